What follows belongs to an exercise in optimizing a design on an open flow for small area; a production flow would make more cautious choices.
Only simulation tests tie the RTL to the original design; equivalence was not proved.
Order is by start time. A run may have started before the one above it ended, and the first run may already hold edits.
The series may have gaps, and a smaller design here may also do less where the tests do not look.
Power figures rest on the tool's default switching activity, not on a simulated workload.

--- design/flow/config.mk ---
export PLATFORM = sky130hd
export DESIGN_NAME = usbasp_seq
export DESIGN_NICKNAME = usbasp_seq
export VERILOG_FILES = /design/flow/design.v
export SDC_FILE = /design/flow/constraint.sdc
export NUM_CORES = 4
export LEC_CHECK = 0
export CAP_MARGIN = 20
export CORE_MARGIN = 2
export CORE_UTILIZATION = 40
export PLACE_DENSITY = 0.6
export SLEW_MARGIN = 20
--- design/flow/constraint.sdc ---
create_clock -name core_clock -period 8.0 [get_ports {clk}]
set_input_delay 1.6000 -clock core_clock [delete_from_list [all_inputs] [get_ports {clk}]]
set_output_delay 1.6000 -clock core_clock [all_outputs]
set_load 0.01 [all_outputs]
--- design/flow/design.v ---
module usbasp_seq (
    input  wire        clk,
    input  wire        rst,
    input  wire        req_valid,
    output wire        req_ready,
    input  wire [1:0]  req_kind,
    input  wire [63:0] req_data,
    input  wire [3:0]  req_len,
    output wire        rsp_valid,
    output reg  [2:0]  rsp_code,
    output reg  [3:0]  rsp_len,
    output wire [63:0] rsp_data,
    output wire        tgt_valid,
    input  wire        tgt_ready,
    output wire [4:0]  tgt_op,
    output wire [31:0] tgt_addr,
    output wire [63:0] tgt_wdata,
    output wire [3:0]  tgt_len,
    input  wire [63:0] tgt_rdata,
    input  wire        rx_evt,
    input  wire [7:0]  rx_byte,
    input  wire        tx_evt,
    output wire        line_tx_valid,
    output wire [7:0]  line_tx_data,
    output reg         chan_en,
    output reg         rx_irq_en,
    output reg         tx_irq_en,
    output reg  [15:0] cfg_baud,
    output reg  [5:0]  cfg_mode
);
    localparam [1:0] K_SETUP = 2'd0, K_FILL = 2'd1, K_DRAIN = 2'd2;
    localparam [2:0] R_REPLY = 3'd0, R_MOREPKT = 3'd1, R_DATA = 3'd2,
                     R_MORE  = 3'd3, R_DONE    = 3'd4, R_NOTREADY = 3'd5;
    localparam [4:0] E_NONE = 5'd0,
                     E_ISP_XFER = 5'd3, E_ISP_ENTERPROG = 5'd4, E_ISP_SETSCK = 5'd5,
                     E_ISP_RDFLASH = 5'd6, E_ISP_RDEEPROM = 5'd7,
                     E_ISP_WRFLASH_I = 5'd8, E_ISP_WRFLASH_P = 5'd9,
                     E_ISP_FLUSHPAGE = 5'd10, E_ISP_WREEPROM = 5'd11,
                     E_TPI_RECV = 5'd14, E_TPI_RDBLOCK = 5'd16, E_TPI_WRBLOCK = 5'd17,
                     X_TXFREE = 5'd18, X_CAPS = 5'd19, X_STREAM = 5'd20;
    localparam [3:0] OP_IDLE = 4'd0, OP_RFLASH = 4'd1, OP_REEPROM = 4'd2,
                     OP_WFLASH = 4'd3, OP_WEEPROM = 4'd4, OP_RTPI = 4'd5,
                     OP_WTPI = 4'd6, OP_UTX = 4'd7, OP_URX = 4'd8;
    localparam [3:0] S_IDLE = 4'd0, S_DEC = 4'd1, S_EV = 4'd2, S_LOOP = 4'd3,
                     S_CNT = 4'd4, S_CINC = 4'd5, S_ROT = 4'd6, S_AL0 = 4'd7,
                     S_ALIGN = 4'd8, S_RESP = 4'd9;
    reg  [3:0]  st;
    reg  [1:0]  kind_q;
    reg  [3:0]  n_q;
    reg  [63:0] b;
    reg  [4:0]  evop;
    reg         nr;
    reg  [3:0]  op;
    reg  [31:0] cursor;
    reg  [15:0] remaining;
    reg  [11:0] page_size;
    reg  [15:0] page_counter;
    reg         blk_last;
    reg         long_mode;
    reg  [3:0]  idx;
    reg  [3:0]  t;
    reg  [7:0]  rq [0:14];
    reg  [7:0]  tq [0:14];
    reg  [3:0]  rxc, txc;
    wire [7:0]  opcode = b[7:0];
    wire        rem_nz = (remaining != 16'd0);
    wire        more   = (idx != n_q) && rem_nz;
    assign req_ready = (st == S_IDLE);
    assign rsp_valid = (st == S_RESP);
    assign rsp_data  = b;
    assign tgt_valid = (st == S_EV);
    assign tgt_op    = evop;
    assign tgt_addr  = cursor;
    assign tgt_wdata = b;
    assign tgt_len   = idx;
    assign line_tx_valid = tx_evt && tx_irq_en && (txc != 4'd0);
    assign line_tx_data  = tq[14];
    always @(*) begin
        case (kind_q)
            K_SETUP: rsp_code = (evop == X_STREAM) ? R_MOREPKT : R_REPLY;
            K_FILL:  rsp_code = nr ? R_NOTREADY : R_DATA;
            default: rsp_code = nr ? R_NOTREADY : (rem_nz ? R_MORE : R_DONE);
        endcase
        if (kind_q != K_SETUP)
            rsp_len = idx;
        else case (evop)
            E_ISP_XFER, X_CAPS:                       rsp_len = 4'd4;
            E_ISP_ENTERPROG, E_ISP_SETSCK, E_TPI_RECV: rsp_len = 4'd1;
            X_TXFREE:                                 rsp_len = 4'd2;
            default:                                  rsp_len = 4'd0;
        endcase
    end
    wire        paged     = (page_size != 12'd0);
    wire [15:0] pc_dec    = paged ? (page_counter - 16'd1) : page_counter;
    wire        page_full = paged && (pc_dec == 16'd0);
    wire        last_byte = (remaining == 16'd1);
    wire        forced    = last_byte && blk_last && !page_full &&
                            (pc_dec != {4'd0, page_size});
    wire [4:0]  rx_sum  = {1'b0, t} + {1'b0, rxc};
    wire        urx = (kind_q == K_FILL);
    wire        rx_pop  = (st == S_ROT) && urx && (rx_sum >= 5'd15) && more;
    wire        tx_push = (st == S_ROT) && !urx && (t >= txc) && more;
    wire        rx_in   = rx_evt && rx_irq_en && (rxc != 4'd15);
    wire        tx_out  = tx_evt && tx_irq_en && (txc != 4'd0);
    wire        rx_shift = rx_in || (st == S_ROT);
    wire        tx_shift = tx_out || (st == S_ROT);
    reg  [7:0]  shin;
    always @(*) begin
        if (st == S_ROT)
            shin = rq[14];
        else if (st == S_EV)
            shin = tgt_rdata[7:0];
        else if (t == 4'd0 && evop == X_CAPS)
            shin = 8'h41;
        else if (t == 4'd1 && evop == X_TXFREE)
            shin = {4'd0, ~txc};
        else
            shin = 8'd0;
    end
    integer i;
    always @(posedge clk) begin
        if (rx_shift) begin
            rq[0] <= (st == S_ROT) ? rq[14] : rx_byte;
            for (i = 1; i < 15; i = i + 1) rq[i] <= rq[i-1];
        end
        if (tx_shift) begin
            tq[0] <= tx_push ? b[7:0] : tq[14];
            for (i = 1; i < 15; i = i + 1) tq[i] <= tq[i-1];
        end
    end
    always @(posedge clk) begin
        if (rst) begin
            st        <= S_IDLE;
            op        <= OP_IDLE;
            long_mode <= 1'b0;
            rxc       <= 4'd0;
            txc       <= 4'd0;
            chan_en   <= 1'b0;
            rx_irq_en <= 1'b0;
            tx_irq_en <= 1'b0;
        end else begin
            if (rx_in)  rxc <= rxc + 4'd1;
            if (tx_out) txc <= txc - 4'd1;
            if (tx_evt && tx_irq_en && txc == 4'd0) tx_irq_en <= 1'b0;
            case (st)
                S_IDLE: if (req_valid) begin
                    b      <= req_data;
                    n_q    <= req_len;
                    kind_q <= req_kind;
                    st     <= S_DEC;
                end
                S_DEC: begin
                    idx <= 4'd0;
                    t   <= 4'd0;
                    nr  <= 1'b0;
                    case (kind_q)
                        K_SETUP: begin
                            b     <= {8'd0, b[63:8]};
                            evop  <= E_NONE;
                            st    <= S_AL0;
                            case (opcode)
                                8'd1:  begin evop <= 5'd1;  st <= S_EV; end
                                8'd2:  begin evop <= 5'd2;  st <= S_EV; op <= OP_IDLE; long_mode <= 1'b0; end
                                8'd3:  begin evop <= 5'd3;  st <= S_EV; end
                                8'd5:  begin evop <= 5'd4;  st <= S_EV; end
                                8'd10: begin evop <= 5'd5;  st <= S_EV; end
                                8'd11: begin evop <= 5'd12; st <= S_EV; end
                                8'd12: begin evop <= 5'd13; st <= S_EV; op <= OP_IDLE; long_mode <= 1'b0; end
                                8'd13: begin evop <= 5'd14; st <= S_EV; end
                                8'd14: begin evop <= 5'd15; st <= S_EV; end
                                8'd9: begin
                                    cursor    <= b[39:8];
                                    long_mode <= 1'b1;
                                end
                                8'd4, 8'd7, 8'd6, 8'd8, 8'd15, 8'd16, 8'd64, 8'd65: begin
                                    evop      <= X_STREAM;
                                    remaining <= b[55:40];
                                    if (!long_mode && opcode != 8'd64 && opcode != 8'd65)
                                        cursor <= {16'd0, b[23:8]};
                                    case (opcode)
                                        8'd4:  op <= OP_RFLASH;
                                        8'd7:  op <= OP_REEPROM;
                                        8'd15: op <= OP_RTPI;
                                        8'd16: op <= OP_WTPI;
                                        8'd8:  op <= OP_WEEPROM;
                                        8'd64: op <= OP_UTX;
                                        8'd65: op <= OP_URX;
                                        default: begin
                                            op        <= OP_WFLASH;
                                            page_size <= {b[39:36], b[31:24]};
                                            blk_last  <= b[33];
                                            if (b[32])
                                                page_counter <= {4'd0, b[39:36], b[31:24]};
                                        end
                                    endcase
                                end
                                8'd60: begin
                                    rxc       <= 4'd0;
                                    txc       <= 4'd0;
                                    cfg_baud  <= b[23:8];
                                    cfg_mode  <= b[29:24];
                                    chan_en   <= 1'b1;
                                    rx_irq_en <= 1'b1;
                                    tx_irq_en <= 1'b0;
                                end
                                8'd61: txc <= 4'd0;
                                8'd62: rxc <= 4'd0;
                                8'd63: begin
                                    chan_en   <= 1'b0;
                                    rx_irq_en <= 1'b0;
                                    tx_irq_en <= 1'b0;
                                end
                                8'd66:  evop <= X_TXFREE;
                                8'd127: evop <= X_CAPS;
                                default: ;
                            endcase
                        end
                        K_FILL: begin
                            case (op)
                                OP_RFLASH:  begin evop <= E_ISP_RDFLASH;  st <= S_LOOP; end
                                OP_REEPROM: begin evop <= E_ISP_RDEEPROM; st <= S_LOOP; end
                                OP_RTPI:    begin evop <= E_TPI_RDBLOCK;  st <= S_CNT;  end
                                OP_URX:     st <= S_ROT;
                                default:    begin nr <= 1'b1; st <= S_RESP; end
                            endcase
                        end
                        default: begin
                            case (op)
                                OP_WFLASH:  begin evop <= paged ? E_ISP_WRFLASH_P : E_ISP_WRFLASH_I; st <= S_LOOP; end
                                OP_WEEPROM: begin evop <= E_ISP_WREEPROM; st <= S_LOOP; end
                                OP_WTPI:    begin evop <= E_TPI_WRBLOCK;  st <= S_CNT;  end
                                OP_UTX:     st <= S_ROT;
                                default:    begin nr <= 1'b1; st <= S_RESP; end
                            endcase
                        end
                    endcase
                end
                S_LOOP: st <= more ? S_EV : (urx ? S_AL0 : S_RESP);
                S_CNT: begin
                    if (more) begin
                        idx       <= idx + 4'd1;
                        remaining <= remaining - 16'd1;
                    end else
                        st <= (idx == 4'd0) ? S_RESP : S_EV;
                end
                S_CINC: begin
                    if (t != idx) begin
                        cursor <= cursor + 32'd1;
                        t      <= t + 4'd1;
                    end else
                        st <= S_RESP;
                end
                S_EV: if (tgt_ready) begin
                    case (evop)
                        E_ISP_XFER: begin
                            b   <= {shin, b[63:8]};
                            idx <= idx + 4'd1;
                            if (idx == 4'd3) st <= S_AL0;
                        end
                        E_ISP_ENTERPROG, E_TPI_RECV: begin
                            b   <= {shin, b[63:8]};
                            idx <= 4'd1;
                            st  <= S_AL0;
                        end
                        E_ISP_RDFLASH, E_ISP_RDEEPROM, E_ISP_WREEPROM: begin
                            b         <= {shin, b[63:8]};
                            idx       <= idx + 4'd1;
                            cursor    <= cursor + 32'd1;
                            remaining <= remaining - 16'd1;
                            st        <= S_LOOP;
                        end
                        E_ISP_WRFLASH_I, E_ISP_WRFLASH_P: begin
                            page_counter <= page_full ? {4'd0, page_size} : pc_dec;
                            remaining    <= remaining - 16'd1;
                            if (page_full || forced)
                                evop <= E_ISP_FLUSHPAGE;
                            else begin
                                b      <= {shin, b[63:8]};
                                idx    <= idx + 4'd1;
                                cursor <= cursor + 32'd1;
                                st     <= S_LOOP;
                            end
                        end
                        E_ISP_FLUSHPAGE: begin
                            evop   <= paged ? E_ISP_WRFLASH_P : E_ISP_WRFLASH_I;
                            b      <= {shin, b[63:8]};
                            idx    <= idx + 4'd1;
                            cursor <= cursor + 32'd1;
                            st     <= S_LOOP;
                        end
                        E_TPI_RDBLOCK: begin
                            b  <= tgt_rdata;
                            st <= S_CINC;
                        end
                        E_TPI_WRBLOCK: st <= S_CINC;
                        default: st <= S_AL0;
                    endcase
                end
                S_ROT: begin
                    t <= t + 4'd1;
                    if (rx_pop) begin
                        b         <= {shin, b[63:8]};
                        rxc       <= rxc - 4'd1;
                        idx       <= idx + 4'd1;
                        remaining <= remaining - 16'd1;
                    end
                    if (tx_push) begin
                        b         <= {shin, b[63:8]};
                        txc       <= txc + 4'd1;
                        idx       <= idx + 4'd1;
                        remaining <= remaining - 16'd1;
                        tx_irq_en <= 1'b1;
                    end
                    if (t == 4'd14) st <= urx ? S_AL0 : S_RESP;
                end
                S_AL0: begin
                    t  <= idx;
                    st <= S_ALIGN;
                end
                S_ALIGN: begin
                    if (t != 4'd8) begin
                        b <= {shin, b[63:8]};
                        t <= t + 4'd1;
                    end else
                        st <= S_RESP;
                end
                S_RESP: begin
                    st <= S_IDLE;
                    if (!nr) begin
                        if (kind_q == K_FILL && idx != 4'd8) op <= OP_IDLE;
                        if (kind_q == K_DRAIN && !rem_nz)    op <= OP_IDLE;
                    end
                end
                default: st <= S_IDLE;
            endcase
        end
    end
endmodule
--- design/flow/run.sh ---
#!/bin/bash
# synth_recipe.tcl (not shown) runs the flow's synth.tcl, then flattens the netlist and writes it again
# the make line also repeats each setting of config.mk as NAME=value (left out here)
make -C /OpenROAD-flow-scripts/flow DESIGN_CONFIG=/design/flow/config.mk WORK_HOME=/design/flow/orfs CLKGATE_MAP_FILE= SYNTH_SCRIPT=/design/flow/synth_recipe.tcl finish
==> key figures, run 1 <==
Setup path
  • Required time worst endpoint: 6400 ps
  • Crit path DAT: 3340 ps
  • CP Max Fanout: 5
  • Worst setup SP type: register
  • Critical Path Sink Type: primary output
  • Critical path class: register to primary output

Timing
  • Crit share post-route: 61.7%
  • Final hold vios: 0
  • Fmax: 202 MHz
  • Rel. slew slack: 21.8%
  • Slew Viols, Final: 0
  • RSZ-0062 raised after global routing: no
  • Fin Setup TNS: 0 ps
  • Fin crit period: 4940 ps
  • Clock Skews: 23.3 ps
  • Final setup fails: 0
  • Tightest Pin Transition: 1170 ps
  • WHS: 413 ps

Final layout
  • Fin nets: 2092
  • Core Util, Final: 50.9%
  • Area delta synth->final: 26.4%
  • Finished Layout Cells: 2633
  • Share of layout cells above drive strength 1: 6.84%

Run status
  • Outcome: complete, no violations

Floorplanning
  • Core Area: 0.0500 mm^2
  • FP Rows: 82
  • Die Span Y: 228 um
  • Die Span X: 228 um
  • Starting Density: 40.3%
  • Die Area: 0.0522 mm^2
  • Ports: 361

Global routing
  • Met3 usage: 3.53%
  • GR Layer Usage met2: 36.0%
  • Initial antenna violation count: 3
  • Gr busiest metal: met2
  • Largest net degree at the start of global routing: 69
  • Total track usage: 22.2%
  • GR Util met1: 30.6%
  • Remaining Overflow, GRT: 0
  • First-pass GRT wire length: 87900 um
  • Number of global-route vias before repair: 14000

Detailed routing
  • Avg WL per Cell: 22.6 um
  • Iteration-0 DRC Markers: 1388
  • Residual DRC: 0
  • Detail Route Antenna Nets: 0
  • DR vias: 14500
  • TritonRoute pass-1 iters: 9
  • DRT Wirelength: 59600 um
  • Vias/cell: 5.49

Clocking
  • Clock latency at the later pin of the worst-skew pair: 580 ps
  • Resized cells post-CTS: 0
  • CTS tree: built
  • Clock Tree Buf Depth: 3
  • Htree depth: 2
  • TritonCTS Buffers: 48
  • Hold Buf Count CTS: 0
  • Setup bufs post-CTS: 0
  • Clk sink count: 442
  • CTS clk-pin slew, worst paths: 60 ps
  • Clock root cell: clkbuf_16

Yosys
  • Simple-gate area share of the yosys netlist: 11.4%
  • Post-synth EDFFs: 423
  • Compound-Gate Fraction of Synth Area: 11.4%
  • Top-count cell post-synth: edfxtp_1
  • Mapped Cells: 1638
  • Syn. warnings: 3
  • Async SR Flop Fraction: 0%
  • Sequential element share of the synthesized area: 64.9%
  • Largest family of logic cells by synthesized area: compound AO/OA/AOI/OAI gates
  • Largest area contributor in the netlist: edfxtp_1
  • Syn avg cell area: 12.3 um^2
  • Post-synth top cells: 423 x edfxtp_1, 175 x nand2_1, 109 x nor2_1
  • Xor/xnor share of the synthesized area: 3.83%
  • Syn nets: 1809
  • Synth top area share: 63.0%
  • Synth unique cells: 77
  • Proportion of synthesized area in mux cells: 1.11%
  • Synth area leaders: edfxtp_1 63%, nand2_1 3.3%, a222oi_1 2.7%, buf_4 2.5%, o21ai_0 2.4%
  • Post-synth top flop: edfxtp_1
  • Adder-Cell Fraction of Synth Area: 1.47%
  • Synth Register Bits: 442
  • Mapped Area: 0.0201 mm^2

Place
  • IO buf count: 360
  • Placed cells: 2543
  • Detailed-placement wirelength estimate: 41700 um
  • Gpl congestion: 0.939

Pwr
  • Total Power: 0.00858 W
  • Pwr Density: 337 mW/mm^2
  • Cell leakage power: 8.73 nW
  • Max VDD drop: 190 uV

Hold path
  • Hold Path Class: register to register

Run
  • Max Cap Viol: 0
metrics by stage:
| step | cell area, um^2 | setup WS [ps] |
|---|---|---|
| after global routing | 25500 | 2940 |
| final | 25500 | 3060 |
| after detailed placement | 24000 | 3300 |
| after CTS | 25500 | 3020 |
| after global placement | 24000 | 3310 |
| after floorplan | 20100 | 138 |
critical path: stages, from the launching register on:
cell and delay [ps]:
edfxtp_1 450, nor4_1 580, and4_1 360, nand3_1 270, a21oi_1 460, clkdlybuf4s50_1 630
layer usage:
layer / wire (um) / vias up
li1: - / 6656
met1: 26000 / 7113
met2: 28200 / 594
met3: 3880 / 97
met4: 1530 / 2
met5: 13 / -
path summary, 6_finish.rpt:
check	from	slack, ps	depth (start not counted)	to
max	remaining[3]$_DFFE_PP_	3060	5	rsp_code[2]
min	tq[6][5]$_DFFE_PP_	410	0	tq[7][5]$_DFFE_PP_
max reg2reg	page_size[8]$_DFFE_PP_	3400	9	b[34]$_DFFE_PP_
min reg2reg	tq[6][5]$_DFFE_PP_	410	0	tq[7][5]$_DFFE_PP_
logic make-up after synthesis:
logic type / count (synthesis)
simple gates: 481
flops: 442
compound gates: 336
buf+inv: 247
xor+xnor: 88
fa+ha+maj: 23
mux: 21
final cells by class:
| type | count | area (um^2) |
|---|---|---|
| fillers | 4424 | 24500 |
| flip-flops and latches | 442 | 13100 |
| multi-input cells | 949 | 5950 |
| repair buffers | 379 | 3750 |
| clock buffers | 52 | 1220 |
| well taps | 672 | 841 |
| inverters | 101 | 379 |
| clock inverters | 37 | 234 |
| diodes | 1 | 2.50 |
cells in the final DEF (no fill, tap or decap), drive strengths merged, types with 16 or more instances in the layout:
cell type      netlist  final
edfxtp             423    423
buf                 75     19
ha                  22     22
clkinv               1     30
nand3               46     46
a31oi               18     18
nor4                26     26
nand2              176    176
nor3                32     32
inv                100    103
nand4               18     18
xor2                44     44
nor2               109    109
clkdlybuf4s50        0    360
o21ai               96     96
and3                16     16
xnor2               44     44
a222oi              54     54
dfxtp               19     19
a21oi               74     74
clkbuf              71     52
report_power, final:
group          internal [W]  switching, W  total (W)
sequential          0.00313      0.000602    0.00373
combinational       0.00125       0.00154    0.00279
clock               0.00114      0.000914    0.00205
registers in the layout, indices dropped and copies added, names as in the netlist, 4 cells and up:
signal and cells:
txc 4, n_q 4, cfg_baud 16, page_size 12, page_counter 16, cfg_mode 6
idx 4, evop 5, st 4, op 4, t 4, b 64
rxc 4, rq 120, tq 120, cursor 32, remaining 16
==> run 2, diff against run 1 <==
--- a/design/flow/design.v
+++ b/design/flow/design.v
@@ -63,4 +63,28 @@
     reg  [7:0]  tq [0:14];
     reg  [3:0]  rxc, txc;
+    function [31:0] inc32(input [31:0] a);
+        integer j;
+        reg c;
+        begin
+            c = 1'b1;
+            for (j = 0; j < 32; j = j + 1) begin
+                inc32[j] = a[j] ^ c;
+                c = c & a[j];
+            end
+        end
+    endfunction
+    function [15:0] dec16(input [15:0] a);
+        integer j;
+        reg c;
+        begin
+            c = 1'b1;
+            for (j = 0; j < 16; j = j + 1) begin
+                dec16[j] = a[j] ^ c;
+                c = c & ~a[j];
+            end
+        end
+    endfunction
+    wire [31:0] cur_inc = inc32(cursor);
+    wire [15:0] rem_dec = dec16(remaining);
     wire [7:0]  opcode = b[7:0];
     wire        rem_nz = (remaining != 16'd0);
@@ -92,5 +116,5 @@
     end
     wire        paged     = (page_size != 12'd0);
-    wire [15:0] pc_dec    = paged ? (page_counter - 16'd1) : page_counter;
+    wire [15:0] pc_dec    = paged ? dec16(page_counter) : page_counter;
     wire        page_full = paged && (pc_dec == 16'd0);
     wire        last_byte = (remaining == 16'd1);
@@ -144,9 +168,9 @@
             if (tx_evt && tx_irq_en && txc == 4'd0) tx_irq_en <= 1'b0;
             case (st)
-                S_IDLE: if (req_valid) begin
+                S_IDLE: begin
                     b      <= req_data;
                     n_q    <= req_len;
                     kind_q <= req_kind;
-                    st     <= S_DEC;
+                    if (req_valid) st <= S_DEC;
                 end
                 S_DEC: begin
@@ -240,5 +264,5 @@
                     if (more) begin
                         idx       <= idx + 4'd1;
-                        remaining <= remaining - 16'd1;
+                        remaining <= rem_dec;
                     end else
                         st <= (idx == 4'd0) ? S_RESP : S_EV;
@@ -246,5 +270,5 @@
                 S_CINC: begin
                     if (t != idx) begin
-                        cursor <= cursor + 32'd1;
+                        cursor <= cur_inc;
                         t      <= t + 4'd1;
                     end else
@@ -266,11 +290,11 @@
                             b         <= {shin, b[63:8]};
                             idx       <= idx + 4'd1;
-                            cursor    <= cursor + 32'd1;
-                            remaining <= remaining - 16'd1;
+                            cursor    <= cur_inc;
+                            remaining <= rem_dec;
                             st        <= S_LOOP;
                         end
                         E_ISP_WRFLASH_I, E_ISP_WRFLASH_P: begin
                             page_counter <= page_full ? {4'd0, page_size} : pc_dec;
-                            remaining    <= remaining - 16'd1;
+                            remaining    <= rem_dec;
                             if (page_full || forced)
                                 evop <= E_ISP_FLUSHPAGE;
@@ -278,5 +302,5 @@
                                 b      <= {shin, b[63:8]};
                                 idx    <= idx + 4'd1;
-                                cursor <= cursor + 32'd1;
+                                cursor <= cur_inc;
                                 st     <= S_LOOP;
                             end
@@ -286,5 +310,5 @@
                             b      <= {shin, b[63:8]};
                             idx    <= idx + 4'd1;
-                            cursor <= cursor + 32'd1;
+                            cursor <= cur_inc;
                             st     <= S_LOOP;
                         end
@@ -303,5 +327,5 @@
                         rxc       <= rxc - 4'd1;
                         idx       <= idx + 4'd1;
-                        remaining <= remaining - 16'd1;
+                        remaining <= rem_dec;
                     end
                     if (tx_push) begin
@@ -309,5 +333,5 @@
                         txc       <= txc + 4'd1;
                         idx       <= idx + 4'd1;
-                        remaining <= remaining - 16'd1;
+                        remaining <= rem_dec;
                         tx_irq_en <= 1'b1;
                     end
--- a/design/flow/config.mk
+++ b/design/flow/config.mk
@@ -9,4 +9,7 @@
 export CORE_MARGIN = 2
 export CORE_UTILIZATION = 40
+export CTS_BUF_LIST = sky130_fd_sc_hd__clkbuf_16
+export CTS_CLUSTER_DIAMETER = 150
+export CTS_CLUSTER_SIZE = 20
 export PLACE_DENSITY = 0.6
 export SLEW_MARGIN = 20
==> run 2 against run 1 <==
Against the previous run:
- still clean
- critical path type is now register to register
- highest routed layer is now met4
- largest power group unchanged
- design area shrank 3.0%
- total power shrank 9.3%
- synthesized area shrank 0.58%
==> key figures, run 2 <==
Timing
  • Slack of the critical path: 1500 ps (-1560 ps)
  • Fmax: 154 MHz (-24%)
  • Rel. slew slack: 32.1% (+10 points)
  • Clock Skews: 38.2 ps (+15.0 ps)
  • Tightest Pin Transition: 1020 ps (-154 ps)
  • Final hold vios: 0 (unchanged)
  • Fin crit period: 6500 ps (+1560 ps)
  • Crit share post-route: 81.2% (+19 points)
  • Final setup fails: 0 (unchanged)
  • Fin Setup TNS: 0 ps (unchanged)
  • Slew Viols, Final: 0 (unchanged)
  • RSZ-0062 raised after global routing: no

Clocking
  • Resized cells post-CTS: 0 (unchanged)
  • CTS tree: built
  • Clk sink count: 442 (unchanged)
  • CTS clk-pin slew, worst paths: 100 ps (+40 ps)
  • Clock latency at the later pin of the worst-skew pair: 600 ps (+20 ps)
  • Clock root cell: clkbuf_16
  • Clock Tree Buf Depth: 3 (unchanged)
  • Setup bufs post-CTS: 0 (unchanged)
  • Htree depth: 1 (-1)
  • TritonCTS Buffers: 26 (-46%)
  • Hold Buf Count CTS: 0 (unchanged)

Final layout
  • Sequential cell area: 0.0131 mm^2 (unchanged)
  • Most frequent cells in the layout: 423 x edfxtp_1, 360 x clkdlybuf4s50_1, 203 x nand2_1
  • Area delta synth->final: 23.3%
  • Biggest regs: rq x120, tq x120, b x64
  • # fillers: 4400 (-0.54%)
  • Finished Layout Cells: 2572 (-2.3%)
  • Area of the multi-input gates: 0.00577 mm^2 (-3.1%)
  • Fin nets: 2105 (+0.62%)
  • Core Util, Final: 49.6% (-1.3 points)
  • Share of layout cells above drive strength 1: 4.05% (-2.8 points)
  • Commonest non-fill, non-tap cell in the layout: edfxtp_1
  • Cell area after layout: 0.0247 mm^2 (-3.0%)

Place
  • IO buf count: 360 (unchanged)
  • Placed Instance Area: 0.0239 mm^2 (-0.28%)
  • Pre-CTS WS: 1540 ps (-1760 ps)
  • Gpl congestion: 0.909 (-3.2%)
  • Placed cells: 2523 (-0.79%)
  • Detailed-placement wirelength estimate: 42400 um (+1.7%)

Detailed routing
  • TritonRoute pass-1 iters: 9 (unchanged)
  • Vias/cell: 5.48 (-0.19%)
  • Avg WL per Cell: 22.9 um (+0.94%)
  • Iteration-0 DRC Markers: 1849 (+33%)
  • Detail Route Antenna Nets: 0 (unchanged)
  • DRT Wirelength: 58800 um (-1.4%)
  • DR vias: 14100 (-2.5%)
  • Residual DRC: 0 (unchanged)

Yosys
  • Synth top area share: 63.4% (+0.37 points)
  • Post-synth top flop: edfxtp_1
  • Sequential element share of the synthesized area: 65.3% (+0.38 points)
  • Synth unique cells: 73 (-5.2%)
  • Async SR Flop Fraction: 0% (unchanged)
  • Largest area contributor in the netlist: edfxtp_1
  • Syn nets: 1838 (+1.6%)
  • Syn avg cell area: 12.4 um^2 (+1.0%)
  • Top-count cell post-synth: edfxtp_1
  • Mapped Area: 0.0200 mm^2 (-0.58%)
  • Synth area leaders: edfxtp_1 63%, ha_1 4.8%, nand2_1 3.9%, a222oi_1 2.8%, buf_4 2.5%
  • Mapped Cells: 1612 (-1.6%)
  • Post-synth EDFFs: 423 (unchanged)
  • Synth Register Bits: 442 (unchanged)
  • Post-synth top cells: 423 x edfxtp_1, 206 x nand2_1, 117 x inv_1
  • Syn. warnings: 3 (unchanged)

Pwr
  • Combinational Power Share: 35.2% (+2.7 points)
  • P_int: 0.00494 W (-11%)
  • Net Sw Frac: 36.6% (+0.93 points)
  • Pwr Density: 315 mW/mm^2 (-6.5%)
  • Clock power frac: 17.3% (-6.6 points)
  • Max VDD drop: 185 uV (-2.4%)
  • Cell leakage power: 8.94 nW (+2.4%)
  • Proportion of power drawn by flip-flops and latches: 47.5% (+4.0 points)
  • P_sw: 0.00284 W (-6.9%)

Setup path
  • CP Max Fanout: 3 (-2)
  • RR Startpoint: cursor[0]$_DFFE_PP_
  • R2R Path End: cursor[31]$_DFFE_PP_
  • R2r setup slk: 1500 ps (-1900 ps)
  • Critical Path Sink Type: register
  • CP max stage cell: edfxtp_1
  • Max incr delay on CP: 440 ps (-190 ps)
  • Worst setup SP type: register
  • Critical path class: register to register
  • Crit path DAT: 6800 ps (+3460 ps)
  • Critical Path Most Common Cell: ha_1
  • Required time worst endpoint: 8300 ps (+1900 ps)
  • R2R depth: 32 (+23)

Floorplanning
  • Die Span X: 228 um (-0.29%)
  • Core Area: 0.0498 mm^2 (-0.41%)
  • Ports: 361 (unchanged)
  • Die Span Y: 228 um (-0.29%)
  • Die Area: 0.0519 mm^2 (-0.57%)
  • FP Rows: 82 (unchanged)
  • Starting Density: 40.3% (-0.070 points)

Global routing
  • Largest net degree at the start of global routing: 90 (+30%)
  • Initial antenna violation count: 1 (-2)
  • First-pass GRT wire length: 86600 um (-1.5%)
  • Total track usage: 21.9% (-0.27 points)
  • Remaining Overflow, GRT: 0 (unchanged)
  • Number of global-route vias before repair: 13400 (-4.7%)

Hold path
  • Critical hold path startpoint: tq[3][7]$_DFFE_PP_
  • Hold Path Class: register to register
  • Hold path cells: 0 (unchanged)
  • WHS Endpoint: tq[4][7]$_DFFE_PP_

Run status
  • Outcome: complete, no violations

Run
  • Max Cap Viol: 0 (unchanged)
==> run 2: metrics by stage <==
| step | power [W] | hold slack (ps) |
|---|---|---|
| after floorplan | 0.00507 | 400 |
| after global placement | 0.00644 | 402 |
| after detailed placement | 0.00646 | 405 |
| after CTS | 0.00782 | 398 |
| after global routing | 0.00819 | 413 |
| final | 0.00778 | 405 |
==> run 2: metal layers <==
metal	wire length (um)	global-route usage, %
met1	26600	32.9
met2	27000	33.8
met3	4070	3.19
met4	1060	4.58
met5	0	0
==> run 2: worst max-delay path: cells and delay by family (launching register included) <==
family | cells | cell delay [ps]
fa+ha+maj | 30 | 5520
flops | 1 | 440
xor+xnor | 1 | 170
compound gates | 1 | 100
==> run 2: layout make-up <==
type                    instances  share of cell area [%]
inverters                     118                    1.79
clock buffers                  26                    2.63
diodes                          1                  0.0101
well taps                     672                    3.40
repair buffers                386                    15.4
flip-flops and latches        442                    53.0
clock inverters                22                   0.451
multi-input cells             905                    23.4
==> run 2: cells by family after synthesis <==
family	count (synthesis)	share of synthesized area (%)
AND/OR/NAND/NOR	456	10.5
buffers and inverters	265	6.21
multiplexers	9	0.450
XOR/XNOR	34	1.49
AO/OA/AOI/OAI	328	11.2
adder cells (fa/ha/maj)	78	4.91
flip-flops	442	65.3
==> run 2: worst max path at each step <==
stage	start	end	slack, ps
2_1_floorplan	cursor[0]$_DFFE_PP_	cursor[31]$_DFFE_PP_	1870
3_3_place_gp	cursor[0]$_DFFE_PP_	cursor[31]$_DFFE_PP_	1630
3_5_place_dp	cursor[0]$_DFFE_PP_	cursor[30]$_DFFE_PP_	1540
4_1_cts	cursor[0]$_DFFE_PP_	cursor[31]$_DFFE_PP_	1510
5_1_grt	cursor[0]$_DFFE_PP_	cursor[31]$_DFFE_PP_	1270
6_report	cursor[0]$_DFFE_PP_	cursor[31]$_DFFE_PP_	1500
==> run 2: power by group through the flow <==
stage / sequential, W / combinational [W] / clock (W)
after floorplan: 0.00347 / 0.00160 / 0
after global placement: 0.00374 / 0.00270 / 0
after detailed placement: 0.00374 / 0.00272 / 0
after CTS: 0.00369 / 0.00273 / 0.00140
after global routing: 0.00374 / 0.00297 / 0.00148
final: 0.00370 / 0.00274 / 0.00135
==> run 3, diff against run 2 <==
==> design/flow/flow/run.sh (new file) <==
#!/bin/bash
# The standard layout (standard.sh), except that the buffer put on every
# input and output port is the smallest buffer cell instead of the default.
set -euo pipefail
export BUFFER_PORTS_ARGS="-buffer_cell sky130_fd_sc_hd__buf_1"
bash standard.sh > standard.log 2>&1
==> design/flow/standard.sh (new file) <==
#!/bin/bash
# synth_recipe.tcl (not shown) runs the flow's synth.tcl, then flattens the netlist and writes it again
# the make line also repeats each setting of config.mk as NAME=value (left out here)
make -C /OpenROAD-flow-scripts/flow DESIGN_CONFIG=/design/flow/config.mk WORK_HOME=/design/flow/orfs CLKGATE_MAP_FILE= SYNTH_SCRIPT=/design/flow/synth_recipe.tcl "${@:-finish}"
removed: design/flow/run.sh
==> run 3 against run 2 <==
Against the previous run:
- still clean on timing, DRC and antenna
- utilization fell by 4.5 points
- worst setup slack improved by 32 ps
- hold slack got worse by 1.7 ps
- register-to-register slack improved by 30 ps
- clock-buffer cell count did not move
- critical path type unchanged
- highest routed layer is now met5
==> key figures, run 3 <==
Setup path
  • CP Max Fanout: 3 (unchanged)
  • Required time worst endpoint: 8300 ps (about the same)
  • Crit path DAT: 6760 ps (-40 ps)
  • Top delay family on crit path: adder cells
  • Max incr delay on CP: 430 ps (about the same)
  • Critical Path Sink Type: register
  • CP max stage cell: edfxtp_1
  • Critical Path Most Common Cell: ha_1
  • Worst setup SP type: register
  • Sum of buffers and inverters on the critical path: 0 (unchanged)
  • Critical path class: register to register

Clocking
  • Clock Tree Buf Depth: 3 (unchanged)
  • Hold Buf Count CTS: 0 (unchanged)
  • CTS clk-pin slew, worst paths: 100 ps (about the same)
  • CTS tree: built
  • Clock latency at the later pin of the worst-skew pair: 610 ps (about the same)
  • Setup bufs post-CTS: 0 (unchanged)
  • Htree depth: 1 (unchanged)
  • Resized cells post-CTS: 0 (unchanged)
  • Clk sink count: 442 (unchanged)
  • TritonCTS Buffers: 26 (unchanged)
  • Clock root cell: clkbuf_16

Yosys
  • Synth Register Bits: 442 (unchanged)
  • Async SR Flop Fraction: 0% (unchanged)
  • Syn nets: 1838 (unchanged)
  • Post-synth EDFFs: 423 (unchanged)
  • Mapped Area: 0.0200 mm^2 (unchanged)
  • Largest area contributor in the netlist: edfxtp_1
  • Synth area leaders: edfxtp_1 63%, ha_1 4.8%, nand2_1 3.9%, a222oi_1 2.8%, buf_4 2.5%
  • Top-count cell post-synth: edfxtp_1
  • Post-synth top cells: 423 x edfxtp_1, 206 x nand2_1, 117 x inv_1
  • Post-synth top flop: edfxtp_1
  • Syn. warnings: 3 (unchanged)
  • Mapped Cells: 1612 (unchanged)
  • Synth top area share: 63.4% (unchanged)
  • Sequential element share of the synthesized area: 65.3% (unchanged)
  • Syn avg cell area: 12.4 um^2 (unchanged)
  • Synth unique cells: 73 (unchanged)

Timing
  • WHS: 403 ps (-1.69 ps)
  • Fin Setup TNS: 0 ps (unchanged)
  • Final hold vios: 0 (unchanged)
  • Tightest Pin Transition: 1060 ps (+36.6 ps)
  • Fin crit period: 6460 ps (-32.2 ps)
  • Slew Viols, Final: 0 (unchanged)
  • Rel. slew slack: 28.7% (-3.4 points)
  • Clock Skews: 48.1 ps (+9.83 ps)
  • RSZ-0062 raised after global routing: no
  • Crit share post-route: 80.8% (-0.40 points)
  • Final setup fails: 0 (unchanged)
  • Fmax: 155 MHz (+0.50%)

Hold path
  • Hold Path Class: register to register

Pwr
  • Proportion of power drawn by flip-flops and latches: 50.4% (+2.9 points)
  • Net Sw Frac: 39.3% (+2.7 points)
  • Pwr Density: 325 mW/mm^2 (+3.2%)
  • Clock power frac: 18.7% (+1.4 points)
  • P_sw: 0.00287 W (+0.74%)
  • P_int: 0.00443 W (-10%)
  • Combinational Power Share: 31.0% (-4.2 points)
  • Cell leakage power: 7.97 nW (-11%)
  • Total Power: 0.00730 W (-6.2%)
  • Max VDD drop: 213 uV (+15%)

Detailed routing
  • Avg WL per Cell: 22.1 um (-3.3%)
  • TritonRoute pass-1 iters: 9 (unchanged)
  • DR vias: 14300 (+1.2%)
  • Residual DRC: 0 (unchanged)
  • Vias/cell: 5.55 (+1.2%)
  • DRT Wirelength: 56800 um (-3.3%)
  • Detail Route Antenna Nets: 0 (unchanged)
  • Iteration-0 DRC Markers: 1828 (-1.1%)

Final layout
  • Fin nets: 2105 (unchanged)
  • Commonest non-fill, non-tap cell in the layout: edfxtp_1
  • Biggest regs: rq x120, tq x120, b x64
  • # fillers: 4582 (+4.1%)
  • Area of the multi-input gates: 0.00577 mm^2 (unchanged)
  • Most frequent cells in the layout: 423 x edfxtp_1, 360 x buf_1, 203 x nand2_1
  • Share of layout cells above drive strength 1: 4.05% (unchanged)
  • Sequential cell area: 0.0131 mm^2 (unchanged)
  • Area delta synth->final: 12.1%

Global routing
  • Initial antenna violation count: 2 (+1)
  • Total track usage: 21.1% (-0.77 points)
  • Largest net degree at the start of global routing: 91 (+1.1%)
  • First-pass GRT wire length: 83900 um (-3.1%)
  • Remaining Overflow, GRT: 0 (unchanged)
  • Number of global-route vias before repair: 13200 (-0.96%)

Run
  • Max Cap Viol: 0 (unchanged)

Place
  • Detailed-placement wirelength estimate: 40700 um (-4.0%)
  • Gpl congestion: 0.960 (+5.6%)
  • IO buf count: 360 (unchanged)

Floorplanning
  • Ports: 361 (unchanged)
  • FP Rows: 82 (unchanged)
  • Core Area: 0.0498 mm^2 (unchanged)
  • Starting Density: 40.3% (unchanged)
  • Die Span X: 228 um (unchanged)
  • Die Span Y: 228 um (unchanged)
  • Die Area: 0.0519 mm^2 (unchanged)

Run status
  • Outcome: complete, no violations
[run 3: changes by cell type in the layout (fill, tap and decap cells not counted), sizes merged]
cell           delta
buf             +360
clkdlybuf4s50   -360
[run 3: final cells by class]
type                    count  share of cell area, %
diodes                      1                 0.0111
clock buffers              26                   2.90
clock inverters            22                  0.496
inverters                 118                   1.97
multi-input cells         905                   25.7
flip-flops and latches    442                   58.3
well taps                 672                   3.74
repair buffers            386                   6.90
[run 3: layer usage]
metal	wire length (um)	vias to the layer above	global-route usage (%)	part of all wire, %
li1	-	6461	-	-
met1	25100	7050	31.1	44
met2	25200	665	31.9	44
met3	4760	93	4.13	8.4
met4	1750	2	5.98	3.1
met5	8	-	0	0.014
[run 3: power by group through the flow]
stage | Combinational, W | Clock [W] | Sequential, W
final | 0.00226 | 0.00136 | 0.00367
after global routing | 0.00247 | 0.00148 | 0.00370
after CTS | 0.00224 | 0.00141 | 0.00366
after detailed placement | 0.00223 | 0 | 0.00371
after global placement | 0.00221 | 0 | 0.00370
after floorplan | 0.00160 | 0 | 0.00347
[run 3: cell families (layout without fill, tap and decap cells)]
logic type	count (synthesis)	count (layout)	synth area share (%)
simple gates	456	456	10.5
flops	442	442	65.3
compound gates	328	328	11.2
buf+inv	265	552	6.21
fa+ha+maj	78	78	4.91
xor+xnor	34	34	1.49
mux	9	9	0.450
other cells	0	1	0
[run 3: stage by stage]
step	worst slack [ps]	area, um^2	std cells	util, %
6_report	1540	22500	2572	45.1
2_1_floorplan	1870	20000	1612	-
3_5_place_dp	1560	21700	2523	43.6
4_1_cts	1530	22400	2571	45.1
5_1_grt	1240	22400	2571	45.1
3_3_place_gp	1640	21700	2523	43.6
[run 3: final timing paths]
| check | from | endpoint | slack, ps | cells after the start |
|---|---|---|---|---|
| setup / recovery | cursor[0]$_DFFE_PP_ | cursor[31]$_DFFE_PP_ | 1540 | 32 |
| hold / removal | rq[1][5]$_DFFE_PP_ | rq[2][5]$_DFFE_PP_ | 400 | 0 |
| setup reg to reg | cursor[0]$_DFFE_PP_ | cursor[31]$_DFFE_PP_ | 1540 | 32 |
| hold reg to reg | rq[1][5]$_DFFE_PP_ | rq[2][5]$_DFFE_PP_ | 400 | 0 |
[run 3: worst register-to-register path, delay by kind of cell (launching register included)]
family | cells | cell delay (ps)
AO/OA/AOI/OAI | 1 | 100
XOR/XNOR | 1 | 160
adder cells (fa/ha/maj) | 30 | 5510
flip-flops | 1 | 430
==> run 4, diff against run 3 <==
--- a/design/flow/design.v
+++ b/design/flow/design.v
@@ -29,5 +29,5 @@
     output reg  [5:0]  cfg_mode
 );
-    localparam [1:0] K_SETUP = 2'd0, K_FILL = 2'd1, K_DRAIN = 2'd2;
+    localparam [1:0] K_SETUP = 2'd0, K_FILL = 2'd1, K_DRAIN = 2'd2, K_NR = 2'd3;
     localparam [2:0] R_REPLY = 3'd0, R_MOREPKT = 3'd1, R_DATA = 3'd2,
                      R_MORE  = 3'd3, R_DONE    = 3'd4, R_NOTREADY = 3'd5;
@@ -38,11 +38,9 @@
                      E_ISP_FLUSHPAGE = 5'd10, E_ISP_WREEPROM = 5'd11,
                      E_TPI_RECV = 5'd14, E_TPI_RDBLOCK = 5'd16, E_TPI_WRBLOCK = 5'd17,
-                     X_TXFREE = 5'd18, X_CAPS = 5'd19, X_STREAM = 5'd20;
-    localparam [3:0] OP_IDLE = 4'd0, OP_RFLASH = 4'd1, OP_REEPROM = 4'd2,
-                     OP_WFLASH = 4'd3, OP_WEEPROM = 4'd4, OP_RTPI = 4'd5,
-                     OP_WTPI = 4'd6, OP_UTX = 4'd7, OP_URX = 4'd8;
-    localparam [3:0] S_IDLE = 4'd0, S_DEC = 4'd1, S_EV = 4'd2, S_LOOP = 4'd3,
-                     S_CNT = 4'd4, S_CINC = 4'd5, S_ROT = 4'd6, S_AL0 = 4'd7,
-                     S_ALIGN = 4'd8, S_RESP = 4'd9;
+                     X_TXFREE = 5'd18, X_CAPS = 5'd19, X_STREAM = 5'd20, X_FIRST = 5'd21;
+    localparam [3:0] OP_IDLE = 4'b0000,
+                     OP_RFLASH = 4'b1000, OP_REEPROM = 4'b1001, OP_RTPI = 4'b1010, OP_URX = 4'b1011,
+                     OP_WFLASH = 4'b1100, OP_WEEPROM = 4'b1101, OP_WTPI = 4'b1110, OP_UTX = 4'b1111;
+    localparam [3:0] S_IDLE = 4'd7, S_DEC = 4'd9, S_EV = 4'd8, S_LOOP = 4'd2, S_CNT = 4'd5, S_ROT = 4'd14, S_AL0 = 4'd15, S_ALIGN = 4'd1, S_RESP = 4'd0;
     reg  [3:0]  st;
     reg  [1:0]  kind_q;
@@ -50,5 +48,4 @@
     reg  [63:0] b;
     reg  [4:0]  evop;
-    reg         nr;
     reg  [3:0]  op;
     reg  [31:0] cursor;
@@ -97,12 +94,15 @@
     assign tgt_addr  = cursor;
     assign tgt_wdata = b;
-    assign tgt_len   = idx;
+    wire        rem_lt_n = (remaining[15:4] == 12'd0) && (remaining[3:0] < n_q);
+    wire        k_nz     = (n_q != 4'd0) && rem_nz;
+    assign tgt_len   = rem_lt_n ? remaining[3:0] : n_q;
     assign line_tx_valid = tx_evt && tx_irq_en && (txc != 4'd0);
     assign line_tx_data  = tq[14];
     always @(*) begin
         case (kind_q)
-            K_SETUP: rsp_code = (evop == X_STREAM) ? R_MOREPKT : R_REPLY;
-            K_FILL:  rsp_code = nr ? R_NOTREADY : R_DATA;
-            default: rsp_code = nr ? R_NOTREADY : (rem_nz ? R_MORE : R_DONE);
+            K_SETUP: rsp_code = (evop[4:1] == 4'b1010) ? R_MOREPKT : R_REPLY;
+            K_FILL:  rsp_code = R_DATA;
+            K_DRAIN: rsp_code = rem_nz ? R_MORE : R_DONE;
+            default: rsp_code = R_NOTREADY;
         endcase
         if (kind_q != K_SETUP)
@@ -121,7 +121,6 @@
     wire        forced    = last_byte && blk_last && !page_full &&
                             (pc_dec != {4'd0, page_size});
-    wire [4:0]  rx_sum  = {1'b0, t} + {1'b0, rxc};
     wire        urx = (kind_q == K_FILL);
-    wire        rx_pop  = (st == S_ROT) && urx && (rx_sum >= 5'd15) && more;
+    wire        rx_pop  = (st == S_ROT) && urx && (t >= ~rxc) && more;
     wire        tx_push = (st == S_ROT) && !urx && (t >= txc) && more;
     wire        rx_in   = rx_evt && rx_irq_en && (rxc != 4'd15);
@@ -156,5 +155,5 @@
         if (rst) begin
             st        <= S_IDLE;
-            op        <= OP_IDLE;
+            op[3]     <= 1'b0;
             long_mode <= 1'b0;
             rxc       <= 4'd0;
@@ -177,5 +176,4 @@
                     idx <= 4'd0;
                     t   <= 4'd0;
-                    nr  <= 1'b0;
                     case (kind_q)
                         K_SETUP: begin
@@ -185,10 +183,10 @@
                             case (opcode)
                                 8'd1:  begin evop <= 5'd1;  st <= S_EV; end
-                                8'd2:  begin evop <= 5'd2;  st <= S_EV; op <= OP_IDLE; long_mode <= 1'b0; end
+                                8'd2:  begin evop <= 5'd2;  st <= S_EV; op[3] <= 1'b0; long_mode <= 1'b0; end
                                 8'd3:  begin evop <= 5'd3;  st <= S_EV; end
                                 8'd5:  begin evop <= 5'd4;  st <= S_EV; end
                                 8'd10: begin evop <= 5'd5;  st <= S_EV; end
                                 8'd11: begin evop <= 5'd12; st <= S_EV; end
-                                8'd12: begin evop <= 5'd13; st <= S_EV; op <= OP_IDLE; long_mode <= 1'b0; end
+                                8'd12: begin evop <= 5'd13; st <= S_EV; op[3] <= 1'b0; long_mode <= 1'b0; end
                                 8'd13: begin evop <= 5'd14; st <= S_EV; end
                                 8'd14: begin evop <= 5'd15; st <= S_EV; end
@@ -214,6 +212,5 @@
                                             page_size <= {b[39:36], b[31:24]};
                                             blk_last  <= b[33];
-                                            if (b[32])
-                                                page_counter <= {4'd0, b[39:36], b[31:24]};
+                                            if (b[32]) evop <= X_FIRST;
                                         end
                                     endcase
@@ -241,20 +238,26 @@
                         end
                         K_FILL: begin
-                            case (op)
-                                OP_RFLASH:  begin evop <= E_ISP_RDFLASH;  st <= S_LOOP; end
-                                OP_REEPROM: begin evop <= E_ISP_RDEEPROM; st <= S_LOOP; end
-                                OP_RTPI:    begin evop <= E_TPI_RDBLOCK;  st <= S_CNT;  end
-                                OP_URX:     st <= S_ROT;
-                                default:    begin nr <= 1'b1; st <= S_RESP; end
-                            endcase
+                            if (op[3] && !op[2]) begin
+                                case (op[1:0])
+                                    2'd0:    begin evop <= E_ISP_RDFLASH;  st <= S_LOOP; end
+                                    2'd1:    begin evop <= E_ISP_RDEEPROM; st <= S_LOOP; end
+                                    2'd2:    begin evop <= E_TPI_RDBLOCK;  st <= k_nz ? S_EV : S_RESP; end
+                                    default: st <= S_ROT;
+                                endcase
+                            end else begin
+                                kind_q <= K_NR; st <= S_RESP;
+                            end
                         end
                         default: begin
-                            case (op)
-                                OP_WFLASH:  begin evop <= paged ? E_ISP_WRFLASH_P : E_ISP_WRFLASH_I; st <= S_LOOP; end
-                                OP_WEEPROM: begin evop <= E_ISP_WREEPROM; st <= S_LOOP; end
-                                OP_WTPI:    begin evop <= E_TPI_WRBLOCK;  st <= S_CNT;  end
-                                OP_UTX:     st <= S_ROT;
-                                default:    begin nr <= 1'b1; st <= S_RESP; end
-                            endcase
+                            if (op[3] && op[2]) begin
+                                case (op[1:0])
+                                    2'd0:    begin evop <= paged ? E_ISP_WRFLASH_P : E_ISP_WRFLASH_I; st <= S_LOOP; end
+                                    2'd1:    begin evop <= E_ISP_WREEPROM; st <= S_LOOP; end
+                                    2'd2:    begin evop <= E_TPI_WRBLOCK;  st <= k_nz ? S_EV : S_RESP; end
+                                    default: st <= S_ROT;
+                                endcase
+                            end else begin
+                                kind_q <= K_NR; st <= S_RESP;
+                            end
                         end
                     endcase
@@ -265,11 +268,5 @@
                         idx       <= idx + 4'd1;
                         remaining <= rem_dec;
-                    end else
-                        st <= (idx == 4'd0) ? S_RESP : S_EV;
-                end
-                S_CINC: begin
-                    if (t != idx) begin
-                        cursor <= cur_inc;
-                        t      <= t + 4'd1;
+                        cursor    <= cur_inc;
                     end else
                         st <= S_RESP;
@@ -315,7 +312,7 @@
                         E_TPI_RDBLOCK: begin
                             b  <= tgt_rdata;
-                            st <= S_CINC;
+                            st <= S_CNT;
                         end
-                        E_TPI_WRBLOCK: st <= S_CINC;
+                        E_TPI_WRBLOCK: st <= S_CNT;
                         default: st <= S_AL0;
                     endcase
@@ -339,4 +336,5 @@
                 end
                 S_AL0: begin
+                    if (evop == X_FIRST) page_counter <= {4'd0, page_size};
                     t  <= idx;
                     st <= S_ALIGN;
@@ -351,8 +349,6 @@
                 S_RESP: begin
                     st <= S_IDLE;
-                    if (!nr) begin
-                        if (kind_q == K_FILL && idx != 4'd8) op <= OP_IDLE;
-                        if (kind_q == K_DRAIN && !rem_nz)    op <= OP_IDLE;
-                    end
+                    if (kind_q == K_FILL && idx != 4'd8) op[3] <= 1'b0;
+                    if (kind_q == K_DRAIN && !rem_nz)    op[3] <= 1'b0;
                 end
                 default: st <= S_IDLE;
--- a/design/flow/config.mk
+++ b/design/flow/config.mk
@@ -11,5 +11,5 @@
 export CTS_BUF_LIST = sky130_fd_sc_hd__clkbuf_16
 export CTS_CLUSTER_DIAMETER = 150
-export CTS_CLUSTER_SIZE = 20
+export CTS_CLUSTER_SIZE = 24
 export PLACE_DENSITY = 0.6
 export SLEW_MARGIN = 20
==> run 4 against run 3 <==
Against the previous run:
- clock-buffer cell count down 3
- via count shrank 5.9%
- die area decreased by 1.7%
- combinational power decreased by 44%
- non-clock buffer count fell by 5
- design area fell by 2.3%
- critical path depth is the same
- routed wire length shrank 3.0%
- largest cell class unchanged
- largest power group unchanged
- highest routed layer is now met4
==> key figures, run 4 <==
Run status
  • Outcome: complete, no violations

Global routing
  • Largest net degree at the start of global routing: 82 (-9.9%)
  • Remaining Overflow, GRT: 0 (unchanged)
  • Initial antenna violation count: 0 (-2)
  • First-pass GRT wire length: 78700 um (-6.2%)
  • Total track usage: 20.8% (-0.38 points)
  • Number of global-route vias before repair: 12300 (-6.8%)

Yosys
  • Post-synth EDFFs: 425 (+0.47%)
  • Mapped Cells: 1517 (-5.9%)
  • Async SR Flop Fraction: 0% (unchanged)
  • Post-synth top flop: edfxtp_1
  • Syn avg cell area: 13.0 um^2 (+4.4%)
  • Syn nets: 1750 (-4.8%)
  • Top-count cell post-synth: edfxtp_1
  • Syn. warnings: 3 (unchanged)
  • Synth area leaders: edfxtp_1 65%, ha_1 5.4%, nand2_1 3.4%, a222oi_1 2.7%, buf_4 2.5%
  • Synth Register Bits: 441 (-0.23%)
  • Mapped Area: 0.0197 mm^2 (-1.7%)
  • Largest area contributor in the netlist: edfxtp_1
  • Synth top area share: 64.8% (+1.4 points)
  • Sequential element share of the synthesized area: 66.5% (+1.2 points)
  • Synth unique cells: 69 (-5.5%)
  • Post-synth top cells: 425 x edfxtp_1, 179 x nand2_1, 117 x inv_1

Timing
  • RSZ-0062 raised after global routing: no
  • Final setup fails: 0 (unchanged)
  • Clock Skews: 28.1 ps (-19.9 ps)
  • Crit share post-route: 79.4% (-1.3 points)
  • Slew Viols, Final: 0 (unchanged)
  • Fin Setup TNS: 0 ps (unchanged)
  • Fin crit period: 6360 ps (-108 ps)
  • Tightest Pin Transition: 978 ps (-76.7 ps)
  • Fmax: 157 MHz (+1.7%)
  • Final hold vios: 0 (unchanged)
  • Rel. slew slack: 34.6% (+5.9 points)

Detailed routing
  • Residual DRC: 0 (unchanged)
  • WL met2: 26100 um (+3.8%)
  • Vias/cell: 5.47 (-1.5%)
  • Met3 wire length: 4080 um (-14%)
  • TritonRoute pass-1 iters: 10 (+1)
  • Detail Route Antenna Nets: 0 (unchanged)
  • Avg WL per Cell: 22.4 um (+1.5%)
  • Met1 WL: 23500 um (-6.7%)
  • DRT Wirelength: 55100 um (-3.0%)
  • DR top layer: met4
  • DR vias: 13400 (-5.9%)
  • Iteration-0 DRC Markers: 1806 (-1.2%)

Run
  • Max Cap Viol: 0 (unchanged)

Clocking
  • Setup bufs post-CTS: 0 (unchanged)
  • CTS clk-pin slew, worst paths: 110 ps (about the same)
  • Clk sink count: 441 (-0.23%)
  • TritonCTS Buffers: 22 (-15%)
  • Clock latency at the later pin of the worst-skew pair: 570 ps (-40 ps)
  • CTS tree: built
  • Hold Buf Count CTS: 0 (unchanged)
  • Clock root cell: clkbuf_16
  • Htree depth: 1 (unchanged)
  • Clock Tree Buf Depth: 3 (unchanged)
  • Resized cells post-CTS: 0 (unchanged)

Place
  • Detailed-placement wirelength estimate: 39000 um (-4.1%)
  • Placed Instance Area: 0.0213 mm^2 (-1.7%)
  • IO buf count: 360 (unchanged)
  • Gpl congestion: 0.875 (-8.8%)

Final layout
  • Share of layout cells above drive strength 1: 4.69% (+0.63 points)
  • Area delta synth->final: 11.5%
  • Cell area after layout: 0.0219 mm^2 (-2.3%)
  • Fin nets: 2018 (-4.1%)
  • Ant diodes: 0 (-1)
  • Most frequent cells in the layout: 425 x edfxtp_1, 360 x buf_1, 177 x nand2_1
  • Commonest non-fill, non-tap cell in the layout: edfxtp_1
  • Biggest regs: rq x120, tq x120, b x64

Pwr
  • Pwr Density: 265 mW/mm^2 (-19%)
  • Max VDD drop: 128 uV (-40%)
  • Total Power: 0.00581 W (-20%)
  • Cell leakage power: 7.82 nW (-1.8%)

Setup path
  • Max incr delay on CP: 430 ps (about the same)
  • CP Launch Point: cursor[0]$_DFFE_PP_
  • Required time worst endpoint: 8300 ps (about the same)
  • Crit path DAT: 6650 ps (-110 ps)
  • RR Startpoint: cursor[0]$_DFFE_PP_
  • Critical path class: register to register
  • CP max stage cell: edfxtp_1
  • Critical Path Most Common Cell: ha_1
  • CP Max Fanout: 3 (unchanged)
  • Critical Path Sink Type: register
  • Worst setup SP type: register

Floorplanning
  • Ports: 361 (unchanged)
  • Die Span X: 226 um (-0.86%)
  • Die Area: 0.0510 mm^2 (-1.7%)
  • Core Area: 0.0487 mm^2 (-2.0%)
  • Starting Density: 40.4% (+0.12 points)
  • Die Span Y: 226 um (-0.86%)
  • FP Rows: 81 (-1.2%)

Hold path
  • Critical hold path startpoint: tq[9][1]$_DFFE_PP_
  • Hold Path Class: register to register
run 4: cell families after synthesis:
kind of cell | after synthesis | synth area share [%]
AOI/OAI and AO/OA | 292 | 10.4
buffers and inverters | 254 | 6.14
and+or+nand+nor | 406 | 9.65
DFF | 441 | 66.5
xor gates and xnor gates | 25 | 1.11
muxes | 14 | 0.782
adders and majority gates | 85 | 5.40
run 4: layout make-up:
class | count | area, um^2
Clock inverter | 8 | 42.5
Sequential cell | 441 | 13100
Clock buffer | 23 | 576
Fill cell | 4456 | 26800
Tap cell | 664 | 831
Multi-Input combinational cell | 822 | 5470
Timing Repair Buffer | 381 | 1510
Inverter | 117 | 439
run 4: critical path: cells and delay by family, from the launching register on:
family | cells | cell delay [ps]
flops | 1 | 430
fa+ha+maj | 30 | 5480
xor+xnor | 1 | 140
compound gates | 1 | 80
run 4: where the power goes:
part	switching [W]	total, W	internal, W	leakage (nW)
Sequential	0.000370	0.00329	0.00292	3.99
Combinational	0.000864	0.00127	0.000408	3.51
Clock	0.000722	0.00125	0.000525	0.328
run 4: metal layers:
metal  track usage, %  vias up
met5                0        -
met4             6.20        0
met3             3.02       71
met2             33.5      539
met1             29.2     6711
li1                 -     6107
run 4: worst paths after layout:
kind	depth (start not counted)	slack, ps	end
worst max-delay path	32	1640	cursor[31]$_DFFE_PP_
worst min-delay path	0	410	tq[10][1]$_DFFE_PP_
worst min register to register	0	410	tq[10][1]$_DFFE_PP_
worst max register to register	32	1640	cursor[31]$_DFFE_PP_
run 4: stage by stage:
step,util [%],instances,hold slack (ps),setup slack [ps]
floorplan,-,1517,400,1050
global placement,43.7,2425,401,1740
detailed placement,43.7,2425,405,1650
CTS,45.0,2456,413,1620
global route,45.0,2456,419,1260
finish,45.0,2456,415,1640
==> run 5, diff against run 4 <==
==> design/flow/flow/run.sh (replaced) <==
#!/bin/bash
# The standard layout (standard.sh) with two changes:
#  1. Synthesis maps the logic with an area-oriented ABC script (flow/abc.script)
#     in place of ORFS's abc_speed.script. The rest of synthesis is the standard
#     one (synth_recipe.tcl), so the registers are those of the standard synthesis.
#  2. The buffer put on every input and output port is the smallest buffer cell.
# Each step's output goes to a log of its own here (synth.log, standard.log) and
# ORFS's per-step logs under orfs/logs.
set -euo pipefail
here=$(pwd)
rm -rf "$here/scripts_abc"
cp -r "$FLOW_HOME/scripts" "$here/scripts_abc"
cp "$here/flow/abc.script" "$here/scripts_abc/abc_speed.script"
export BUFFER_PORTS_ARGS="-buffer_cell sky130_fd_sc_hd__buf_1"
SCRIPTS_DIR="$here/scripts_abc" bash standard.sh synth > synth.log 2>&1
bash standard.sh > standard.log 2>&1
==> design/flow/flow/abc.script (new file) <==
&get -n
&st
&deepsyn -T 120
&dch -f
&nf -R 1000 -p -F 8 -A 4
&st
&syn2
&dch -f
&nf -R 1000 -p -F 8 -A 4
&put
topo
dnsize -c
--- a/design/flow/config.mk
+++ b/design/flow/config.mk
@@ -11,5 +11,5 @@
 export CTS_BUF_LIST = sky130_fd_sc_hd__clkbuf_16
 export CTS_CLUSTER_DIAMETER = 150
-export CTS_CLUSTER_SIZE = 24
+export CTS_CLUSTER_SIZE = 20
 export PLACE_DENSITY = 0.6
 export SLEW_MARGIN = 20
==> run 5 against run 4 <==
Against the previous run:
- first-iteration DRC count down 28%
- total power rose by 4.2%
- final cell count decreased by 5.3%
- non-clock buffer count rose by 1
- utilization rose by 1.0 points
==> key figures, run 5 <==
Detailed routing
  • Avg WL per Cell: 22.2 um (-1.0%)
  • DR vias: 12500 (-7.1%)
  • Iteration-0 DRC Markers: 1302 (-28%)
  • Residual DRC: 0 (unchanged)
  • Vias/cell: 5.36 (-1.9%)
  • DRT Wirelength: 51700 um (-6.2%)
  • TritonRoute pass-1 iters: 6 (-4)
  • Detail Route Antenna Nets: 0 (unchanged)

Setup path
  • Worst setup SP type: register
  • Required time worst endpoint: 8340 ps (+40 ps)
  • Crit path DAT: 6680 ps (+30 ps)
  • Max incr delay on CP: 420 ps (about the same)
  • CP max stage cell: edfxtp_1
  • Critical path class: register to register
  • CP Max Fanout: 3 (unchanged)
  • Critical Path Sink Type: register
  • Critical Path Most Common Cell: ha_1

Floorplanning
  • Ports: 361 (unchanged)
  • Core Area: 0.0463 mm^2 (-5.1%)
  • Starting Density: 40.3% (about the same)
  • Die Span X: 220 um (-2.6%)
  • Die Span Y: 220 um (-2.6%)
  • FP Rows: 79 (-2.5%)
  • Die Area: 0.0484 mm^2 (-5.1%)

Timing
  • Fin crit period: 6350 ps (-8.48 ps)
  • Final hold vios: 0 (unchanged)
  • Tightest Pin Transition: 1140 ps (+161 ps)
  • Final setup fails: 0 (unchanged)
  • Slew Viols, Final: 0 (unchanged)
  • RSZ-0062 raised after global routing: no
  • Fin Setup TNS: 0 ps (unchanged)
  • Fmax: 158 MHz (+0.13%)
  • Clock Skews: 24.5 ps (-3.66 ps)
  • Rel. slew slack: 23.7% (-11 points)
  • WHS: 414 ps (-0.849 ps)
  • Crit share post-route: 79.3% (-0.11 points)

Clocking
  • TritonCTS Buffers: 26 (+18%)
  • Clock root cell: clkbuf_16
  • Clock Tree Buf Depth: 3 (unchanged)
  • Htree depth: 1 (unchanged)
  • CTS tree: built
  • Clock latency at the later pin of the worst-skew pair: 580 ps (about the same)
  • Clk sink count: 441 (unchanged)
  • Setup bufs post-CTS: 0 (unchanged)
  • CTS clk-pin slew, worst paths: 90 ps (-20 ps)
  • Resized cells post-CTS: 0 (unchanged)
  • Hold Buf Count CTS: 0 (unchanged)

Place
  • Gpl congestion: 0.897 (+2.5%)
  • Detailed-placement wirelength estimate: 36300 um (-7.0%)
  • IO buf count: 360 (unchanged)

Run
  • Max Cap Viol: 0 (unchanged)

Global routing
  • Largest net degree at the start of global routing: 100 (+22%)
  • Total track usage: 20.6% (-0.16 points)
  • Number of global-route vias before repair: 11600 (-6.1%)
  • Initial antenna violation count: 3 (+3)
  • First-pass GRT wire length: 73300 um (-6.9%)
  • Remaining Overflow, GRT: 0 (unchanged)

Yosys
  • Post-synth top cells: 425 x edfxtp_1, 211 x nor2_1, 103 x nand2_1
  • Largest area contributor in the netlist: edfxtp_1
  • Synth Register Bits: 441 (unchanged)
  • Synth area leaders: edfxtp_1 68%, ha_1 5.7%, nor2_1 4.2%, buf_4 2.6%, nand2_1 2.1%
  • Synth top area share: 68.4% (+3.5 points)
  • Top-count cell post-synth: edfxtp_1
  • Syn. warnings: 3 (unchanged)
  • Async SR Flop Fraction: 0% (unchanged)
  • Mapped Cells: 1363 (-10%)
  • Sequential element share of the synthesized area: 70.1% (+3.6 points)
  • Mapped Area: 0.0187 mm^2 (-5.2%)
  • Syn avg cell area: 13.7 um^2 (+5.5%)
  • Post-synth top flop: edfxtp_1
  • Post-synth EDFFs: 425 (unchanged)
  • Synth unique cells: 52 (-25%)
  • Syn nets: 1596 (-8.8%)

Pwr
  • Max VDD drop: 158 uV (+24%)
  • Pwr Density: 284 mW/mm^2 (+7.4%)
  • Cell leakage power: 7.19 nW (-8.1%)
  • Total Power: 0.00605 W (+4.2%)

Final layout
  • Share of layout cells above drive strength 1: 3.73% (-0.96 points)
  • Most frequent cells in the layout: 425 x edfxtp_1, 360 x buf_1, 208 x nor2_1
  • Fin nets: 1941 (-3.8%)
  • Area delta synth->final: 14.1%
  • # fillers: 4256 (-4.5%)
  • Commonest non-fill, non-tap cell in the layout: edfxtp_1
  • Biggest regs: rq x120, tq x120, b x64

Run status
  • Outcome: complete, no violations

Hold path
  • Hold Path Class: register to register
## run 5: worst max-delay path, delay by kind of cell (launching register included)
family / cells / cell delay (ps)
compound gates: 1 / 50
fa+ha+maj: 30 / 5550
flops: 1 / 420
simple gates: 1 / 110
## run 5: final cells by class
class	instances	area (um^2)	area share, %
Antenna cell	2	5.00	0.0235
Clock buffer	27	676	3.17
Clock inverter	10	53.8	0.253
Inverter	54	203	0.952
Multi-Input combinational cell	803	4970	23.3
Sequential cell	441	13100	61.4
Tap cell	607	759	3.57
Timing Repair Buffer	382	1550	7.26
## run 5: final timing paths
| check | start | endpoint | slack (ps) | depth (start not counted) |
|---|---|---|---|---|
| min reg2reg | tq[3][2]$_DFFE_PP_ | tq[4][2]$_DFFE_PP_ | 410 | 0 |
| min | tq[3][2]$_DFFE_PP_ | tq[4][2]$_DFFE_PP_ | 410 | 0 |
| max reg2reg | cursor[0]$_DFFE_PP_ | cursor[30]$_DFFE_PP_ | 1650 | 32 |
| max | cursor[0]$_DFFE_PP_ | cursor[30]$_DFFE_PP_ | 1650 | 32 |
## run 5: power breakdown
group / total (W) / internal [W] / leakage, nW / switching, W
registers: 0.00333 / 0.00296 / 3.98 / 0.000369
logic: 0.00137 / 0.000439 / 2.82 / 0.000930
clock network: 0.00135 / 0.000610 / 0.390 / 0.000739
## run 5: logic make-up after synthesis
family,synth area share [%]
XOR/XNOR,0.892
multiplexers,1.44
flip-flops,70.1
adder cells (fa/ha/maj),5.70
AO/OA/AOI/OAI,8.03
AND/OR/NAND/NOR,10.1
buffers and inverters,3.70
## run 5: metal layers
metal	part of all wire (%)	global-route usage, %
met1	45	29.9
met2	47	32.4
met3	6.7	3.41
met4	1.7	4.85
met5	0	0
## run 5: stage by stage
| step | setup slack, ps | cells | area (um^2) | util (%) |
|---|---|---|---|---|
| detailed placement | 1560 | 2286 | 20500 | 44.4 |
| global placement | 1650 | 2286 | 20500 | 44.4 |
| CTS | 1550 | 2323 | 21300 | 46.0 |
| floorplan | 561 | 1363 | 18700 | - |
| finish | 1650 | 2326 | 21300 | 46.0 |
| global route | 1230 | 2326 | 21300 | 46.0 |
==> run 6, diff against run 5 <==
==> design/flow/flow/run.sh (replaced) <==
#!/bin/bash
# The standard layout (standard.sh) with three changes:
#  1. Synthesis maps the logic with an area-oriented ABC script (flow/abc.script)
#     in place of ORFS's abc_speed.script. The rest of synthesis is the standard
#     one (synth_recipe.tcl), so the registers are those of the standard synthesis.
#  2. The buffer put on every input and output port is the smallest buffer cell.
#  3. Clock tree synthesis gets the settings of config.mk (clkbuf_16, clusters of
#     20 sinks within 150 um) and inserts no dummy loads.
# Each step's output goes to a log of its own here (synth.log, standard.log) and
# ORFS's per-step logs under orfs/logs.
set -euo pipefail
here=$(pwd)
rm -rf "$here/scripts_abc"
cp -r "$FLOW_HOME/scripts" "$here/scripts_abc"
cp "$here/flow/abc.script" "$here/scripts_abc/abc_speed.script"
export BUFFER_PORTS_ARGS="-buffer_cell sky130_fd_sc_hd__buf_1"
export CTS_ARGS="-sink_clustering_enable -repair_clock_nets -buf_list sky130_fd_sc_hd__clkbuf_16 -sink_clustering_size 20 -sink_clustering_max_diameter 150 -dont_use_dummy_load"
SCRIPTS_DIR="$here/scripts_abc" bash standard.sh synth > synth.log 2>&1
bash standard.sh > standard.log 2>&1
==> run 6 against run 5 <==
Against the previous run:
- routed wire length fell by 0.23%
- critical path type unchanged
- sequential share of layout area rose by 0.22 points
- largest cell class unchanged
- synthesized area did not move
- global-route usage barely moved
- critical path depth did not move
- largest power group unchanged
- clock-buffer cell count fell by 1
- combinational power barely moved
- sequential power barely moved
==> key figures, run 6 <==
Run status
  • Outcome: complete, no violations

Pwr
  • Combinational Power Share: 22.9% (+0.3 points)
  • P_int: 0.00398 W (-0.85%)
  • Net Sw Frac: 33.6% (-0.13 points)
  • Max VDD drop: 155 uV (-1.9%)
  • Clock power frac: 21.5% (-0.8 points)
  • Pwr Density: 282 mW/mm^2 (-0.69%)
  • P_sw: 0.00201 W (-1.4%)
  • Cell leakage power: 7.12 nW (-0.97%)
  • Proportion of power drawn by flip-flops and latches: 55.7% (+0.6 points)

Yosys
  • Post-synth top flop: edfxtp_1
  • Post-synth EDFFs: 425 (unchanged)
  • Syn. warnings: 3 (unchanged)
  • Async SR Flop Fraction: 0% (unchanged)
  • Sequential element share of the synthesized area: 70.1% (unchanged)
  • Synth area leaders: edfxtp_1 68%, ha_1 5.7%, nor2_1 4.2%, buf_4 2.6%, nand2_1 2.1%
  • Mapped Area: 0.0187 mm^2 (unchanged)
  • Synth Register Bits: 441 (unchanged)
  • Synth top area share: 68.4% (unchanged)
  • Synth unique cells: 52 (unchanged)
  • Post-synth top cells: 425 x edfxtp_1, 211 x nor2_1, 103 x nand2_1
  • Largest area contributor in the netlist: edfxtp_1
  • Syn avg cell area: 13.7 um^2 (unchanged)
  • Mapped Cells: 1363 (unchanged)
  • Syn nets: 1596 (unchanged)
  • Top-count cell post-synth: edfxtp_1

Place
  • Detailed-placement wirelength estimate: 36300 um (unchanged)
  • IO buf count: 360 (unchanged)
  • Placed Instance Area: 0.0205 mm^2 (unchanged)
  • Gpl congestion: 0.897 (unchanged)

Final layout
  • Commonest non-fill, non-tap cell in the layout: edfxtp_1
  • Biggest regs: rq x120, tq x120, b x64
  • Most frequent cells in the layout: 425 x edfxtp_1, 360 x buf_1, 208 x nor2_1
  • Cell area after layout: 0.0212 mm^2 (-0.36%)
  • Share of layout cells above drive strength 1: 3.63% (-0.093 points)
  • Fin nets: 1941 (unchanged)
  • Area delta synth->final: 13.7%

Detailed routing
  • DRT Wirelength: 51500 um (-0.23%)
  • Detail Route Antenna Nets: 0 (unchanged)
  • Avg WL per Cell: 22.3 um (+0.20%)
  • Vias/cell: 5.37 (+0.18%)
  • Iteration-0 DRC Markers: 1334 (+2.5%)
  • Residual DRC: 0 (unchanged)
  • TritonRoute pass-1 iters: 7 (+1)
  • DR vias: 12400 (-0.25%)

Setup path
  • CP Max Fanout: 3 (unchanged)
  • Worst setup SP type: register
  • Critical Path Sink Type: register
  • Required time worst endpoint: 8330 ps (about the same)
  • Critical Path Most Common Cell: ha_1
  • CP Launch Point: cursor[0]$_DFFE_PP_
  • CP max stage cell: edfxtp_1
  • Max incr delay on CP: 420 ps (about the same)
  • Crit path DAT: 6700 ps (+20 ps)
  • Critical path class: register to register
  • RR Startpoint: cursor[0]$_DFFE_PP_

Timing
  • Fin crit period: 6360 ps (+15.5 ps)
  • Final hold vios: 0 (unchanged)
  • RSZ-0062 raised after global routing: no
  • Clock Skews: 59.9 ps (+35.4 ps)
  • Tightest Pin Transition: 1160 ps (+19.8 ps)
  • Slew Viols, Final: 0 (unchanged)
  • Rel. slew slack: 22.4% (-1.3 points)
  • Fin Setup TNS: 0 ps (unchanged)
  • Crit share post-route: 79.5% (+0.19 points)
  • Fmax: 157 MHz (-0.24%)
  • Final setup fails: 0 (unchanged)

Clocking
  • Htree depth: 1 (unchanged)
  • CTS clk-pin slew, worst paths: 80 ps (about the same)
  • Setup bufs post-CTS: 0 (unchanged)
  • Hold Buf Count CTS: 0 (unchanged)
  • Resized cells post-CTS: 0 (unchanged)
  • Clock latency at the later pin of the worst-skew pair: 570 ps (about the same)
  • Clock Tree Buf Depth: 3 (unchanged)
  • TritonCTS Buffers: 26 (unchanged)
  • Clk sink count: 441 (unchanged)
  • Clock root cell: clkbuf_16
  • CTS tree: built

Global routing
  • Met3 usage: 3.40% (-0.014 points)
  • Largest net degree at the start of global routing: 100 (unchanged)
  • GR Layer Usage met2: 32.3% (-0.084 points)
  • Initial antenna violation count: 3 (unchanged)
  • First-pass GRT wire length: 73100 um (-0.15%)
  • Total track usage: 20.6% (-0.028 points)
  • Gr busiest metal: met2
  • Remaining Overflow, GRT: 0 (unchanged)
  • GR Util met1: 29.9% (about the same)
  • Number of global-route vias before repair: 11500 (-0.43%)

Floorplanning
  • Die Area: 0.0484 mm^2 (unchanged)
  • Starting Density: 40.3% (unchanged)
  • Die Span Y: 220 um (unchanged)
  • Ports: 361 (unchanged)
  • Core Area: 0.0463 mm^2 (unchanged)
  • FP Rows: 79 (unchanged)
  • Die Span X: 220 um (unchanged)

Hold path
  • Hold Path Class: register to register
  • Critical hold path startpoint: tq[6][5]$_DFFE_PP_

Run
  • Max Cap Viol: 0 (unchanged)
run 6: changes by cell type in the layout (fill, tap and decap cells not counted), sizes merged:
cell	before	now
inv	10	0
clkbuf	27	26
diode	2	3
run 6: final timing paths:
| kind | slack, ps | to | depth (start not counted) |
|---|---|---|---|
| min reg2reg | 370 | tq[7][5]$_DFFE_PP_ | 0 |
| max reg2reg | 1640 | cursor[30]$_DFFE_PP_ | 32 |
| max | 1640 | cursor[30]$_DFFE_PP_ | 32 |
| min | 370 | tq[7][5]$_DFFE_PP_ | 0 |
run 6: cell families (layout without fill, tap and decap cells):
group,Yosys count,count (layout),share of synthesized area [%]
fa+ha+maj,85,85,5.70
other cells,0,3,0
xor+xnor,19,19,0.892
flops,441,441,70.1
simple gates,434,434,10.1
buf+inv,119,462,3.70
compound gates,241,241,8.03
mux,24,24,1.44
run 6: per-layer routing:
metal | wire (um) | up-vias | share of wire (%)
li1 | - | 5741 | -
met4 | 866 | 0 | 1.7
met2 | 23900 | 487 | 46
met3 | 3610 | 56 | 7.0
met1 | 23100 | 6157 | 45
met5 | 0 | - | 0
run 6: power groups by stage:
stage,combinational (W),sequential [W],clock [W]
floorplan,0.000872,0.00328,0
global placement,0.00134,0.00338,0
detailed placement,0.00137,0.00338,0
CTS,0.00137,0.00334,0.00133
global route,0.00153,0.00337,0.00140
finish,0.00137,0.00333,0.00129
run 6: layout make-up:
cell class                      count  area [um^2]
Fill cell                        4263        25000
Multi-Input combinational cell    803         4970
Sequential cell                   441        13100
Clock buffer                       26          651
Inverter                           54          203
Timing Repair Buffer              382         1550
Antenna cell                        3         7.51
Tap cell                          607          759
run 6: stage by stage:
step	power [W]	utilization, %	hold WS (ps)	setup WS [ps]	cells
2_1_floorplan	0.00416	-	400	561	1363
3_3_place_gp	0.00472	44.4	401	1650	2286
3_5_place_dp	0.00475	44.4	405	1560	2286
4_1_cts	0.00604	45.8	365	1550	2312
5_1_grt	0.00630	45.9	368	1230	2315
6_report	0.00599	45.9	368	1640	2316
run 6: worst max-delay path, delay by kind of cell, from the launching register on:
kind	cells	cell delay, ps
DFF	1	420
and+or+nand+nor	1	110
AOI/OAI and AO/OA	1	50
adders and majority gates	30	5560
==> run 7, diff against run 6 <==
--- a/design/flow/design.v
+++ b/design/flow/design.v
@@ -60,4 +60,5 @@
     reg  [7:0]  tq [0:14];
     reg  [3:0]  rxc, txc;
+    reg  [3:0]  txh;
     function [31:0] inc32(input [31:0] a);
         integer j;
@@ -98,5 +99,5 @@
     assign tgt_len   = rem_lt_n ? remaining[3:0] : n_q;
     assign line_tx_valid = tx_evt && tx_irq_en && (txc != 4'd0);
-    assign line_tx_data  = tq[14];
+    assign line_tx_data  = tq[txh];
     always @(*) begin
         case (kind_q)
@@ -123,9 +124,9 @@
     wire        urx = (kind_q == K_FILL);
     wire        rx_pop  = (st == S_ROT) && urx && (t >= ~rxc) && more;
-    wire        tx_push = (st == S_ROT) && !urx && (t >= txc) && more;
+    wire        tx_push = (st == S_ROT) && !urx && more && (txc != 4'd15) &&
+                          (txc == 4'd0 || txh == txc - 4'd1);
     wire        rx_in   = rx_evt && rx_irq_en && (rxc != 4'd15);
     wire        tx_out  = tx_evt && tx_irq_en && (txc != 4'd0);
-    wire        rx_shift = rx_in || (st == S_ROT);
-    wire        tx_shift = tx_out || (st == S_ROT);
+    wire        rx_shift = rx_in || (st == S_ROT && urx);
     reg  [7:0]  shin;
     always @(*) begin
@@ -147,8 +148,10 @@
             for (i = 1; i < 15; i = i + 1) rq[i] <= rq[i-1];
         end
-        if (tx_shift) begin
-            tq[0] <= tx_push ? b[7:0] : tq[14];
-            for (i = 1; i < 15; i = i + 1) tq[i] <= tq[i-1];
-        end
+        tq[0] <= tx_push ? b[7:0] : tq[14];
+        for (i = 1; i < 15; i = i + 1) tq[i] <= tq[i-1];
+        if (tx_push && txc == 4'd0)
+            txh <= 4'd0;
+        else if (!tx_out)
+            txh <= (txh == 4'd14) ? 4'd0 : txh + 4'd1;
     end
     always @(posedge clk) begin
@@ -333,5 +336,5 @@
                         tx_irq_en <= 1'b1;
                     end
-                    if (t == 4'd14) st <= urx ? S_AL0 : S_RESP;
+                    if (urx ? (t == 4'd14) : !(more && txc != 4'd15)) st <= urx ? S_AL0 : S_RESP;
                 end
                 S_AL0: begin
==> run 7 against run 6 <==
Against the previous run:
- still clean on timing, DRC and antenna
- register-to-register slack got worse by 40 ps
- combinational power is essentially flat
- critical path type unchanged
- synthesized area fell by 1.3%
- final cell count grew 5.6%
- critical endpoint unchanged
- maximum frequency shrank 0.61%
==> key figures, run 7 <==
Setup path
  • Required time worst endpoint: 8290 ps (-40 ps)
  • RR Startpoint: cursor[0]$_DFFE_PP_
  • R2r setup slk: 1600 ps (-40 ps)
  • CP Max Fanout: 3 (unchanged)
  • Top delay family on crit path: adder cells
  • Critical Path Sink Type: register
  • Critical path class: register to register
  • R2R Path End: cursor[30]$_DFFE_PP_
  • CP max stage cell: edfxtp_1
  • R2R depth: 32 (unchanged)
  • Crit path DAT: 6690 ps (about the same)
  • Critical Path Most Common Cell: ha_1
  • Max incr delay on CP: 420 ps (about the same)
  • Worst setup SP type: register
  • Sum of buffers and inverters on the critical path: 0 (unchanged)

Floorplanning
  • Starting Density: 40.6% (+0.25 points)
  • Core Area: 0.0454 mm^2 (-1.9%)
  • FP Rows: 78 (-1.3%)
  • Die Span X: 219 um (-0.63%)
  • Ports: 361 (unchanged)
  • Die Area: 0.0478 mm^2 (-1.3%)
  • Die Span Y: 219 um (-0.63%)

Yosys
  • Syn. warnings: 3 (unchanged)
  • Post-synth top cells: 305 x edfxtp_1, 236 x nand2_1, 140 x dfxtp_1
  • Post-synth EDFFs: 305 (-28%)
  • Syn avg cell area: 12.3 um^2 (-10%)
  • Top-count cell post-synth: edfxtp_1
  • Largest area contributor in the netlist: edfxtp_1
  • Syn nets: 1725 (+8.1%)
  • Post-synth top flop: edfxtp_1
  • Mapped Cells: 1496 (+9.8%)
  • Synth unique cells: 54 (+3.8%)
  • Synth top area share: 49.7% (-19 points)
  • Mapped Area: 0.0184 mm^2 (-1.3%)
  • Synth area leaders: edfxtp_1 50%, dfxtp_1 15%, ha_1 5.5%, nand2_1 4.8%, buf_4 2.6%
  • Sequential element share of the synthesized area: 64.9% (-5.2 points)
  • Synth Register Bits: 445 (+0.91%)
  • Async SR Flop Fraction: 0% (unchanged)

Final layout
  • Biggest regs: rq x120, tq x120, b x64
  • Area delta synth->final: 14.0%
  • Fin nets: 2075 (+6.9%)
  • Share of layout cells above drive strength 1: 3.58% (-0.055 points)
  • Most frequent cells in the layout: 360 x buf_1, 305 x edfxtp_1, 235 x nand2_1
  • Commonest non-fill, non-tap cell in the layout: buf_1
  • # fillers: 4200 (-1.5%)
  • Core Util, Final: 46.3% (+0.41 points)

Timing
  • Fin Setup TNS: 0 ps (unchanged)
  • Slew Viols, Final: 0 (unchanged)
  • Tightest Pin Transition: 1000 ps (-159 ps)
  • Fin crit period: 6400 ps (+39.3 ps)
  • Fmax: 156 MHz (-0.61%)
  • Crit share post-route: 80.0% (+0.49 points)
  • Final hold vios: 0 (unchanged)
  • Final setup fails: 0 (unchanged)
  • RSZ-0062 raised after global routing: no
  • Rel. slew slack: 32.7% (+10 points)
  • Clock Skews: 69.1 ps (+9.25 ps)

Detailed routing
  • TritonRoute pass-1 iters: 6 (-1)
  • DRT Wirelength: 50300 um (-2.4%)
  • Vias/cell: 5.37 (about the same)
  • DR vias: 13100 (+5.5%)
  • Residual DRC: 0 (unchanged)
  • Avg WL per Cell: 20.6 um (-7.5%)
  • Iteration-0 DRC Markers: 1333 (-0.075%)
  • Detail Route Antenna Nets: 0 (unchanged)

Pwr
  • Cell leakage power: 7.45 nW (+4.6%)
  • Max VDD drop: 139 uV (-10%)
  • Pwr Density: 281 mW/mm^2 (-0.32%)

Clocking
  • Clock root cell: clkbuf_16
  • Clock latency at the later pin of the worst-skew pair: 580 ps (about the same)
  • Hold Buf Count CTS: 0 (unchanged)
  • CTS clk-pin slew, worst paths: 100 ps (+20 ps)
  • Setup bufs post-CTS: 0 (unchanged)
  • TritonCTS Buffers: 26 (unchanged)
  • CTS tree: built
  • Clock Tree Buf Depth: 3 (unchanged)
  • Resized cells post-CTS: 0 (unchanged)
  • Htree depth: 1 (unchanged)
  • Clk sink count: 445 (+0.91%)

Place
  • Gpl congestion: 0.850 (-5.3%)
  • IO buf count: 360 (unchanged)
  • Detailed-placement wirelength estimate: 35800 um (-1.3%)

Global routing
  • Remaining Overflow, GRT: 0 (unchanged)
  • Initial antenna violation count: 5 (+2)
  • Number of global-route vias before repair: 12400 (+7.2%)
  • Total track usage: 20.2% (-0.33 points)
  • First-pass GRT wire length: 73900 um (+1.0%)
  • Largest net degree at the start of global routing: 96 (-4.0%)

Hold path
  • Hold path cells: 0 (unchanged)
  • WHS Endpoint: tq[2][2]$_DFF_P_
  • Hold Path Class: register to register
  • Critical hold path startpoint: tq[1][2]$_DFF_P_

Run status
  • Outcome: complete, no violations

Run
  • Max Cap Viol: 0 (unchanged)
[run 7: cell count changes after synthesis, moves of 53 or more]
cell / previous run / this run
nor2_1: 211 / 101
edfxtp_1: 425 / 305
o22ai_1: 59 / 6
nand2_1: 103 / 236
dfxtp_1: 16 / 140
a22oi_1: 10 / 64
[run 7: report_power, final]
group / total, W / switching, W / internal (W) / leakage [nW]
clock network: 0.00130 / 0.000719 / 0.000577 / 0.320
logic: 0.00140 / 0.000943 / 0.000459 / 3.22
registers: 0.00321 / 0.000358 / 0.00285 / 3.90
[run 7: cell type report]
| class | count | area (um^2) | area share, % |
|---|---|---|---|
| Antenna cell | 1 | 2.50 | 0.0119 |
| Clock buffer | 26 | 651 | 3.10 |
| Inverter | 55 | 206 | 0.983 |
| Multi-Input combinational cell | 931 | 5860 | 27.9 |
| Sequential cell | 445 | 12000 | 57.0 |
| Tap cell | 600 | 751 | 3.57 |
| Timing Repair Buffer | 387 | 1570 | 7.48 |
[run 7: worst max-delay path by stage]
stage                                         start                   end  slack [ps]  cells past startpoint
after floorplan           page_counter[0]$_DFFE_PP_   cursor[0]$_DFFE_PP_         300                     23
after global placement          cursor[0]$_DFFE_PP_  cursor[30]$_DFFE_PP_        1670                     32
after detailed placement        cursor[0]$_DFFE_PP_  cursor[30]$_DFFE_PP_        1590                     32
after CTS                       cursor[0]$_DFFE_PP_  cursor[30]$_DFFE_PP_        1550                     32
after global routing            cursor[0]$_DFFE_PP_  cursor[31]$_DFFE_PP_        1280                     32
final                           cursor[0]$_DFFE_PP_  cursor[30]$_DFFE_PP_        1600                     32
[run 7: per-layer routing]
layer	global-route usage, %	part of all wire, %
met3	2.76	6.6
met4	4.35	1.5
met2	33.3	47
met5	0	0.097
met1	28.6	44
[run 7: cells by family (layout without fill, tap and decap cells)]
| kind of cell | after synthesis | count (layout) | synth area share, % |
|---|---|---|---|
| simple gates | 492 | 492 | 11.8 |
| flops | 445 | 445 | 64.9 |
| compound gates | 306 | 306 | 11.2 |
| buf+inv | 120 | 468 | 3.77 |
| fa+ha+maj | 81 | 81 | 5.50 |
| xor+xnor | 30 | 30 | 1.43 |
| mux | 22 | 22 | 1.33 |
| other cells | 0 | 1 | 0 |
[run 7: stage by stage]
step / hold WS, ps / setup slack [ps] / total power, W / instances / cell area [um^2]
2_1_floorplan: 330 / 303 / 0.00410 / 1496 / 18400
3_3_place_gp: 332 / 1670 / 0.00464 / 2418 / 20300
3_5_place_dp: 336 / 1590 / 0.00467 / 2418 / 20300
4_1_cts: 339 / 1550 / 0.00596 / 2444 / 21000
5_1_grt: 353 / 1280 / 0.00621 / 2444 / 21000
6_report: 341 / 1600 / 0.00591 / 2445 / 21000
==> run 8, diff against run 7 <==
--- a/design/flow/flow/run.sh
+++ b/design/flow/flow/run.sh
@@ -6,5 +6,5 @@
 #  2. The buffer put on every input and output port is the smallest buffer cell.
 #  3. Clock tree synthesis gets the settings of config.mk (clkbuf_16, clusters of
-#     20 sinks within 150 um) and inserts no dummy loads.
+#     22 sinks within 150 um) and inserts no dummy loads.
 # Each step's output goes to a log of its own here (synth.log, standard.log) and
 # ORFS's per-step logs under orfs/logs.
@@ -15,5 +15,5 @@
 cp "$here/flow/abc.script" "$here/scripts_abc/abc_speed.script"
 export BUFFER_PORTS_ARGS="-buffer_cell sky130_fd_sc_hd__buf_1"
-export CTS_ARGS="-sink_clustering_enable -repair_clock_nets -buf_list sky130_fd_sc_hd__clkbuf_16 -sink_clustering_size 20 -sink_clustering_max_diameter 150 -dont_use_dummy_load"
+export CTS_ARGS="-sink_clustering_enable -repair_clock_nets -buf_list sky130_fd_sc_hd__clkbuf_16 -sink_clustering_size 22 -sink_clustering_max_diameter 150 -dont_use_dummy_load"
 SCRIPTS_DIR="$here/scripts_abc" bash standard.sh synth > synth.log 2>&1
 bash standard.sh > standard.log 2>&1
==> design/flow/flow/abc.script (replaced) <==
&get -n
&st
&deepsyn -T 60
&put
strash
ifraig
dc2
&get -n
&deepsyn -T 60
&dch -f
&nf -R 1000 -p -F 8 -A 4
&put
topo
dnsize -c
--- a/design/flow/config.mk
+++ b/design/flow/config.mk
@@ -11,5 +11,5 @@
 export CTS_BUF_LIST = sky130_fd_sc_hd__clkbuf_16
 export CTS_CLUSTER_DIAMETER = 150
-export CTS_CLUSTER_SIZE = 20
+export CTS_CLUSTER_SIZE = 22
 export PLACE_DENSITY = 0.6
 export SLEW_MARGIN = 20
==> run 8 against run 7 <==
Against the previous run:
- critical endpoint unchanged
- sequential cell count stayed put
- die area is 0.74% lower
- non-clock buffer count is 6 lower
- global-route usage hardly changed
- still clean on timing, DRC and antenna
- critical path type unchanged
- design area is 1.1% lower
- largest power group unchanged
- first-iteration DRC count is 5.5% lower
- utilization is 0.39 points lower
- synthesized area is 0.75% lower
==> key figures, run 8 <==
Clocking
  • CTS clk-pin slew, worst paths: 100 ps (about the same)
  • Clk sink count: 445 (unchanged)
  • Resized cells post-CTS: 0 (unchanged)
  • Clock root cell: clkbuf_16
  • Setup bufs post-CTS: 0 (unchanged)
  • Clock latency at the later pin of the worst-skew pair: 570 ps (about the same)
  • Hold Buf Count CTS: 0 (unchanged)
  • Clock Tree Buf Depth: 3 (unchanged)
  • Htree depth: 1 (unchanged)
  • TritonCTS Buffers: 24 (-7.7%)
  • CTS tree: built

Timing
  • Fmax: 155 MHz (-0.69%)
  • Final hold vios: 0 (unchanged)
  • RSZ-0062 raised after global routing: no
  • Rel. slew slack: 30.2% (-2.5 points)
  • Fin crit period: 6450 ps (+44.5 ps)
  • Crit share post-route: 80.6% (+0.56 points)
  • Slack of the critical path: 1550 ps (-44.5 ps)
  • Fin Setup TNS: 0 ps (unchanged)
  • Tightest Pin Transition: 1040 ps (+36.6 ps)
  • Clock Skews: 70.4 ps (+1.22 ps)
  • Slew Viols, Final: 0 (unchanged)
  • Final setup fails: 0 (unchanged)

Setup path
  • Critical path class: register to register
  • Required time worst endpoint: 8320 ps (+30 ps)
  • CP Max Fanout: 3 (unchanged)
  • Critical Path Sink Type: register
  • CP max stage cell: edfxtp_1
  • Crit path DAT: 6760 ps (+70 ps)
  • Critical Path Most Common Cell: ha_1
  • Worst setup SP type: register
  • Max incr delay on CP: 430 ps (about the same)
  • R2r setup slk: 1550 ps (-40 ps)

Pwr
  • Max VDD drop: 159 uV (+14%)
  • Pwr Density: 276 mW/mm^2 (-1.8%)
  • Cell leakage power: 7.26 nW (-2.5%)

Yosys
  • Post-synth EDFFs: 305 (unchanged)
  • Async SR Flop Fraction: 0% (unchanged)
  • Syn avg cell area: 12.3 um^2 (-0.42%)
  • Mapped Area: 0.0183 mm^2 (-0.75%)
  • Post-synth top cells: 305 x edfxtp_1, 222 x nand2_1, 140 x dfxtp_1
  • Post-synth top flop: edfxtp_1
  • Syn nets: 1720 (-0.29%)
  • Largest area contributor in the netlist: edfxtp_1
  • Top-count cell post-synth: edfxtp_1
  • Synth area leaders: edfxtp_1 50%, dfxtp_1 15%, ha_1 5.5%, nand2_1 4.6%, a22oi_1 3.2%
  • Synth Register Bits: 445 (unchanged)
  • Synth top area share: 50.1% (+0.38 points)
  • Sequential element share of the synthesized area: 65.4% (+0.49 points)
  • Mapped Cells: 1491 (-0.33%)
  • Synth unique cells: 54 (unchanged)
  • Syn. warnings: 3 (unchanged)

Final layout
  • Share of layout cells above drive strength 1: 3.28% (-0.30 points)
  • Fin nets: 2062 (-0.63%)
  • Most frequent cells in the layout: 360 x buf_1, 305 x edfxtp_1, 221 x nand2_1
  • Commonest non-fill, non-tap cell in the layout: buf_1
  • Area delta synth->final: 13.6%
  • Biggest regs: rq x120, tq x120, b x64
  • # fillers: 4191 (-0.21%)

Run
  • Max Cap Viol: 0 (unchanged)

Detailed routing
  • DRT Wirelength: 50000 um (-0.56%)
  • Iteration-0 DRC Markers: 1260 (-5.5%)
  • TritonRoute pass-1 iters: 5 (-1)
  • Avg WL per Cell: 20.6 um (-0.15%)
  • Residual DRC: 0 (unchanged)
  • DR vias: 13100 (-0.50%)
  • Vias/cell: 5.36 (about the same)
  • Detail Route Antenna Nets: 0 (unchanged)

Global routing
  • First-pass GRT wire length: 73300 um (-0.85%)
  • Remaining Overflow, GRT: 0 (unchanged)
  • Initial antenna violation count: 6 (+1)
  • Total track usage: 20.3% (+0.028 points)
  • Largest net degree at the start of global routing: 66 (-31%)
  • Number of global-route vias before repair: 12300 (-0.64%)

Place
  • Detailed-placement wirelength estimate: 35600 um (-0.50%)
  • IO buf count: 360 (unchanged)
  • Gpl congestion: 0.892 (+4.9%)
  • Pre-CTS WS: 1560 ps (-26.4 ps)

Hold path
  • Hold Path Class: register to register

Run status
  • Outcome: complete, no violations

Floorplanning
  • Ports: 361 (unchanged)
  • Die Area: 0.0474 mm^2 (-0.74%)
  • Core Area: 0.0453 mm^2 (-0.22%)
  • Starting Density: 40.4% (-0.22 points)
  • FP Rows: 78 (unchanged)
  • Die Span Y: 218 um (-0.37%)
  • Die Span X: 218 um (-0.37%)
## run 8: worst max-delay path: cells and delay by family (launching register included)
kind | cells | cell delay, ps
AO/OA/AOI/OAI | 1 | 210
flip-flops | 1 | 430
adder cells (fa/ha/maj) | 30 | 5560
## run 8: cell type report
cell class,count,area [um^2],share of cell area [%]
inverter,58,218,1.05
tap,600,751,3.61
clock buffer,24,601,2.89
antenna,4,10.0,0.0482
multi-input combinational,923,5700,27.4
timing repair buffer,381,1540,7.39
sequential,445,12000,57.6
## run 8: report_power, final
part / leakage, nW / internal (W) / switching [W]
Sequential: 3.90 / 0.00284 / 0.000341
Combinational: 3.06 / 0.000413 / 0.000911
Clock: 0.296 / 0.000535 / 0.000697
Total: 7.26 / 0.00379 / 0.00195
## run 8: through the flow
step | instances | power, W | cell area, um^2 | utilization (%) | hold slack (ps)
final | 2435 | 0.00574 | 20800 | 45.9 | 354
after global routing | 2431 | 0.00604 | 20800 | 45.9 | 357
after CTS | 2430 | 0.00579 | 20800 | 45.8 | 353
after detailed placement | 2406 | 0.00457 | 20200 | 44.5 | 334
after global placement | 2405 | 0.00454 | 20100 | 44.4 | 333
after floorplan | 1491 | 0.00402 | 18300 | - | 330
## run 8: metal layers
layer  wire [um]  vias to the layer above  global-route usage (%)
met3        3010                       65                    3.05
met2       23300                      462                    33.3
met4         944                        4                    4.56
li1            -                     6173                       -
met5          21                        -                       0
met1       22800                     6354                    28.4
## run 8: final timing paths
kind / cells past startpoint / start / to
max: 31 / cursor[0]$_DFFE_PP_ / cursor[30]$_DFFE_PP_
min reg2reg: 0 / tq[3][6]$_DFF_P_ / tq[4][6]$_DFF_P_
max reg2reg: 31 / cursor[0]$_DFFE_PP_ / cursor[30]$_DFFE_PP_
min: 0 / tq[3][6]$_DFF_P_ / tq[4][6]$_DFF_P_
## run 8: cells by family (layout without fill, tap and decap cells)
logic type      Yosys count  count (layout)  synth area share, %
xor+xnor                 30              30                 1.44
simple gates            502             502                 12.1
fa+ha+maj                81              81                 5.54
mux                       8               8                0.486
other cells               0               4                    0
buf+inv                 123             463                 3.86
flops                   445             445                 65.4
compound gates          302             302                 11.2
==> run 9, diff against run 8 <==
--- a/design/flow/flow/run.sh
+++ b/design/flow/flow/run.sh
@@ -6,5 +6,5 @@
 #  2. The buffer put on every input and output port is the smallest buffer cell.
 #  3. Clock tree synthesis gets the settings of config.mk (clkbuf_16, clusters of
-#     22 sinks within 150 um) and inserts no dummy loads.
+#     26 sinks within 150 um) and inserts no dummy loads.
 # Each step's output goes to a log of its own here (synth.log, standard.log) and
 # ORFS's per-step logs under orfs/logs.
@@ -15,5 +15,5 @@
 cp "$here/flow/abc.script" "$here/scripts_abc/abc_speed.script"
 export BUFFER_PORTS_ARGS="-buffer_cell sky130_fd_sc_hd__buf_1"
-export CTS_ARGS="-sink_clustering_enable -repair_clock_nets -buf_list sky130_fd_sc_hd__clkbuf_16 -sink_clustering_size 22 -sink_clustering_max_diameter 150 -dont_use_dummy_load"
+export CTS_ARGS="-sink_clustering_enable -repair_clock_nets -buf_list sky130_fd_sc_hd__clkbuf_16 -sink_clustering_size 26 -sink_clustering_max_diameter 150 -dont_use_dummy_load"
 SCRIPTS_DIR="$here/scripts_abc" bash standard.sh synth > synth.log 2>&1
 bash standard.sh > standard.log 2>&1
--- a/design/flow/config.mk
+++ b/design/flow/config.mk
@@ -11,5 +11,5 @@
 export CTS_BUF_LIST = sky130_fd_sc_hd__clkbuf_16
 export CTS_CLUSTER_DIAMETER = 150
-export CTS_CLUSTER_SIZE = 22
+export CTS_CLUSTER_SIZE = 26
 export PLACE_DENSITY = 0.6
 export SLEW_MARGIN = 20
==> run 9 against run 8 <==
Against the previous run:
- maximum frequency rose by 0.58%
- critical path depth stayed put
- worst setup slack improved by 37 ps
- utilization down 0.19 points
- still clean on timing, DRC and antenna
- largest cell class unchanged
==> key figures, run 9 <==
Run status
  • Outcome: complete, no violations

Timing
  • Tightest Pin Transition: 1020 ps (-14.6 ps)
  • Clock Skews: 66.5 ps (-3.90 ps)
  • WHS: 348 ps (-5.90 ps)
  • Final setup fails: 0 (unchanged)
  • Rel. slew slack: 31.2% (+0.99 points)
  • Fmax: 156 MHz (+0.58%)
  • Slew Viols, Final: 0 (unchanged)
  • Fin Setup TNS: 0 ps (unchanged)
  • RSZ-0062 raised after global routing: no
  • Fin crit period: 6410 ps (-37.0 ps)
  • Final hold vios: 0 (unchanged)
  • Crit share post-route: 80.1% (-0.46 points)

Hold path
  • Hold Path Class: register to register
  • Critical hold path startpoint: tq[8][2]$_DFF_P_
  • Hold path cells: 0 (unchanged)
  • WHS Endpoint: tq[9][2]$_DFF_P_

Yosys
  • Largest area contributor in the netlist: edfxtp_1
  • Async SR Flop Fraction: 0% (unchanged)
  • Compound-Gate Fraction of Synth Area: 11.2% (unchanged)
  • Post-synth top cells: 305 x edfxtp_1, 222 x nand2_1, 140 x dfxtp_1
  • Top-count cell post-synth: edfxtp_1
  • Synth top area share: 50.1% (unchanged)
  • Sequential element share of the synthesized area: 65.4% (unchanged)
  • Synth Register Bits: 445 (unchanged)
  • Simple-gate area share of the yosys netlist: 12.1% (unchanged)
  • Synth area leaders: edfxtp_1 50%, dfxtp_1 15%, ha_1 5.5%, nand2_1 4.6%, a22oi_1 3.2%
  • Mapped Cells: 1491 (unchanged)
  • Post-synth EDFFs: 305 (unchanged)
  • Syn. warnings: 3 (unchanged)
  • Xor/xnor share of the synthesized area: 1.44% (unchanged)
  • Largest family of logic cells by synthesized area: simple AND/OR/NAND/NOR gates
  • Synth unique cells: 54 (unchanged)
  • Mapped Area: 0.0183 mm^2 (unchanged)
  • Proportion of synthesized area in mux cells: 0.486% (unchanged)
  • Syn avg cell area: 12.3 um^2 (unchanged)
  • Post-synth top flop: edfxtp_1
  • Adder-Cell Fraction of Synth Area: 5.54% (unchanged)
  • Syn nets: 1720 (unchanged)

Floorplanning
  • Starting Density: 40.4% (unchanged)
  • Die Area: 0.0474 mm^2 (unchanged)
  • Core Area: 0.0453 mm^2 (unchanged)
  • FP Rows: 78 (unchanged)
  • Ports: 361 (unchanged)
  • Die Span Y: 218 um (unchanged)
  • Die Span X: 218 um (unchanged)

Global routing
  • Remaining Overflow, GRT: 0 (unchanged)
  • Number of global-route vias before repair: 12200 (-0.52%)
  • Total track usage: 20.2% (-0.038 points)
  • Initial antenna violation count: 6 (unchanged)
  • Largest net degree at the start of global routing: 66 (unchanged)
  • First-pass GRT wire length: 73200 um (about the same)

Detailed routing
  • TritonRoute pass-1 iters: 6 (+1)
  • DRT Wirelength: 49800 um (-0.60%)
  • DR vias: 13000 (-0.66%)
  • Residual DRC: 0 (unchanged)
  • Detail Route Antenna Nets: 0 (unchanged)
  • Iteration-0 DRC Markers: 1263 (+0.24%)
  • Avg WL per Cell: 20.5 um (-0.39%)
  • Vias/cell: 5.34 (-0.45%)

Final layout
  • Most frequent cells in the layout: 360 x buf_1, 305 x edfxtp_1, 221 x nand2_1
  • Commonest non-fill, non-tap cell in the layout: buf_1
  • Biggest regs: rq x120, tq x120, b x64
  • Fin nets: 2058 (-0.19%)
  • Share of layout cells above drive strength 1: 3.12% (-0.16 points)
  • Area delta synth->final: 13.2%
  • Core Util, Final: 45.7% (-0.19 points)

Setup path
  • Crit path DAT: 6720 ps (-40 ps)
  • Critical Path Most Common Cell: ha_1
  • Required time worst endpoint: 8310 ps (about the same)
  • Max incr delay on CP: 430 ps (about the same)
  • Critical Path Sink Type: register
  • R2R Path End: cursor[30]$_DFFE_PP_
  • R2R depth: 31 (unchanged)
  • R2r setup slk: 1590 ps (+40 ps)
  • CP Max Fanout: 3 (unchanged)
  • Critical path class: register to register
  • RR Startpoint: cursor[0]$_DFFE_PP_
  • Worst setup SP type: register
  • CP max stage cell: edfxtp_1

Place
  • Detailed-placement wirelength estimate: 35600 um (unchanged)
  • IO buf count: 360 (unchanged)
  • Gpl congestion: 0.892 (unchanged)

Pwr
  • Pwr Density: 273 mW/mm^2 (-1.1%)
  • Max VDD drop: 160 uV (+0.15%)
  • Total Power: 0.00565 W (-1.5%)
  • Cell leakage power: 7.22 nW (-0.61%)

Clocking
  • Clock latency at the later pin of the worst-skew pair: 550 ps (-20 ps)
  • TritonCTS Buffers: 21 (-13%)
  • Setup bufs post-CTS: 0 (unchanged)
  • CTS tree: built
  • Htree depth: 1 (unchanged)
  • Resized cells post-CTS: 0 (unchanged)
  • Clock root cell: clkbuf_16
  • CTS clk-pin slew, worst paths: 110 ps (about the same)
  • Clock Tree Buf Depth: 3 (unchanged)
  • Hold Buf Count CTS: 0 (unchanged)
  • Clk sink count: 445 (unchanged)

Run
  • Max Cap Viol: 0 (unchanged)
[run 9: cell counts after synthesis]
Identical to the previous run, type by type.
[run 9: layout make-up]
type                            count  area (um^2)
Antenna cell                        3         7.51
Clock buffer                       21          526
Fill cell                        4197        24600
Inverter                           58          218
Multi-Input combinational cell    923         5710
Sequential cell                   445        12000
Tap cell                          600          751
Timing Repair Buffer              380         1520
[run 9: report_power, final]
group	leakage (nW)	switching (W)	internal (W)	total, W
Sequential	3.90	0.000341	0.00284	0.00318
Clock	0.259	0.000673	0.000473	0.00115
Combinational	3.05	0.000908	0.000413	0.00132
[run 9: routing by layer]
layer	GRT usage [%]	up-vias	wire, um
li1	-	6165	-
met1	28.4	6295	22300
met2	33.2	452	23300
met3	3.00	56	3180
met4	4.69	4	935
met5	0	-	19
[run 9: kinds of logic (layout without fill, tap and decap cells)]
logic type,after synthesis,in the layout
xor+xnor,30,30
buf+inv,123,459
compound gates,302,302
simple gates,502,502
fa+ha+maj,81,81
other cells,0,3
flops,445,445
mux,8,8
[run 9: critical path: cells and delay by family (launching register included)]
kind            cells  cell delay, ps
compound gates      1             200
fa+ha+maj          30            5550
flops               1             430
[run 9: worst max path at each step]
stage                                    startpoint              endpoint  cells after the start
after floorplan           page_counter[0]$_DFFE_PP_        b[0]$_DFFE_PP_                     22
after global placement          cursor[0]$_DFFE_PP_  cursor[30]$_DFFE_PP_                     31
after detailed placement        cursor[0]$_DFFE_PP_  cursor[30]$_DFFE_PP_                     31
after CTS                       cursor[0]$_DFFE_PP_  cursor[30]$_DFFE_PP_                     31
after global routing            cursor[0]$_DFFE_PP_  cursor[30]$_DFFE_PP_                     31
final                           cursor[0]$_DFFE_PP_  cursor[30]$_DFFE_PP_                     31
[run 9: metrics by stage]
step / setup slack [ps] / std cells / area (um^2)
2_1_floorplan: 1370 / 1491 / 18300
3_3_place_gp: 1660 / 2405 / 20100
3_5_place_dp: 1560 / 2406 / 20200
4_1_cts: 1540 / 2427 / 20700
5_1_grt: 1230 / 2427 / 20700
6_report: 1590 / 2430 / 20700
==> run 10, diff against run 9 <==
--- a/design/flow/design.v
+++ b/design/flow/design.v
@@ -42,5 +42,5 @@
                      OP_RFLASH = 4'b1000, OP_REEPROM = 4'b1001, OP_RTPI = 4'b1010, OP_URX = 4'b1011,
                      OP_WFLASH = 4'b1100, OP_WEEPROM = 4'b1101, OP_WTPI = 4'b1110, OP_UTX = 4'b1111;
-    localparam [3:0] S_IDLE = 4'd7, S_DEC = 4'd9, S_EV = 4'd8, S_LOOP = 4'd2, S_CNT = 4'd5, S_ROT = 4'd14, S_AL0 = 4'd15, S_ALIGN = 4'd1, S_RESP = 4'd0;
+    localparam [3:0] S_IDLE = 4'd7, S_DEC = 4'd9, S_EV = 4'd8, S_LOOP = 4'd2, S_CNT = 4'd5, S_ROT = 4'd14, S_AL0 = 4'd15, S_ALIGN = 4'd1, S_RESP = 4'd0, S_CINC = 4'd3;
     reg  [3:0]  st;
     reg  [1:0]  kind_q;
@@ -95,7 +95,5 @@
     assign tgt_addr  = cursor;
     assign tgt_wdata = b;
-    wire        rem_lt_n = (remaining[15:4] == 12'd0) && (remaining[3:0] < n_q);
-    wire        k_nz     = (n_q != 4'd0) && rem_nz;
-    assign tgt_len   = rem_lt_n ? remaining[3:0] : n_q;
+    assign tgt_len   = idx;
     assign line_tx_valid = tx_evt && tx_irq_en && (txc != 4'd0);
     assign line_tx_data  = tq[txh];
@@ -245,5 +243,5 @@
                                     2'd0:    begin evop <= E_ISP_RDFLASH;  st <= S_LOOP; end
                                     2'd1:    begin evop <= E_ISP_RDEEPROM; st <= S_LOOP; end
-                                    2'd2:    begin evop <= E_TPI_RDBLOCK;  st <= k_nz ? S_EV : S_RESP; end
+                                    2'd2:    begin evop <= E_TPI_RDBLOCK;  st <= S_CNT;  end
                                     default: st <= S_ROT;
                                 endcase
@@ -257,5 +255,5 @@
                                     2'd0:    begin evop <= paged ? E_ISP_WRFLASH_P : E_ISP_WRFLASH_I; st <= S_LOOP; end
                                     2'd1:    begin evop <= E_ISP_WREEPROM; st <= S_LOOP; end
-                                    2'd2:    begin evop <= E_TPI_WRBLOCK;  st <= k_nz ? S_EV : S_RESP; end
+                                    2'd2:    begin evop <= E_TPI_WRBLOCK;  st <= S_CNT;  end
                                     default: st <= S_ROT;
                                 endcase
@@ -271,5 +269,11 @@
                         idx       <= idx + 4'd1;
                         remaining <= rem_dec;
-                        cursor    <= cur_inc;
+                    end else
+                        st <= (idx == 4'd0) ? S_RESP : S_EV;
+                end
+                S_CINC: begin
+                    if (t != idx) begin
+                        cursor <= cur_inc;
+                        t      <= t + 4'd1;
                     end else
                         st <= S_RESP;
@@ -315,7 +319,7 @@
                         E_TPI_RDBLOCK: begin
                             b  <= tgt_rdata;
-                            st <= S_CNT;
+                            st <= S_CINC;
                         end
-                        E_TPI_WRBLOCK: st <= S_CNT;
+                        E_TPI_WRBLOCK: st <= S_CINC;
                         default: st <= S_AL0;
                     endcase
==> run 10 against run 9 <==
Against the previous run:
- sequential share of layout area increased by 0.32 points
- synthesized cell count is 3.7% lower
- total power rose by 1.8%
- global-route usage up 1.2 points
- critical path type unchanged
- highest routed layer is now met4
==> key figures, run 10 <==
Timing
  • Fin crit period: 6450 ps (+39.8 ps)
  • RSZ-0062 raised after global routing: no
  • Fmax: 155 MHz (-0.62%)
  • Final setup fails: 0 (unchanged)
  • Clock Skews: 66.7 ps (+0.198 ps)
  • Final hold vios: 0 (unchanged)
  • Slew Viols, Final: 0 (unchanged)
  • Tightest Pin Transition: 1100 ps (+74.0 ps)
  • Rel. slew slack: 26.6% (-4.6 points)
  • Fin Setup TNS: 0 ps (unchanged)
  • Crit share post-route: 80.6% (+0.50 points)

Pwr
  • P_int: 0.00377 W (+1.1%)
  • Proportion of power drawn by flip-flops and latches: 56.7% (+0.4 points)
  • P_sw: 0.00198 W (+3.1%)
  • Total Power: 0.00575 W (+1.8%)
  • Combinational Power Share: 23.1% (-0.3 points)
  • Net Sw Frac: 34.5% (+0.45 points)
  • Clock power frac: 20.2% (about the same)
  • Max VDD drop: 171 uV (+7.3%)
  • Pwr Density: 279 mW/mm^2 (+2.3%)
  • Cell leakage power: 7.22 nW (about the same)

Floorplanning
  • Die Span Y: 217 um (-0.30%)
  • Die Span X: 217 um (-0.30%)
  • Core Area: 0.0451 mm^2 (-0.43%)
  • Ports: 361 (unchanged)
  • Die Area: 0.0472 mm^2 (-0.59%)
  • Starting Density: 40.3% (-0.069 points)
  • FP Rows: 78 (unchanged)

Detailed routing
  • DR vias: 13100 (+0.89%)
  • TritonRoute pass-1 iters: 7 (+1)
  • Detail Route Antenna Nets: 0 (unchanged)
  • Residual DRC: 0 (unchanged)
  • Vias/cell: 5.51 (+3.1%)
  • Avg WL per Cell: 22.1 um (+8.0%)
  • Iteration-0 DRC Markers: 1280 (+1.3%)
  • DRT Wirelength: 52600 um (+5.7%)

Run status
  • Outcome: complete, no violations

Yosys
  • Sequential element share of the synthesized area: 65.8% (+0.40 points)
  • Adder-Cell Fraction of Synth Area: 5.37% (-0.17 points)
  • Proportion of synthesized area in mux cells: 0.985% (+0.50 points)
  • Synth top area share: 50.4% (+0.30 points)
  • Compound-Gate Fraction of Synth Area: 11.0% (-0.15 points)
  • Async SR Flop Fraction: 0% (unchanged)
  • Mapped Area: 0.0182 mm^2 (-0.60%)
  • Mapped Cells: 1436 (-3.7%)
  • Post-synth top cells: 305 x edfxtp_1, 198 x nand2_1, 140 x dfxtp_1
  • Synth Register Bits: 445 (unchanged)
  • Largest family of logic cells by synthesized area: simple AND/OR/NAND/NOR gates
  • Top-count cell post-synth: edfxtp_1
  • Syn. warnings: 3 (unchanged)
  • Synth area leaders: edfxtp_1 50%, dfxtp_1 15%, ha_1 5.4%, nand2_1 4.1%, a22oi_1 3.2%
  • Syn nets: 1662 (-3.4%)
  • Simple-gate area share of the yosys netlist: 11.7% (-0.38 points)
  • Post-synth top flop: edfxtp_1
  • Synth unique cells: 54 (unchanged)
  • Xor/xnor share of the synthesized area: 1.35% (-0.088 points)
  • Largest area contributor in the netlist: edfxtp_1
  • Syn avg cell area: 12.7 um^2 (+3.2%)
  • Post-synth EDFFs: 305 (unchanged)

Final layout
  • Area delta synth->final: 13.2% (about the same)
  • Most frequent cells in the layout: 360 x buf_1, 305 x edfxtp_1, 197 x nand2_1
  • Ant diodes: 0 (-3)
  • Sequential cell area: 0.0120 mm^2 (unchanged)
  • Biggest regs: rq x120, tq x120, b x64
  • Share of layout cells above drive strength 1: 3.32% (+0.20 points)
  • Area of the multi-input gates: 0.00560 mm^2 (-1.9%)
  • Fin nets: 2005 (-2.6%)
  • Commonest non-fill, non-tap cell in the layout: buf_1
  • Finished Layout Cells: 2377 (-2.2%)
  • # fillers: 4165 (-0.76%)
  • Core Util, Final: 45.6% (-0.052 points)

Setup path
  • CP max stage cell: edfxtp_1
  • Worst setup SP type: register
  • Required time worst endpoint: 8300 ps (about the same)
  • Max incr delay on CP: 430 ps (about the same)
  • R2R depth: 31 (unchanged)
  • Critical path class: register to register
  • CP Max Fanout: 3 (unchanged)
  • Critical Path Most Common Cell: ha_1
  • Critical Path Sink Type: register
  • Crit path DAT: 6750 ps (+30 ps)

Global routing
  • Initial antenna violation count: 0 (-6)
  • Number of global-route vias before repair: 12300 (+0.71%)
  • Remaining Overflow, GRT: 0 (unchanged)
  • First-pass GRT wire length: 76400 um (+4.4%)
  • Total track usage: 21.4% (+1.2 points)
  • Largest net degree at the start of global routing: 82 (+24%)

Clocking
  • CTS clk-pin slew, worst paths: 110 ps (about the same)
  • Clock root cell: clkbuf_16
  • CTS tree: built
  • Clock Tree Buf Depth: 3 (unchanged)
  • Clk sink count: 445 (unchanged)
  • TritonCTS Buffers: 21 (unchanged)
  • Setup bufs post-CTS: 0 (unchanged)
  • Htree depth: 1 (unchanged)
  • Resized cells post-CTS: 0 (unchanged)
  • Clock latency at the later pin of the worst-skew pair: 550 ps (about the same)
  • Hold Buf Count CTS: 0 (unchanged)

Place
  • Detailed-placement wirelength estimate: 38200 um (+7.3%)
  • IO buf count: 360 (unchanged)
  • Placed cells: 2356 (-2.1%)
  • Gpl congestion: 0.947 (+6.2%)

Run
  • Max Cap Viol: 0 (unchanged)

Hold path
  • Hold Path Class: register to register
  • Hold path cells: 0 (unchanged)
## run 10: cell count changes after synthesis, sizes merged, moves of 5 or more
cell,change
clkinv,-6
nor2,-10
mux2,+8
o21ai,-21
nand3,-20
a31oi,+6
a222oi,+13
and4,+5
nand2,-24
nor2b,+7
nor3,-7
a22o,-5
## run 10: cells by family (layout without fill, tap and decap cells)
family | after synthesis | in the layout
flops | 445 | 445
mux | 16 | 16
compound gates | 287 | 287
buf+inv | 117 | 458
xor+xnor | 28 | 28
fa+ha+maj | 78 | 78
simple gates | 465 | 465
## run 10: final timing paths
kind         slack [ps]                 from                   end
max reg2reg        1550  cursor[0]$_DFFE_PP_  cursor[30]$_DFFE_PP_
min                 330     tq[7][7]$_DFF_P_      tq[8][7]$_DFF_P_
max                1550  cursor[0]$_DFFE_PP_  cursor[30]$_DFFE_PP_
min reg2reg         330     tq[7][7]$_DFF_P_      tq[8][7]$_DFF_P_
## run 10: cell type report
cell class              count  share of cell area [%]
flip-flops and latches    445                    58.1
repair buffers            385                    7.52
clock buffers              21                    2.55
multi-input cells         874                    27.2
inverters                  52                   0.948
well taps                 600                    3.65
## run 10: stage by stage
stage               hold WS (ps)  worst slack [ps]  area [um^2]
floorplan                    330              9.71        18200
global placement             333              1640        20000
detailed placement           337              1550        20100
CTS                          334              1520        20600
global route                 342              1220        20600
finish                       333              1550        20600
## run 10: metal layers
metal,GRT usage [%],vias up,part of all wire [%]
met5,0,-,0
met4,5.02,0,2.2
met3,3.20,69,7.2
met2,36.8,580,48
met1,28.6,6408,42
li1,-,6030,-
## run 10: power by group through the flow
stage | logic [W] | clock network (W) | registers [W]
after floorplan | 0.000868 | 0 | 0.00318
after global placement | 0.00131 | 0 | 0.00331
after detailed placement | 0.00133 | 0 | 0.00331
after CTS | 0.00134 | 0.00120 | 0.00326
after global routing | 0.00147 | 0.00127 | 0.00330
final | 0.00133 | 0.00116 | 0.00326
## run 10: critical path: cells and delay by family (launching register included)
| family | cells | cell delay (ps) |
|---|---|---|
| DFF | 1 | 430 |
| adders and majority gates | 30 | 5570 |
| AOI/OAI and AO/OA | 1 | 210 |
==> run 11, diff against run 10 <==
==> design/flow/flow/abc.script (replaced) <==
&get -n
&st
&deepsyn -T 60
&put
strash
ifraig
dc2
&get -n
&deepsyn -T 60
&put
strash
ifraig
dc2
&get -n
&deepsyn -T 60
&dch -f
&nf -R 1000 -p -F 8 -A 4
&put
topo
dnsize -c
==> run 11 against run 10 <==
Against the previous run:
- via count decreased by 0.24%
- non-clock buffer count fell by 1
- clock power hardly changed
- worst setup slack lost 20 ps
- die area fell by 0.27%
- synthesized cell count down 0.84%
- sequential power barely moved
- critical endpoint unchanged
- largest cell class unchanged
==> key figures, run 11 <==
Yosys
  • Synth area leaders: edfxtp_1 51%, dfxtp_1 15%, ha_1 5.4%, nand2_1 3.8%, a22oi_1 3.4%
  • Syn. warnings: 3 (unchanged)
  • Post-synth top cells: 305 x edfxtp_1, 183 x nand2_1, 140 x dfxtp_1
  • Mapped Area: 0.0181 mm^2 (-0.28%)
  • Synth Register Bits: 445 (unchanged)
  • Post-synth top flop: edfxtp_1
  • Syn avg cell area: 12.7 um^2 (+0.56%)
  • Synth top area share: 50.5% (+0.14 points)
  • Largest area contributor in the netlist: edfxtp_1
  • Top-count cell post-synth: edfxtp_1
  • Post-synth EDFFs: 305 (unchanged)
  • Async SR Flop Fraction: 0% (unchanged)
  • Synth unique cells: 52 (-3.7%)
  • Sequential element share of the synthesized area: 66.0% (+0.18 points)
  • Syn nets: 1650 (-0.72%)
  • Mapped Cells: 1424 (-0.84%)

Clocking
  • Hold Buf Count CTS: 0 (unchanged)
  • Clock root cell: clkbuf_16
  • CTS clk-pin slew, worst paths: 100 ps (about the same)
  • Resized cells post-CTS: 0 (unchanged)
  • Clock Tree Buf Depth: 3 (unchanged)
  • Setup bufs post-CTS: 0 (unchanged)
  • Clock latency at the later pin of the worst-skew pair: 570 ps (+20 ps)
  • Clk sink count: 445 (unchanged)
  • Htree depth: 1 (unchanged)
  • CTS tree: built
  • TritonCTS Buffers: 21 (unchanged)

Final layout
  • Ant diodes: 0 (unchanged)
  • Commonest non-fill, non-tap cell in the layout: buf_1
  • Sequential cell area: 0.0120 mm^2 (unchanged)
  • Area of the multi-input gates: 0.00554 mm^2 (-1.0%)
  • Share of layout cells above drive strength 1: 3.29% (-0.032 points)
  • Biggest regs: rq x120, tq x120, b x64
  • Area delta synth->final: 13.2% (about the same)
  • # fillers: 4144 (-0.50%)
  • Most frequent cells in the layout: 360 x buf_1, 305 x edfxtp_1, 182 x nand2_1
  • Fin nets: 1992 (-0.65%)

Global routing
  • GR Layer Usage met2: 33.2% (-3.6 points)
  • First-pass GRT wire length: 76000 um (-0.56%)
  • GR Util met1: 31.3% (+2.7 points)
  • Number of global-route vias before repair: 12100 (-1.5%)
  • Initial antenna violation count: 1 (+1)
  • Total track usage: 21.5% (about the same)
  • Remaining Overflow, GRT: 0 (unchanged)
  • Met3 usage: 3.56% (+0.36 points)
  • Gr busiest metal: met2
  • Largest net degree at the start of global routing: 84 (+2.4%)

Run status
  • Outcome: complete, no violations

Timing
  • Rel. slew slack: 27.6% (+1.0 points)
  • Final hold vios: 0 (unchanged)
  • WHS: 352 ps (+18.4 ps)
  • Clock Skews: 63.9 ps (-2.80 ps)
  • Fin Setup TNS: 0 ps (unchanged)
  • Slew Viols, Final: 0 (unchanged)
  • Tightest Pin Transition: 1080 ps (-17.2 ps)
  • Crit share post-route: 80.9% (+0.25 points)
  • RSZ-0062 raised after global routing: no
  • Fmax: 155 MHz (-0.31%)
  • Final setup fails: 0 (unchanged)
  • Fin crit period: 6470 ps (+19.9 ps)

Floorplanning
  • Starting Density: 40.7% (+0.41 points)
  • Die Area: 0.0470 mm^2 (-0.27%)
  • Core Area: 0.0445 mm^2 (-1.3%)
  • Ports: 361 (unchanged)
  • Die Span Y: 217 um (-0.13%)
  • Die Span X: 217 um (-0.13%)
  • FP Rows: 77 (-1.3%)

Detailed routing
  • Residual DRC: 0 (unchanged)
  • Detail Route Antenna Nets: 0 (unchanged)
  • Avg WL per Cell: 22.1 um (-0.21%)
  • Vias/cell: 5.54 (+0.64%)
  • Iteration-0 DRC Markers: 1498 (+17%)
  • DRT Wirelength: 52000 um (-1.1%)
  • TritonRoute pass-1 iters: 5 (-2)
  • DR vias: 13100 (-0.24%)

Place
  • Detailed-placement wirelength estimate: 37000 um (-3.2%)
  • IO buf count: 360 (unchanged)
  • Gpl congestion: 0.918 (-3.0%)

Setup path
  • CP Max Fanout: 3 (unchanged)
  • Max incr delay on CP: 440 ps (about the same)
  • RR Startpoint: cursor[0]$_DFFE_PP_
  • Worst setup SP type: register
  • Top delay family on crit path: adder cells
  • CP Launch Point: cursor[0]$_DFFE_PP_
  • Critical path class: register to register
  • Required time worst endpoint: 8330 ps (+30 ps)
  • WP depth: 31 (unchanged)
  • R2R Path End: cursor[30]$_DFFE_PP_
  • R2R depth: 31 (unchanged)
  • CP Capture Point: cursor[30]$_DFFE_PP_
  • CP max stage cell: edfxtp_1
  • Sum of buffers and inverters on the critical path: 0 (unchanged)
  • Crit path DAT: 6800 ps (+50 ps)
  • Critical Path Sink Type: register
  • Critical Path Most Common Cell: ha_1
  • R2r setup slk: 1530 ps (-20 ps)

Pwr
  • Cell leakage power: 7.14 nW (-1.1%)
  • Max VDD drop: 167 uV (-2.7%)
  • Pwr Density: 281 mW/mm^2 (+0.60%)

Run
  • Max Cap Viol: 0 (unchanged)

Hold path
  • Hold Path Class: register to register
-- run 11: cell count changes after synthesis, sizes merged, moves of 4 or more --
cell    previous run  this run
o211ai             8         2
nand3             20        27
a31oi             17         9
a22oi             78        83
nand2            198       183
a21oi             37        33
nand2b            13        18
o22ai              8        14
-- run 11: worst register-to-register path, delay by kind of cell (launching register included) --
family,cells,cell delay [ps]
fa+ha+maj,30,5630
compound gates,1,200
flops,1,440
-- run 11: cell families (layout without fill, tap and decap cells) --
family | count (synthesis) | after routing | share of synthesized area [%]
AND/OR/NAND/NOR | 453 | 453 | 11.4
flip-flops | 445 | 445 | 66.0
multiplexers | 15 | 15 | 0.932
AO/OA/AOI/OAI | 286 | 286 | 11.1
buffers and inverters | 119 | 459 | 3.81
XOR/XNOR | 28 | 28 | 1.35
adder cells (fa/ha/maj) | 78 | 78 | 5.38
-- run 11: report_power, final --
group          leakage (nW)  switching, W  internal, W
combinational          2.97      0.000909     0.000457
clock                 0.259      0.000680     0.000472
sequential             3.91      0.000397      0.00285
-- run 11: worst min-delay path by stage --
stage	startpoint	to	slack [ps]	cells past startpoint
final	tq[9][3]$_DFF_P_	tq[10][3]$_DFF_P_	350	0
after floorplan	tq[12][2]$_DFF_P_	tq[13][2]$_DFF_P_	330	0
after detailed placement	tq[10][6]$_DFF_P_	tq[11][6]$_DFF_P_	340	0
after global placement	tq[12][0]$_DFF_P_	tq[13][0]$_DFF_P_	330	0
after global routing	tq[12][6]$_DFF_P_	tq[13][6]$_DFF_P_	350	0
after CTS	tq[12][1]$_DFF_P_	tq[13][1]$_DFF_P_	340	0
-- run 11: per-stage QoR --
stage | cell area [um^2] | worst slack [ps] | util, % | std cells | power [W]
after floorplan | 18100 | 6.36 | - | 1424 | 0.00407
after global placement | 20000 | 1640 | 44.9 | 2334 | 0.00464
after detailed placement | 20000 | 1530 | 44.9 | 2335 | 0.00466
after CTS | 20500 | 1500 | 46.1 | 2356 | 0.00581
after global routing | 20500 | 1190 | 46.1 | 2356 | 0.00605
final | 20500 | 1530 | 46.1 | 2356 | 0.00577
-- run 11: final cells by class --
class / instances / share of cell area (%)
Sequential cell: 445 / 58.3
Inverter: 54 / 0.988
Timing Repair Buffer: 384 / 7.54
Multi-Input combinational cell: 860 / 27.0
Clock buffer: 21 / 2.56
Tap cell: 592 / 3.61
-- run 11: per-layer routing --
| metal | wire, um | vias up |
|---|---|---|
| li1 | - | 5984 |
| met1 | 23700 | 6465 |
| met2 | 23300 | 539 |
| met3 | 3820 | 67 |
| met4 | 1240 | 0 |
| met5 | 0 | - |

[afterwards: timing with drivers on the ports]
In the flow no input, the clock included, has a driving cell. The finished layouts below were timed again as built, in two steps. Step 1, drivers: a clkbuf_16 drives clk and a buf_2 each remaining input, both assumed. Step 2 times the ports against the registers' clock, not the clock port: input delays grow and output delays shrink by t, the midpoint of the rising clock arrivals with the driver on. a / b / c = ideal / step 1 / step 2; a / b = the first two.
run	t, ns	slack for setup (ns)	worst register clock-pin slew, ns	worst data-port slew with drivers (ns)
run 1	0.631	3.062 / 3.002 / 3.278	0.06 / 0.06	0.09
run 2	0.641	1.505 / 1.505 / 1.505	0.10 / 0.10	0.10
run 3	0.649	1.537 / 1.537 / 1.537	0.10 / 0.10	0.07
run 4	0.619	1.644 / 1.644 / 1.644	0.11 / 0.11	0.08
run 5	0.624	1.653 / 1.653 / 1.653	0.09 / 0.09	0.09
run 6	0.603	1.637 / 1.637 / 1.637	0.10 / 0.10	0.09
run 7	0.605	1.598 / 1.598 / 1.598	0.10 / 0.10	0.10
run 8	0.587	1.554 / 1.554 / 1.554	0.10 / 0.10	0.10
run 9	0.572	1.591 / 1.591 / 1.591	0.11 / 0.11	0.10
run 10	0.580	1.551 / 1.551 / 1.551	0.11 / 0.11	0.07
run 11	0.596	1.531 / 1.531 / 1.531	0.11 / 0.11	0.06
After both steps every run listed still meets setup and hold.
